Context: an optimization exercise on an open-source flow, tuned for small area. The choices shown serve that exercise and are no tape-out recipe. At most, simulation tests tie the RTL to the original design; equivalence was not proved. The runs stand in the order in which they began. Some may have run side by side, so a run need not build on the results above it, and the first need not be the original design. The series may have gaps, and a smaller design here may also do less where the tests do not look. No functional check of the RTL was part of runs 2 to 5. In runs 4 to 13 the design's own scripts or RTL, not TritonCTS, make the clock network. The clock input has no modelled driver; a real chip could not lean on it and would need a root buffer or a full tree. Power and IR drop assume default switching activity.

==> design/flow/design.v <==
module slpe_rx #(
    parameter integer T_FIELD   = 100,   
    parameter integer MAX_RETRY = 5      
) (
    input  wire       clk,
    input  wire       rst,           
    input  wire       start,         
    input  wire       rx_valid,      
    input  wire [7:0] rx_data,
    output reg        busy,          
    output reg        tx_valid,      
    output reg  [7:0] tx_data,
    output reg        pl_valid,      
    output reg  [7:0] pl_data,
    output reg        pl_commit,     
    output reg        pl_discard,    
    output reg        done,          
    output reg        ok,            
    output reg  [2:0] retries        
);
    localparam [7:0] STX_B = 8'h02, ETX_B = 8'h03, ENQ_B = 8'h05,
                     ACK_B = 8'h06, NAK_B = 8'h15, EXT_B = 8'hFE;
    localparam [4:0] S_IDLE  = 5'd0,  S_POLL  = 5'd1,  S_ENQ   = 5'd2,
                     S_ACK   = 5'd3,  S_STX   = 5'd4,  S_LEN   = 5'd5,
                     S_CMD   = 5'd6,  S_EXTL  = 5'd7,  S_FNUM  = 5'd8,
                     S_DATA  = 5'd9,  S_ETX   = 5'd10, S_CS    = 5'd11,
                     S_ACK2  = 5'd12, S_NAK   = 5'd13, S_RETRY = 5'd14,
                     S_DONE  = 5'd15, S_ERROR = 5'd16, S_END   = 5'd17;
    reg  [4:0]  state;
    reg  [7:0]  last_byte;    
    reg  [7:0]  timer;        
    reg  [1:0]  idx;          
    reg         ext;          
    reg         div;          
    reg         mid;          
    reg  [23:0] extlen;
    reg  [15:0] frame_no;
    reg  [15:0] frame_cnt;
    reg  [10:0] remain;       
    reg  [7:0]  crc;
    reg  [7:0]  crc_next;
    integer     i;
    always @(*) begin
        crc_next = crc ^ rx_data;
        for (i = 0; i < 8; i = i + 1)
            crc_next = crc_next[7] ? ((crc_next << 1) ^ 8'h07) : (crc_next << 1);
    end
    wire        frame_state = (state == S_STX)  || (state == S_LEN)  ||
                              (state == S_CMD)  || (state == S_EXTL) ||
                              (state == S_FNUM) || (state == S_DATA) ||
                              (state == S_ETX)  || (state == S_CS);
    wire        timeout     = frame_state && !rx_valid && (timer == T_FIELD - 1);
    wire [23:0] extlen_full = {extlen[15:0], rx_data};
    wire [3:0]  retries_inc = {1'b0, retries} + 4'd1;
    always @(posedge clk) begin
        if (rst) begin
            state      <= S_IDLE;
            last_byte  <= 8'h00;
            timer      <= 8'h00;
            idx        <= 2'd0;
            ext        <= 1'b0;
            div        <= 1'b0;
            mid        <= 1'b0;
            extlen     <= 24'h0;
            frame_no   <= 16'h0;
            frame_cnt  <= 16'h0;
            remain     <= 11'h0;
            crc        <= 8'h00;
            busy       <= 1'b0;
            tx_valid   <= 1'b0;
            tx_data    <= 8'h00;
            pl_valid   <= 1'b0;
            pl_data    <= 8'h00;
            pl_commit  <= 1'b0;
            pl_discard <= 1'b0;
            done       <= 1'b0;
            ok         <= 1'b0;
            retries    <= 3'd0;
        end else begin
            tx_valid   <= 1'b0;
            tx_data    <= 8'h00;
            pl_valid   <= 1'b0;
            pl_data    <= 8'h00;
            pl_commit  <= 1'b0;
            pl_discard <= 1'b0;
            done       <= 1'b0;
            if (frame_state) begin
                if (rx_valid)
                    timer <= 8'h00;
                else
                    timer <= timer + 8'h01;
            end
            case (state)
            S_IDLE: begin
                if (start) begin
                    busy    <= 1'b1;
                    ok      <= 1'b0;
                    retries <= 3'd0;
                    mid     <= 1'b0;
                    state   <= S_POLL;
                end
            end
            S_POLL: begin
                if (rx_valid) begin
                    last_byte <= rx_data;
                    state     <= S_ENQ;
                end
            end
            S_ENQ: begin
                if (rx_valid)
                    last_byte <= rx_data;
                else if (last_byte == ENQ_B)
                    state <= S_ACK;
                else if (last_byte == NAK_B)
                    state <= S_POLL;
                else
                    state <= S_RETRY;
            end
            S_ACK: begin
                tx_valid <= 1'b1;
                tx_data  <= ACK_B;
                timer    <= 8'h00;
                ext      <= 1'b0;
                div      <= 1'b0;
                state    <= S_STX;
            end
            S_STX: begin
                if (timeout)
                    state <= S_ERROR;
                else if (rx_valid) begin
                    crc <= 8'h00;
                    if (rx_data == STX_B)
                        state <= S_LEN;
                    else
                        state <= S_NAK;
                end
            end
            S_LEN: begin
                if (timeout)
                    state <= S_ERROR;
                else if (rx_valid) begin
                    crc <= crc_next;
                    idx <= 2'd0;
                    if (rx_data == EXT_B) begin
                        ext   <= 1'b1;
                        state <= S_CMD;
                    end else if (rx_data >= 8'd5 && rx_data <= 8'd253) begin
                        ext    <= 1'b0;
                        remain <= {3'b000, rx_data} - 11'd5;
                        state  <= S_CMD;
                    end else
                        state <= S_NAK;
                end
            end
            S_CMD: begin
                if (timeout)
                    state <= S_ERROR;
                else if (rx_valid) begin
                    crc <= crc_next;
                    if (!mid) begin
                        pl_valid <= 1'b1;
                        pl_data  <= rx_data;
                    end
                    if (idx == 2'd2) begin
                        idx <= 2'd0;
                        if (ext)
                            state <= S_EXTL;
                        else if (remain == 11'd0)
                            state <= S_ETX;
                        else
                            state <= S_DATA;
                    end else
                        idx <= idx + 2'd1;
                end
            end
            S_EXTL: begin
                if (timeout)
                    state <= S_ERROR;
                else if (rx_valid) begin
                    crc    <= crc_next;
                    extlen <= extlen_full;
                    if (idx == 2'd2) begin
                        idx <= 2'd0;
                        if (mid || extlen_full > 24'd1032) begin
                            div <= 1'b1;
                            if (extlen_full < 24'd12 || extlen_full > 24'd1036)
                                state <= S_NAK;
                            else begin
                                remain <= extlen_full[10:0] - 11'd12;
                                state  <= S_FNUM;
                            end
                        end else begin
                            div <= 1'b0;
                            if (extlen_full < 24'd5)
                                state <= S_NAK;
                            else begin
                                remain <= extlen_full[10:0] - 11'd5;
                                if (extlen_full == 24'd5)
                                    state <= S_ETX;
                                else
                                    state <= S_DATA;
                            end
                        end
                    end else
                        idx <= idx + 2'd1;
                end
            end
            S_FNUM: begin
                if (timeout)
                    state <= S_ERROR;
                else if (rx_valid) begin
                    crc <= crc_next;
                    case (idx)
                    2'd0: frame_no[15:8]  <= rx_data;
                    2'd1: frame_no[7:0]   <= rx_data;
                    2'd2: frame_cnt[15:8] <= rx_data;
                    default: frame_cnt[7:0] <= rx_data;
                    endcase
                    if (idx == 2'd3) begin
                        idx <= 2'd0;
                        if (remain == 11'd0)
                            state <= S_ETX;
                        else
                            state <= S_DATA;
                    end else
                        idx <= idx + 2'd1;
                end
            end
            S_DATA: begin
                if (timeout)
                    state <= S_ERROR;
                else if (rx_valid) begin
                    crc      <= crc_next;
                    pl_valid <= 1'b1;
                    pl_data  <= rx_data;
                    remain   <= remain - 11'd1;
                    if (remain == 11'd1)
                        state <= S_ETX;
                end
            end
            S_ETX: begin
                if (timeout)
                    state <= S_ERROR;
                else if (rx_valid) begin
                    crc <= crc_next;
                    if (rx_data == ETX_B)
                        state <= S_CS;
                    else
                        state <= S_NAK;
                end
            end
            S_CS: begin
                if (timeout)
                    state <= S_NAK;
                else if (rx_valid) begin
                    if (rx_data == crc)
                        state <= S_ACK2;
                    else
                        state <= S_NAK;
                end
            end
            S_ACK2: begin
                tx_valid  <= 1'b1;
                tx_data   <= ACK_B;
                pl_commit <= 1'b1;
                state     <= S_DONE;
            end
            S_DONE: begin
                if (div && ({1'b0, frame_no} + 17'd1 != {1'b0, frame_cnt})) begin
                    mid   <= 1'b1;
                    state <= S_POLL;
                end else begin
                    ok    <= 1'b1;
                    state <= S_END;
                end
            end
            S_NAK: begin
                tx_valid   <= 1'b1;
                tx_data    <= NAK_B;
                pl_discard <= 1'b1;
                state      <= S_RETRY;
            end
            S_RETRY: begin
                retries <= retries_inc[2:0];
                if (retries_inc < MAX_RETRY)
                    state <= S_POLL;
                else
                    state <= S_ERROR;
            end
            S_ERROR: begin
                pl_discard <= 1'b1;
                ok         <= 1'b0;
                state      <= S_END;
            end
            S_END: begin
                busy  <= 1'b0;
                done  <= 1'b1;
                state <= S_IDLE;
            end
            default: state <= S_IDLE;
            endcase
        end
    end
endmodule
==> design/flow/run.sh <==
#!/bin/bash
# synth_recipe.tcl (not shown) runs the flow's synth.tcl, then flattens the netlist and writes it again
# the make line also repeats each setting of config.mk as NAME=value (left out here)
make -C /OpenROAD-flow-scripts/flow DESIGN_CONFIG=/design/flow/config.mk WORK_HOME=/design/flow/orfs CLKGATE_MAP_FILE= SYNTH_SCRIPT=/design/flow/synth_recipe.tcl finish
==> design/flow/config.mk <==
export PLATFORM = sky130hd
export DESIGN_NAME = slpe_rx
export DESIGN_NICKNAME = slpe_rx
export VERILOG_FILES = /design/flow/design.v
export SDC_FILE = /design/flow/constraint.sdc
export NUM_CORES = 4
export LEC_CHECK = 0
export CAP_MARGIN = 20
export CORE_MARGIN = 2
export CORE_UTILIZATION = 40
export SLEW_MARGIN = 20
==> design/flow/constraint.sdc <==
create_clock -name core_clock -period 5.0 [get_ports {clk}]
set_input_delay 1.0000 -clock core_clock [delete_from_list [all_inputs] [get_ports {clk}]]
set_output_delay 1.0000 -clock core_clock [all_outputs]
set_load 0.01 [all_outputs]
==> reports/results.txt, run 1 <==
status -> timing/DRC/antenna clean
buffers from clock root to sink, at most -> 2
total grt overflow -> 0
first-pass GRT wire length -> 31680 um
crit path launch type -> input port
Clock Latency Late Sink -> 0.42 ns
Post-CTS Hold Fix Bufs -> 0
fmax -> 0.2827 GHz
Top Ports -> 38
Slew @ Worst Pin -> 0.9202 ns
Worst VDD drop -> 0.0002351 V
post-synthesis sequential area ratio -> 33.71%
warnings from Yosys -> 1
initial core utilization -> 40.83%
Final Cycle Share -> 70.75%
count of cell types in the netlist -> 78
Synth Cell Area -> 6770 um2
Post-Route Utilization -> 47.03%
fin crit period -> 3.538 ns
CTS tree -> built
die area -> 17980 um2
area grow syn2layout -> 15.19%
Setup TNS -> 0 ns
cell area after layout -> 7799 um2
Post-Syn Instances -> 856
pin count of the biggest net entering global routing -> 65
Place WS -> 1.030 ns
Logic pwr share -> 28.4%
die span in y -> 134.1 um
Power Density -> 404.2 nW/um2
Detailed Routing Iterations Pass 1 -> 8
critical path arrival -> 3.86 ns
Post-DP Area -> 7217 um2
Hold Path Class -> reg -> reg
Synth Flop Type -> dfxtp_1
RSZ-0062 raised after global routing -> false
CP Cell Sequence -> clkdlybuf4s50_1 -> inv_1 -> ha_1 -> a21boi_0 -> o32ai_2 -> a21oi_1 -> nor2_1 -> a221o_1 -> a32o_1
GPL Wtd Cong -> 0.9377
crit path max fanout -> 12
Post-DP HPWL -> 13950 um
Slowest cell on crit path -> a21oi_1
Internal -> 0.002077 W
Slew Viols, Final -> 0
P_leak -> 2.866 nW
PortBufs -> 33
Post-CTS Repair Setup Buffers -> 0
detailed-route via count -> 6426
Clock Power Share -> 38.2%
Synth Register Bits -> 114
clk slew on worst S/H paths -> 0.06 ns
kind of critical path -> in -> reg
Reg power frac -> 33.4%
routed vias/inst -> 5.874
fraction of layout cells with a size suffix above 1 -> 7.551%
cts bufs inserted -> 17
clk sinks -> 114
Sw Ratio -> 34.11%
Slew HR -> 38.09%
drt drc -> 0
row cnt -> 47
initial antenna violation count -> 0
Die W -> 134.1 um
Final Hold Violating Endpoints -> 0
final setup violation count -> 0
Core ar. -> 16580 um2
DRT iter0 DRCs -> 598
Routed Antenna Nets -> 0
DR WL/cell -> 17.98 um
vias in the first global route -> 5915
final hold slack -> 0.4603 ns
max-capacitance violation count -> 0
FFs w/ async S/R, synth -> 0%
Mean Syn Cell Area -> 7.909 um2
CTS Root Cell -> clkbuf_16
peak per-stage delay on the critical path -> 0.74 ns
ant diodes -> 0
GRT Util Overall -> 22.43%
Nets -> 895
switching power -> 0.001075 W
htree depth -> 4
Post-synth EDFFs -> 0
clk_skew -> 0.007648 ns
CP required -> 5.32 ns
post_cts resized -> 0
Crit. End Element -> flop
Final WS setup -> 1.462 ns
WL final -> 19670 um
[routing by layer]
layer	part of all wire (%)	wire length, um	global-route usage [%]	vias to the layer above
li1	-	-	-	3112
met4	3.1	616	11.17	0
met1	47	9235	30.45	3061
met3	5.2	1031	4.573	44
met5	0	0	0	-
met2	45	8783	33.93	209
[power by group through the flow]
stage          combinational [W]  sequential [W]  clock [W]
2_1_floorplan           0.000670         0.00104          0
3_3_place_gp            0.000880         0.00107          0
3_5_place_dp            0.000876         0.00107          0
4_1_cts                 0.000881         0.00105    0.00122
5_1_grt                 0.000979         0.00106    0.00126
6_report                0.000895         0.00105    0.00120
[synthesized netlist by cell type, types with 15 or more instances]
cell      number  area [um2]
xor2_1        16       140.1
nor4_1        17       106.4
a21oi_1       69       345.3
dfxtp_1      114        2282
nand2_1       81       304.0
ha_1          22       275.3
xnor2_1       28       245.2
nand3_1       61       305.3
o21ai_0       28       140.1
mux2i_1       27       270.3
inv_1         15       56.30
nor3_1        20       100.1
clkbuf_1      51       191.4
a31oi_1       19       118.9
nor2_1        92       345.3
[state kept, by name, summed over array words and instances, names as in the netlist, 2 cells and up]
signal,count
retries,3
pl_data,8
remain,11
frame_no,16
state,5
last_byte,8
crc,8
tx_data,3
idx,2
extlen,16
frame_cnt,16
timer,8
[logic make-up (layout without fill, tap and decap cells)]
| group | count (synthesis) | count (layout) | synth area share (%) |
|---|---|---|---|
| AND/OR/NAND/NOR | 362 | 362 | 27.06 |
| multiplexers | 27 | 27 | 3.992 |
| other | 1 | 4 | 0.05539 |
| buffers and inverters | 80 | 95 | 4.971 |
| flip-flops | 114 | 114 | 33.71 |
| adder cells (fa/ha/maj) | 22 | 22 | 4.066 |
| XOR/XNOR | 45 | 45 | 6.043 |
| AO/OA/AOI/OAI | 205 | 205 | 20.11 |
[worst max-delay path: cells and delay by family]
family	cells	cell delay, ns
compound gates	5	1.83
simple gates	1	0.16
fa+ha+maj	1	0.21
buf+inv	2	0.65
[metrics by stage]
stage                     cells  total power [W]
after global routing       1094         0.003305
after CTS                  1094         0.003155
after global placement     1062         0.001950
after floorplan             859         0.001710
after detailed placement   1062         0.001947
final                      1094         0.003152
[layout make-up]
class                   instances  area, um2
fillers                      1675       8785
clock inverters                10      107.6
inverters                      16      60.06
clock buffers                  22      474.2
repair buffers                 47      430.4
multi-input cells             665       4169
well taps                     220      275.3
flip-flops and latches        114       2282
[cells in the final DEF, fill, tap and decap left out, drive strengths merged, types with 5 or more instances in the layout]
cell           Yosys  layout
nor4              19      19
a31oi             19      19
nand2             81      81
a211oi            11      11
nand4              7       7
and2              11      11
ha                22      22
and4               8       8
nor2              92      92
or3                5       5
nand2b            11      11
nand3             61      61
nand4b             6       6
buf               13      15
o21ai             33      33
clkinv             1       6
inv               15      15
nand3b             5       5
clkdlybuf4s50      0      32
nor3              21      21
xor2              16      16
xnor2             28      28
and3               8       8
or2                8       8
mux2i             27      27
dfxtp            114     114
a22oi              9       9
clkbuf            51      22
a21oi             69      69
a311oi             8       8
[final timing paths]
check,start,end,slack (ns),cells past startpoint
min reg2reg,frame_cnt[5],frame_cnt[5],0.46,2
min,frame_cnt[5],frame_cnt[5],0.46,2
max reg2reg,state[2],remain[5],1.81,6
max,rx_data[1],remain[5],1.46,9
==> inputs of run 2 (changes only) <==
==> design/flow/design.v (replaced) <==
module slpe_rx (
    input  wire       clk,
    input  wire       rst,
    input  wire       start,
    input  wire       rx_valid,
    input  wire [7:0] rx_data,
    output wire       busy,
    output reg        tx_valid,
    output wire [7:0] tx_data,
    output reg        pl_valid,
    output wire [7:0] pl_data,
    output reg        pl_commit,
    output reg        pl_discard,
    output reg        done,
    output reg        ok,
    output reg  [2:0] retries
);
    localparam [4:0] S_IDLE  = 5'd0,  S_POLL  = 5'd1,  S_ENQ   = 5'd2,
                     S_ACK   = 5'd3,  S_ACK2  = 5'd4,  S_DCHK  = 5'd5,
                     S_NAK   = 5'd6,  S_RETRY = 5'd7,  S_ERROR = 5'd8,
                     S_END   = 5'd9,
                     S_STX   = 5'd16, S_LEN   = 5'd17, S_CMD   = 5'd18,
                     S_EXTL  = 5'd19, S_FNUM  = 5'd20, S_DATA  = 5'd21,
                     S_ETX   = 5'd22, S_CS    = 5'd23;
    reg  [4:0]  st;
    reg  [7:0]  lb;         
    reg  [6:0]  tmr;        
    reg  [1:0]  idx;        
    reg         div, mid;
    reg  [10:0] rem;        
    reg  [7:0]  crc;
    reg  [7:0]  fr;         
    reg         fm;         
    assign pl_data = lb;
    assign tx_data = {3'b000, pl_discard, 1'b0, 1'b1, ~pl_discard, pl_discard};
    assign busy    = (st != S_IDLE);
    wire fs      = st[4];                  
    wire tmo     = fs && !rx_valid && (tmr == 7'b1001011);
    wire [6:0] tmr_n = {tmr[5:0], ~(tmr[6] ^ tmr[5])};
    wire [7:0] cx = crc ^ rx_data;
    reg  [7:0] cn;
    integer i;
    always @(*) begin
        cn = cx;
        for (i = 0; i < 8; i = i + 1)
            cn = cn[7] ? ((cn << 1) ^ 8'h07) : (cn << 1);
    end
    wire crc_ok = (cx == 8'h00);
    wire [10:0] e11    = {rem[2:0], rx_data};
    wire        isdata = (st == S_DATA);
    wire [10:0] kterm  = div ? (isdata ? 11'd13 : 11'd12) : (isdata ? 11'd6 : 11'd5);
    wire        z      = (rem == kterm);
    wire [8:0]  finc   = {1'b0, lb} + {8'h00, (idx == 2'd0) ? (rx_data == 8'hFF) : 1'b1};
    wire        feq    = (rx_data == fr);
    always @(posedge clk) begin
        if (rx_valid)
            lb <= rx_data;
        if (!fs || rx_valid)
            tmr <= 7'd0;
        else
            tmr <= tmr_n;
        if (st == S_STX)
            crc <= 8'h00;
        else if (rx_valid)
            crc <= cn;
        if (st == S_STX)
            idx <= 2'd0;
        else if (rx_valid)
            idx <= idx + 2'd1;
        if (st == S_FNUM && rx_valid) begin
            fr <= finc[7:0];
            fm <= (idx == 2'd0) ? ~finc[8] : (fm & feq);
        end
        tx_valid   <= 1'b0;
        pl_valid   <= 1'b0;
        pl_commit  <= 1'b0;
        pl_discard <= 1'b0;
        done       <= 1'b0;
        case (st)
        S_IDLE: if (start) begin
            retries <= 3'd0;
            mid     <= 1'b0;
            st      <= S_POLL;
        end
        S_POLL: if (rx_valid) st <= S_ENQ;
        S_ENQ: if (!rx_valid) begin
            if (lb == 8'h05)      st <= S_ACK;
            else if (lb == 8'h15) st <= S_POLL;
            else                  st <= S_RETRY;
        end
        S_ACK: begin
            tx_valid <= 1'b1;
            st       <= S_STX;
        end
        S_STX: if (tmo) st <= S_ERROR;
               else if (rx_valid) st <= (rx_data == 8'h02) ? S_LEN : S_NAK;
        S_LEN: if (tmo) st <= S_ERROR;
               else if (rx_valid) begin
                   div <= 1'b0;
                   rem <= {3'b000, rx_data};
                   st  <= (rx_data >= 8'd5 && rx_data != 8'hFF) ? S_CMD : S_NAK;
               end
        S_CMD: if (tmo) st <= S_ERROR;
               else if (rx_valid) begin
                   pl_valid <= !mid;
                   if (idx == 2'd3)
                       st <= (rem[7:0] == 8'hFE) ? S_EXTL : (z ? S_ETX : S_DATA);
               end
        S_EXTL: if (tmo) st <= S_ERROR;
                else if (rx_valid) begin
                    rem <= {rem[2:0], rx_data};
                    if (idx == 2'd0)
                        div <= (rx_data != 8'h00);
                    else if (idx == 2'd1)
                        div <= div | (rx_data[7:3] != 5'd0);
                    else begin
                        if (mid || div || e11 > 11'd1032) begin
                            div <= 1'b1;
                            st  <= (div || e11 < 11'd12 || e11 > 11'd1036) ? S_NAK : S_FNUM;
                        end else
                            st  <= (e11 < 11'd5) ? S_NAK : (e11 == 11'd5) ? S_ETX : S_DATA;
                    end
                end
        S_FNUM: if (tmo) st <= S_ERROR;
                else if (rx_valid && idx == 2'd2)
                    st <= z ? S_ETX : S_DATA;
        S_DATA: if (tmo) st <= S_ERROR;
                else if (rx_valid) begin
                    pl_valid <= 1'b1;
                    rem      <= rem - 11'd1;
                    if (z) st <= S_ETX;
                end
        S_ETX: if (tmo) st <= S_ERROR;
               else if (rx_valid) st <= (rx_data == 8'h03) ? S_CS : S_NAK;
        S_CS: if (tmo) st <= S_NAK;
              else if (rx_valid) st <= crc_ok ? S_ACK2 : S_NAK;
        S_ACK2: begin
            tx_valid  <= 1'b1;
            pl_commit <= 1'b1;
            st        <= S_DCHK;
        end
        S_DCHK: if (div && !fm) begin
                    mid <= 1'b1;
                    st  <= S_POLL;
                end else begin
                    ok  <= 1'b1;
                    st  <= S_END;
                end
        S_NAK: begin
            tx_valid   <= 1'b1;
            pl_discard <= 1'b1;
            st         <= S_RETRY;
        end
        S_RETRY: begin
            retries <= retries + 3'd1;
            st      <= retries[2] ? S_ERROR : S_POLL;
        end
        S_ERROR: begin
            pl_discard <= 1'b1;
            ok         <= 1'b0;
            st         <= S_END;
        end
        S_END: begin
            done <= 1'b1;
            st   <= S_IDLE;
        end
        default: st <= S_IDLE;
        endcase
        if (rst) begin
            st         <= S_IDLE;
            retries    <= 3'd0;
            tx_valid   <= 1'b0;
            pl_valid   <= 1'b0;
            pl_commit  <= 1'b0;
            pl_discard <= 1'b0;
            done       <= 1'b0;
        end
    end
endmodule
==> reports/results.txt, run 2 <==
status -> timing/DRC/antenna clean
Worst VDD drop -> 0.0002682 V (+14%)
CP required -> 5.23 ns (-0.09 ns)
share of the synthesized area in the top cell type -> 24.20% (-9.5 points)
warnings from Yosys -> 1 (unchanged)
crit path launch type -> input port
count of cell types in the netlist -> 60 (-23%)
clk_skew -> 0.01173 ns (+0.004083 ns)
Place WS -> 1.342 ns (+0.3120 ns)
cts bufs inserted -> 9 (-8)
Setup TNS -> 0 ns (unchanged)
most common cell in the netlist -> nand2_1
Crit. End Element -> flop
Synth Flop Type -> edfxtp_1
initial core utilization -> 41.44% (+0.62 points)
post_cts resized -> 0 (unchanged)
drt drc -> 0 (unchanged)
top area cells in the synthesized netlist -> edfxtp_1 24%, dfxtp_1 16%, xnor2_1 7.5%
clk sinks -> 61 (-46%)
kind of critical path -> in -> reg
Worst Reg-to-Reg Cells -> 4 (-2)
Synth Cell Area -> 3847 um2 (-43%)
CTS Root Cell -> clkbuf_8
RSZ-0062 raised after global routing -> false
most frequent cells in the layout -> 37 x nand2_1, 33 x xnor2_1, 33 x nor2_1
final hold slack -> 0.4663 ns (+0.006054 ns)
detailed-route via count -> 3150 (-51%)
max reg flops -> 11
GRT Util Overall -> 19.39% (-3.0 points)
Top Ports -> 38 (unchanged)
first-pass GRT wire length -> 15540 um (-51%)
DR WL/cell -> 16.30 um (-9.4%)
Post-DP HPWL -> 6650 um (-52%)
crit path max fanout -> 8 (-4)
WL final -> 9386 um (-52%)
total grt overflow -> 0 (unchanged)
Post-DP Area -> 4193 um2 (-42%)
DRT iter0 DRCs -> 437 (-27%)
fin crit period -> 3.306 ns (-0.2320 ns)
area occupied by multi-input gates -> 2116 um2 (-49%)
worst r2r src -> st[0]
Setup crit end -> st[4]
Final WS setup -> 1.694 ns (+0.2320 ns)
Post-Syn Instances -> 427 (-50%)
Routed Antenna Nets -> 0 (unchanged)
Nets -> 467 (-48%)
clk slew on worst S/H paths -> 0.07 ns (about the same)
GPL Wtd Cong -> 0.8950 (-4.6%)
fill cell count -> 919 (-45%)
Core ar. -> 9284 um2 (-44%)
post-synthesis sequential area ratio -> 39.80% (+6.1 points)
final setup violation count -> 0 (unchanged)
R2R Setup Slk -> 2.14 ns (+0.33 ns)
most common cell after layout, fill and taps aside -> nand2_1
Hold Path Class -> reg -> reg
routed vias/inst -> 5.469 (-6.9%)
Final Cycle Share -> 66.11% (-4.6 points)
Post-Route Utilization -> 47.40% (+0.37 points)
fmax -> 0.3025 GHz (+7.0%)
Synth Register Bits -> 61 (-46%)
row cnt -> 35 (-26%)
Post-CTS Repair Setup Buffers -> 0 (unchanged)
Final Hold Violating Endpoints -> 0 (unchanged)
Detailed Routing Iterations Pass 1 -> 5 (-3)
Register Area -> 1531 um2 (-33%)
GR Util met3 -> 3.899% (-0.67 points)
met2 usage -> 28.69% (-5.2 points)
die area -> 10420 um2 (-42%)
FFs w/ async S/R, synth -> 0% (unchanged)
initial antenna violation count -> 0 (unchanged)
buffers from clock root to sink, at most -> 2 (unchanged)
critical path arrival -> 3.53 ns (-0.33 ns)
Power Density -> 417.2 nW/um2 (+3.2%)
FF-to-FF End -> rem[10]
GR peak layer -> met2
cell area after layout -> 4400 um2 (-44%)
area grow syn2layout -> 14.37%
htree depth -> 3 (-1)
ant diodes -> 0 (unchanged)
Clock Latency Late Sink -> 0.35 ns (-0.07 ns)
max-capacitance violation count -> 0 (unchanged)
vias in the first global route -> 2975 (-50%)
Slew HR -> 49.68% (+12 points)
CTS tree -> built
crit path from -> rx_data[4]
PortBufs -> 32 (-3.0%)
most frequent cells after synthesis -> 37 x nand2_1, 33 x nor2_1, 33 x xnor2_1
Slew Viols, Final -> 0 (unchanged)
pin count of the biggest net entering global routing -> 30 (-54%)
Slew @ Worst Pin -> 0.7538 ns (-0.1664 ns)
P_leak -> 1.550 nW (-46%)
Mean Syn Cell Area -> 9.010 um2 (+14%)
met1 usage -> 28.56% (-1.9 points)
fraction of layout cells with a size suffix above 1 -> 4.922% (-2.6 points)
Post-synth EDFFs -> 31 (+31)
Post-CTS Hold Fix Bufs -> 0 (unchanged)
largest area contributor in the netlist -> edfxtp_1
Top reg by flops -> rem
die span in y -> 102.1 um (-24%)
Die W -> 102.1 um (-24%)
## run 2: cell types whose count changed after synthesis, moves of 9 or more
cell,delta
clkbuf_1,-30
nand2_1,-44
nor2_1,-59
nor4_1,-10
ha_1,-9
edfxtp_1,+31
a31oi_1,-16
mux2i_1,-23
o21ai_0,-10
a21oi_1,-60
dfxtp_1,-84
nand3_1,-43
## run 2: layout make-up
type | instances | area share (%)
repair buffers | 35 | 7.791
well taps | 129 | 3.668
multi-input cells | 324 | 48.08
clock buffers | 12 | 3.071
flip-flops and latches | 61 | 34.80
inverters | 11 | 0.9383
clock inverters | 4 | 1.649
## run 2: worst min-delay path by stage
stage / startpoint / to / slack, ns / cells past startpoint
floorplan: tmr[2] / tmr[3] / 0.43 / 1
global placement: tmr[4] / tmr[5] / 0.45 / 1
detailed placement: tmr[4] / tmr[5] / 0.46 / 1
CTS: tmr[4] / tmr[5] / 0.48 / 1
global route: tmr[4] / tmr[5] / 0.51 / 1
finish: tmr[4] / tmr[5] / 0.47 / 1
## run 2: kinds of logic (layout without fill, tap and decap cells)
| group | Yosys count | in the layout | synth area share, % |
|---|---|---|---|
| and+or+nand+nor | 175 | 175 | 23.97 |
| AOI/OAI and AO/OA | 75 | 75 | 13.37 |
| DFF | 61 | 61 | 39.80 |
| xor gates and xnor gates | 51 | 51 | 11.61 |
| buffers and inverters | 45 | 62 | 5.496 |
| adders and majority gates | 13 | 13 | 4.228 |
| muxes | 5 | 5 | 1.333 |
| other | 2 | 5 | 0.1952 |
## run 2: metal layers
metal	vias up	part of all wire, %
met5	-	0
met4	0	1.8
met3	14	5.5
met2	92	44
met1	1503	49
li1	1541	-
## run 2: worst max-delay path, stage by stage
cell and delay (ns):
clkdlybuf4s50_1 0.59, or4_4 0.66, a211o_1 0.36, nor2_1 0.17, mux2_2 0.35, a311oi_1 0.30
o2bb2ai_1 0.11
## run 2: power by group
group          switching [W]  internal [W]
Combinational       0.000354      0.000305
Clock               0.000196      0.000280
Sequential         0.0000958      0.000605
## run 2: per-stage QoR
stage | instances | total power [W]
after floorplan | 430 | 0.001200
after global placement | 560 | 0.001356
after detailed placement | 560 | 0.001368
after CTS | 576 | 0.001850
after global routing | 576 | 0.001961
final | 576 | 0.001836
==> inputs of run 3 (changes only) <==
--- a/design/flow/config.mk
+++ b/design/flow/config.mk
@@ -7,5 +7,9 @@
 export LEC_CHECK = 0
 export CAP_MARGIN = 20
 export CORE_MARGIN = 2
-export CORE_UTILIZATION = 40
+export CORE_UTILIZATION = 70
+export CTS_BUF_LIST = sky130_fd_sc_hd__clkbuf_8
+export CTS_CLUSTER_DIAMETER = 500
+export CTS_CLUSTER_SIZE = 100
+export PLACE_DENSITY = 0.8
 export SLEW_MARGIN = 20
==> reports/results.txt, run 3 <==
status -> timing/DRC/antenna clean
Mean Syn Cell Area -> 9.010 um2 (unchanged)
Routed Antenna Nets -> 0 (unchanged)
Slowest cell on crit path -> or4_4
Post-DP HPWL -> 6361 um (-4.3%)
FFs w/ async S/R, synth -> 0% (unchanged)
Worst Reg-to-Reg Cells -> 4 (unchanged)
P_leak -> 1.545 nW (-0.31%)
warnings from Yosys -> 1 (unchanged)
clk slew on worst S/H paths -> 0.07 ns (about the same)
routed vias/inst -> 6.393 (+17%)
Synth Cell Area -> 3847 um2 (unchanged)
Post-CTS Repair Setup Buffers -> 0 (unchanged)
xor/xnor cell area share of the yosys netlist -> 11.61% (unchanged)
Slew HR -> 42.20% (-7.5 points)
Worst VDD drop -> 0.0004188 V (+56%)
cts bufs inserted -> 9 (unchanged)
peak per-stage delay on the critical path -> 0.66 ns (about the same)
die area -> 6105 um2 (-41%)
initial core utilization -> 73.92% (+32 points)
Core ar. -> 5205 um2 (-44%)
Post-synth EDFFs -> 31 (unchanged)
area grow syn2layout -> 11.09%
Detailed Routing Iterations Pass 1 -> 4 (-1)
Final Cycle Share -> 66.50% (+0.39 points)
Nets -> 466 (-0.21%)
Crit path depth -> 7 (unchanged)
Clock Latency Late Sink -> 0.34 ns (about the same)
total grt overflow -> 0 (unchanged)
Placed Cells -> 500 (-11%)
GRT Util Overall -> 31.72% (+12 points)
compound-cell area share of the yosys netlist -> 13.37% (unchanged)
max-capacitance violation count -> 0 (unchanged)
crit path max fanout -> 8 (unchanged)
Post-Route Utilization -> 82.12% (+35 points)
row cnt -> 26 (-26%)
post-synthesis adder-cell area fraction -> 4.228% (unchanged)
buffers from clock root to sink, at most -> 2 (unchanged)
Final Hold Violating Endpoints -> 0 (unchanged)
clk sinks -> 61 (unchanged)
drt drc -> 0 (unchanged)
htree depth -> 3 (unchanged)
critical path arrival -> 3.54 ns (about the same)
largest area contributor in the netlist -> edfxtp_1
post_cts resized -> 0 (unchanged)
Crit. End Element -> flop
Top reg by flops -> rem
post-synthesis sequential area ratio -> 39.80% (unchanged)
share of the synthesized area in the top cell type -> 24.20% (unchanged)
CP required -> 5.22 ns (about the same)
CTS Root Cell -> clkbuf_8
Post-Syn Instances -> 427 (unchanged)
Synth Register Bits -> 61 (unchanged)
final setup violation count -> 0 (unchanged)
vias in the first global route -> 3139 (+5.5%)
most frequent cells in the layout -> 37 x nand2_1, 33 x xnor2_1, 33 x nor2_1
CTS tree -> built
fraction of layout cells with a size suffix above 1 -> 4.484% (-0.44 points)
pin count of the biggest net entering global routing -> 31 (+3.3%)
detailed-route via count -> 3299 (+4.7%)
Post-CTS Hold Fix Bufs -> 0 (unchanged)
Buf/Inv on CP -> 1 (unchanged)
max reg flops -> 11 (unchanged)
GPL Wtd Cong -> 0.9315 (+4.1%)
Setup TNS -> 0 ns (unchanged)
multiplexer share of the synthesized area -> 1.333% (unchanged)
DRT iter0 DRCs -> 337 (-23%)
PortBufs -> 32 (unchanged)
ant diodes -> 0 (unchanged)
hold depth -> 1 (unchanged)
kind of critical path -> in -> reg
top area cells in the synthesized netlist -> edfxtp_1 24%, dfxtp_1 16%, xnor2_1 7.5%
crit path launch type -> input port
WL final -> 9172 um (-2.3%)
fmax -> 0.3007 GHz (-0.58%)
Synth Flop Type -> edfxtp_1
post-synthesis simple-gate area fraction -> 23.97% (unchanged)
die span in y -> 78.14 um (-23%)
Die W -> 78.14 um (-23%)
total power -> 0.001734 W (-5.6%)
Top Ports -> 38 (unchanged)
fin crit period -> 3.325 ns (+0.01934 ns)
count of cell types in the netlist -> 60 (unchanged)
Slew Viols, Final -> 0 (unchanged)
clk_skew -> 0.007409 ns (-0.004322 ns)
DR WL/cell -> 17.78 um (+9.1%)
most frequent cells after synthesis -> 37 x nand2_1, 33 x nor2_1, 33 x xnor2_1
CP Cell Sequence -> clkdlybuf4s50_1 -> or4_4 -> a211o_1 -> nor2_1 -> mux2_2 -> a311oi_1 -> o2bb2ai_1
first-pass GRT wire length -> 15110 um (-2.7%)
Hold Path Class -> reg -> reg
most common cell after layout, fill and taps aside -> nand2_1
Slew @ Worst Pin -> 0.8658 ns (+0.1120 ns)
Power Density -> 405.6 nW/um2 (-2.8%)
most common cell in the netlist -> nand2_1
initial antenna violation count -> 0 (unchanged)
Finished Layout Cells -> 516 (-10%)
final hold slack -> 0.4786 ns (+0.01226 ns)
Crit path max-delay family -> simple AND/OR/NAND/NOR gates
largest family of logic cells by synthesized area -> simple AND/OR/NAND/NOR gates
RSZ-0062 raised after global routing -> false
run 3: kinds of logic (layout without fill, tap and decap cells):
kind of cell	after synthesis	after routing
multiplexers	5	5
buffers and inverters	45	61
XOR/XNOR	51	51
other	2	5
AND/OR/NAND/NOR	175	175
adder cells (fa/ha/maj)	13	13
AO/OA/AOI/OAI	75	75
flip-flops	61	61
run 3: layer usage:
layer / routed length, um / global-route usage, % / share of wire [%]
met5: 0 / 0 / 0
met4: 206 / 13.86 / 2.2
met3: 752 / 5.057 / 8.2
met2: 4339 / 51.21 / 47
met1: 3874 / 42.45 / 42
run 3: final cells by class:
| cell class | instances | area [um2] |
|---|---|---|
| Clock inverter | 6 | 25.02 |
| Timing Repair Buffer | 34 | 335.3 |
| Fill cell | 347 | 930.9 |
| Sequential cell | 61 | 1531 |
| Multi-Input combinational cell | 324 | 2116 |
| Clock buffer | 10 | 137.6 |
| Tap cell | 70 | 87.58 |
| Inverter | 11 | 41.29 |
run 3: path summary, 6_finish.rpt:
check / endpoint / start / slack, ns
max: st[4] / rx_data[4] / 1.67
min: tmr[5] / tmr[4] / 0.48
max reg2reg: rem[10] / st[0] / 2.19
min reg2reg: tmr[5] / tmr[4] / 0.48
run 3: power by group:
group / internal (W) / switching, W
logic: 0.000304 / 0.000353
clock network: 0.000184 / 0.000182
registers: 0.000605 / 0.000105
run 3: metrics by stage:
step                setup slack (ns)  instance area, um2
CTS                            1.706                4274
floorplan                      1.962                3859
detailed placement             1.370                4111
global placement               1.464                4111
global route                   1.605                4274
finish                         1.675                4274
==> inputs of run 4 (changes only) <==
==> design/flow/flow/run.sh (new file) <==
#!/bin/bash
# Own layout flow: the standard flow, with the port buffers made from buf_1
# and the clock tree replaced by a single clkbuf_16 that drives every register.
set -e
HERE=$(pwd)
export BUFFER_PORTS_ARGS="-buffer_cell sky130_fd_sc_hd__buf_1"
export PRE_CTS_TCL=$HERE/flow/cts_single.tcl
bash standard.sh > $HERE/standard.log 2>&1
==> design/flow/flow/cts_single.tcl (new file) <==
# Replace TritonCTS by a one-level clock tree: the clock port drives a few
# clkbuf cells directly, each driving one spatial cluster of the clock sinks.
rename clock_tree_synthesis _orig_clock_tree_synthesis
proc clock_tree_synthesis { args } {
  set nclust 4
  if { [info exists ::env(MY_CTS_NCLUST)] } { set nclust $::env(MY_CTS_NCLUST) }
  set bufname sky130_fd_sc_hd__clkbuf_8
  if { [info exists ::env(MY_CTS_BUF)] } { set bufname $::env(MY_CTS_BUF) }
  set block [ord::get_db_block]
  set db [ord::get_db]
  set master [$db findMaster $bufname]
  set clknet [$block findNet clk]
  # sinks with their pin locations
  set sinks {}
  foreach it [$clknet getITerms] {
    set inst [$it getInst]
    set box [$inst getBBox]
    set x [expr {([$box xMin] + [$box xMax]) / 2}]
    set y [expr {([$box yMin] + [$box yMax]) / 2}]
    lappend sinks [list $it $x $y]
  }
  # balanced split: by x into halves, each half by y into halves (for 4)
  set groups [list $sinks]
  set axis 1
  while { [llength $groups] < $nclust } {
    set ng {}
    foreach g $groups {
      set s [lsort -integer -index $axis $g]
      set h [expr {[llength $s] / 2}]
      lappend ng [lrange $s 0 [expr {$h - 1}]] [lrange $s $h end]
    }
    set groups $ng
    set axis [expr {3 - $axis}]
  }
  set k 0
  foreach g $groups {
    set newnet [odb::dbNet_create $block clknet_leaf_${k}_clk]
    $newnet setSigType CLOCK
    set sx 0
    set sy 0
    foreach s $g {
      set it [lindex $s 0]
      set sx [expr {$sx + [lindex $s 1]}]
      set sy [expr {$sy + [lindex $s 2]}]
      $it disconnect
      $it connect $newnet
    }
    set n [llength $g]
    set buf [odb::dbInst_create $block $master clkbuf_leaf_${k}_clk]
    [$buf findITerm A] connect $clknet
    [$buf findITerm X] connect $newnet
    $buf setLocation [expr {$sx / $n}] [expr {$sy / $n}]
    $buf setPlacementStatus PLACED
    puts "clock buffer $k drives $n sinks"
    incr k
  }
  set_propagated_clock [all_clocks]
}
==> design/flow/standard.sh (new file) <==
#!/bin/bash
# synth_recipe.tcl (not shown) runs the flow's synth.tcl, then flattens the netlist and writes it again
# the make line also repeats each setting of config.mk as NAME=value (left out here)
make -C /OpenROAD-flow-scripts/flow DESIGN_CONFIG=/design/flow/config.mk WORK_HOME=/design/flow/orfs CLKGATE_MAP_FILE= SYNTH_SCRIPT=/design/flow/synth_recipe.tcl "${@:-finish}"
==> design/flow/config.mk (replaced) <==
export PLATFORM = sky130hd
export DESIGN_NAME = slpe_rx
export DESIGN_NICKNAME = slpe_rx
export VERILOG_FILES = /design/flow/design.v
export SDC_FILE = /design/flow/constraint.sdc
export NUM_CORES = 4
export LEC_CHECK = 0
export CAP_MARGIN = 20
export CORE_MARGIN = 2
export CORE_UTILIZATION = 65
export PLACE_DENSITY = 0.75
export SLEW_MARGIN = 20
removed: design/flow/run.sh
==> reports/results.txt, run 4 <==
Worst VDD drop -> 0.0004100 V (-2.1%)
first-pass GRT wire length -> 14390 um (-4.8%)
RSZ-0062 raised after global routing -> false
detailed-route via count -> 3137 (-4.9%)
crit path max fanout -> 11 (+3)
DRT iter0 DRCs -> 377 (+12%)
WL final -> 8840 um (-3.6%)
Core ar. -> 5816 um2 (+12%)
Clock Latency Late Sink -> 0.16 ns (-0.18 ns)
warnings from Yosys -> 1 (unchanged)
crit path launch type -> input port
max reg flops -> 11 (unchanged)
Crit path max-delay family -> simple AND/OR/NAND/NOR gates
fraction of layout cells with a size suffix above 1 -> 2.765% (-1.7 points)
routed vias/inst -> 6.163 (-3.6%)
PortBufs -> 32 (unchanged)
clk_skew -> 0.01807 ns (+0.01066 ns)
die span in y -> 80.94 um (+3.6%)
most frequent cells after synthesis -> 37 x nand2_1, 33 x nor2_1, 33 x xnor2_1
final hold slack -> 0.4741 ns (-0.004429 ns)
most common cell in the netlist -> nand2_1
critical path arrival -> 2.98 ns (-0.56 ns)
most common cell after layout, fill and taps aside -> nand2_1
FFs w/ async S/R, synth -> 0% (unchanged)
ant diodes -> 0 (unchanged)
GPL Wtd Cong -> 1.009 (+8.3%)
met2 usage -> 43.06% (-8.1 points)
Final Cycle Share -> 61.40% (-5.1 points)
max-capacitance violation count -> 0 (unchanged)
Synth Register Bits -> 61 (unchanged)
initial core utilization -> 66.16% (-7.8 points)
count of cell types in the netlist -> 60 (unchanged)
die area -> 6550 um2 (+7.3%)
post-synthesis sequential area ratio -> 39.80% (unchanged)
Final Hold Violating Endpoints -> 0 (unchanged)
Routed Antenna Nets -> 0 (unchanged)
pin count of the biggest net entering global routing -> 31 (unchanged)
Synth Cell Area -> 3847 um2 (unchanged)
Slew Viols, Final -> 0 (unchanged)
fin crit period -> 3.070 ns (-0.2549 ns)
Post-CTS Repair Setup Buffers -> 0 (unchanged)
Crit. End Element -> flop
Die W -> 80.94 um (+3.6%)
final setup violation count -> 0 (unchanged)
clk slew on worst S/H paths -> 0.10 ns (+0.03 ns)
Power Density -> 387.9 nW/um2 (-4.4%)
area grow syn2layout -> 3.252%
GR Util met3 -> 1.667% (-3.4 points)
met1 usage -> 42.74% (+0.29 points)
initial antenna violation count -> 0 (unchanged)
drt drc -> 0 (unchanged)
GRT Util Overall -> 27.65% (-4.1 points)
largest area contributor in the netlist -> edfxtp_1
DR WL/cell -> 17.37 um (-2.3%)
Post-Syn Instances -> 427 (unchanged)
CP required -> 4.91 ns (-0.31 ns)
top area cells in the synthesized netlist -> edfxtp_1 24%, dfxtp_1 16%, xnor2_1 7.5%
Detailed Routing Iterations Pass 1 -> 5 (+1)
Buf/Inv on CP -> 1 (unchanged)
Slew @ Worst Pin -> 0.8229 ns (-0.04295 ns)
cell area after layout -> 3973 um2 (-7.1%)
row cnt -> 28 (+7.7%)
fill cell count -> 499 (+44%)
total power -> 0.001541 W (-11%)
CP Cell Sequence -> buf_1 -> nand2_1 -> nor3_1 -> nand2b_1 -> ha_1 -> ha_1 -> nand3_1 -> o21ai_0 -> o21ai_0
Synth Flop Type -> edfxtp_1
Top reg by flops -> rem
most frequent cells in the layout -> 37 x nand2_1, 33 x xnor2_1, 33 x nor2_1
Post-DP Area -> 3918 um2 (-4.7%)
Setup TNS -> 0 ns (unchanged)
share of the synthesized area in the top cell type -> 24.20% (unchanged)
Mean Syn Cell Area -> 9.010 um2 (unchanged)
Slowest cell on crit path -> buf_1
Nets -> 461 (-1.1%)
total grt overflow -> 0 (unchanged)
vias in the first global route -> 2821 (-10%)
Slew HR -> 45.07% (+2.9 points)
peak per-stage delay on the critical path -> 0.52 ns (-0.14 ns)
Hold Path Class -> reg -> reg
Post-DP HPWL -> 6381 um (+0.31%)
status -> timing/DRC/antenna clean
fmax -> 0.3257 GHz (+8.3%)
post_cts resized -> 0 (unchanged)
Top Ports -> 38 (unchanged)
GR peak layer -> met2
kind of critical path -> in -> reg
Post-synth EDFFs -> 31 (unchanged)
P_leak -> 1.390 nW (-10%)
Post-CTS Hold Fix Bufs -> 0 (unchanged)
==> run 4: cell types whose count changed in the layout (fill, tap and decap cells not counted) <==
cell	previous run	this run
buf_1	0	32
clkbuf_8	10	4
clkinv_2	2	0
inv_1	15	11
clkdlybuf4s50_1	32	0
==> run 4: per-stage QoR <==
stage,setup slack [ns],util [%],instances
after floorplan,1.962,-,430
after global placement,1.860,67.36,505
after detailed placement,1.793,67.36,505
after CTS,1.960,68.31,509
after global routing,1.737,68.31,509
final,1.930,68.31,509
==> run 4: final timing paths <==
check,from,endpoint,slack (ns),cells past startpoint
worst max-delay path,rx_data[2],fm,1.93,9
worst min-delay path,tmr[4],tmr[5],0.47,1
worst max register to register,st[0],rem[5],2.18,4
worst min register to register,tmr[4],tmr[5],0.47,1
==> run 4: cells by family after synthesis <==
family / count (synthesis) / share of synthesized area [%]
AO/OA/AOI/OAI: 75 / 13.37
XOR/XNOR: 51 / 11.61
adder cells (fa/ha/maj): 13 / 4.228
buffers and inverters: 45 / 5.496
flip-flops: 61 / 39.80
multiplexers: 5 / 1.333
other: 2 / 0.1952
AND/OR/NAND/NOR: 175 / 23.97
==> run 4: worst register-to-register path: stages, from the launching register on <==
cell     delay [ns]
dfxtp_1        0.82
nor2b_1        0.46
nand2_1        0.51
o21ai_0        0.20
and2_1         0.47
==> run 4: final cells by class <==
cell class / count / area, um2 / share of cell area, %
multi-input combinational: 324 / 2116 / 53.26
sequential: 61 / 1531 / 38.55
timing repair buffer: 34 / 135.1 / 3.402
tap: 75 / 93.84 / 2.362
buffer: 4 / 55.05 / 1.386
inverter: 11 / 41.29 / 1.039
==> run 4: power by group <==
part / switching, W / internal [W] / leakage (nW)
combinational: 0.000353 / 0.000279 / 0.832
clock: 0.000128 / 0.0000742 / 0.0288
sequential: 0.000103 / 0.000604 / 0.529
==> run 4: metal layers <==
| layer | share of wire (%) | vias to the layer above |
|---|---|---|
| met2 | 46 | 132 |
| li1 | - | 1520 |
| met3 | 6.5 | 14 |
| met5 | 0 | - |
| met1 | 46 | 1471 |
| met4 | 2.0 | 0 |
==> inputs of run 5 (changes only) <==
--- a/design/flow/flow/run.sh
+++ b/design/flow/flow/run.sh
@@ -5,4 +5,5 @@
 HERE=$(pwd)
 export BUFFER_PORTS_ARGS="-buffer_cell sky130_fd_sc_hd__buf_1"
 export PRE_CTS_TCL=$HERE/flow/cts_single.tcl
+export MY_CTS_NCLUST=4
 bash standard.sh > $HERE/standard.log 2>&1
--- a/design/flow/config.mk
+++ b/design/flow/config.mk
@@ -7,6 +7,5 @@
 export LEC_CHECK = 0
 export CAP_MARGIN = 20
 export CORE_MARGIN = 2
-export CORE_UTILIZATION = 65
-export PLACE_DENSITY = 0.75
+export CORE_UTILIZATION = 40
 export SLEW_MARGIN = 20
==> reports/results.txt, run 5 <==
Top Ports -> 38 (unchanged)
clk_skew -> 0.01674 ns (-0.001327 ns)
crit path launch type -> input port
Post-Syn Instances -> 427 (unchanged)
critical path arrival -> 3.07 ns (+0.09 ns)
first-pass GRT wire length -> 15300 um (+6.3%)
Hold Path Class -> reg -> reg
GRT Util Overall -> 18.14% (-9.5 points)
Top reg by flops -> rem
max reg flops -> 11 (unchanged)
Detailed Routing Iterations Pass 1 -> 4 (-1)
initial core utilization -> 41.44% (-25 points)
initial antenna violation count -> 0 (unchanged)
Routed Antenna Nets -> 0 (unchanged)
most common cell after layout, fill and taps aside -> nand2_1
vias in the first global route -> 2905 (+3.0%)
Power Density -> 379.6 nW/um2 (-2.1%)
PortBufs -> 32 (unchanged)
clk slew on worst S/H paths -> 0.10 ns (about the same)
DRT iter0 DRCs -> 321 (-15%)
Slew @ Worst Pin -> 0.8703 ns (+0.04745 ns)
Synth Register Bits -> 61 (unchanged)
Final Hold Violating Endpoints -> 0 (unchanged)
FFs w/ async S/R, synth -> 0% (unchanged)
Slew HR -> 41.90% (-3.2 points)
Synth Flop Type -> edfxtp_1
die area -> 10420 um2 (+59%)
fraction of layout cells with a size suffix above 1 -> 2.989% (+0.22 points)
top area cells in the synthesized netlist -> edfxtp_1 24%, dfxtp_1 16%, xnor2_1 7.5%
post-synthesis sequential area ratio -> 39.80% (unchanged)
routed vias/inst -> 5.489 (-11%)
Setup TNS -> 0 ns (unchanged)
Post-synth EDFFs -> 31 (unchanged)
post-synthesis adder-cell area fraction -> 4.228% (unchanged)
final hold slack -> 0.4664 ns (-0.007751 ns)
area grow syn2layout -> 5.203%
largest area contributor in the netlist -> edfxtp_1
kind of critical path -> in -> reg
pin count of the biggest net entering global routing -> 31 (unchanged)
status -> timing/DRC/antenna clean
RSZ-0062 raised after global routing -> false
Core ar. -> 9284 um2 (+60%)
fmax -> 0.3311 GHz (+1.6%)
most common cell in the netlist -> nand2_1
WL final -> 9270 um (+4.9%)
GPL Wtd Cong -> 0.8650 (-14%)
Final Cycle Share -> 60.41% (-0.99 points)
ant diodes -> 0 (unchanged)
largest family of logic cells by synthesized area -> simple AND/OR/NAND/NOR gates
Synth Cell Area -> 3847 um2 (unchanged)
Post-CTS Repair Setup Buffers -> 0 (unchanged)
cell area after layout -> 4048 um2 (+1.9%)
Mean Syn Cell Area -> 9.010 um2 (unchanged)
Slew Viols, Final -> 0 (unchanged)
Worst VDD drop -> 0.0002598 V (-37%)
multiplexer share of the synthesized area -> 1.333% (unchanged)
die span in y -> 102.1 um (+26%)
warnings from Yosys -> 1 (unchanged)
max-capacitance violation count -> 0 (unchanged)
row cnt -> 35 (+25%)
Crit. End Element -> flop
xor/xnor cell area share of the yosys netlist -> 11.61% (unchanged)
compound-cell area share of the yosys netlist -> 13.37% (unchanged)
Post-DP Area -> 3993 um2 (+1.9%)
post_cts resized -> 0 (unchanged)
CP required -> 5.05 ns (+0.14 ns)
most frequent cells after synthesis -> 37 x nand2_1, 33 x nor2_1, 33 x xnor2_1
final setup violation count -> 0 (unchanged)
Post-DP HPWL -> 6611 um (+3.6%)
fin crit period -> 3.021 ns (-0.04952 ns)
most frequent cells in the layout -> 37 x nand2_1, 33 x xnor2_1, 33 x nor2_1
Clock Latency Late Sink -> 0.17 ns (about the same)
Nets -> 462 (+0.22%)
drt drc -> 0 (unchanged)
detailed-route via count -> 3096 (-1.3%)
count of cell types in the netlist -> 60 (unchanged)
Post-CTS Hold Fix Bufs -> 0 (unchanged)
P_leak -> 1.395 nW (+0.37%)
crit path max fanout -> 8 (-3)
total grt overflow -> 0 (unchanged)
post-synthesis simple-gate area fraction -> 23.97% (unchanged)
Die W -> 102.1 um (+26%)
DR WL/cell -> 16.44 um (-5.4%)
share of the synthesized area in the top cell type -> 24.20% (unchanged)
==> run 5: cell counts after synthesis <==
Identical to the previous run, type by type.
==> run 5: final timing paths <==
check | start | to | slack (ns) | cells after the start
max reg2reg | st[1] | rem[0] | 2.34 | 4
min | tmr[2] | tmr[3] | 0.47 | 1
max | rx_data[4] | st[4] | 1.98 | 7
min reg2reg | tmr[2] | tmr[3] | 0.47 | 1
==> run 5: routing by layer <==
metal | wire, um | up-vias | track usage [%]
met3 | 572 | 6 | 1.778
li1 | - | 1537 | -
met4 | 76 | 0 | 2.359
met1 | 4517 | 1455 | 28.21
met5 | 0 | - | 0
met2 | 4103 | 98 | 27.99
==> run 5: critical path: stages <==
cell and delay (ns):
buf_1 0.20, or4_4 0.64, a211o_1 0.36, nor2_1 0.16
mux2_2 0.35, a311oi_1 0.26, o2bb2ai_1 0.09
==> run 5: final cells by class <==
type                       instances  area (um2)
fill                             966        5236
tap                              129       161.4
buffer                             4       55.05
multi-input combinational        324        2116
sequential                        61        1531
timing repair buffer              35       142.6
inverter                          11       41.29
==> run 5: per-stage QoR <==
stage	instances	utilization, %	setup slack [ns]	total power, W
CTS	564	43.60	1.985	0.001541
floorplan	430	-	1.962	0.001200
global placement	560	43.01	1.838	0.001328
finish	564	43.60	1.979	0.001537
detailed placement	560	43.01	1.799	0.001335
global route	564	43.60	1.685	0.001659
==> run 5: where the power goes <==
part	total (W)	switching [W]	internal, W
clock network	0.000209	0.000135	0.0000744
registers	0.000687	0.0000836	0.000604
logic	0.000640	0.000359	0.000281
==> run 5: cell families (layout without fill, tap and decap cells) <==
| family | after synthesis | in the layout |
|---|---|---|
| flip-flops | 61 | 61 |
| AND/OR/NAND/NOR | 175 | 175 |
| XOR/XNOR | 51 | 51 |
| buffers and inverters | 45 | 50 |
| multiplexers | 5 | 5 |
| other | 2 | 5 |
| adder cells (fa/ha/maj) | 13 | 13 |
| AO/OA/AOI/OAI | 75 | 75 |
==> inputs of run 6 (changes only) <==
==> design/flow/design.v (replaced) <==
module slpe_rx (
    input  wire       clk,
    input  wire       rst,
    input  wire       start,
    input  wire       rx_valid,
    input  wire [7:0] rx_data,
    output wire       busy,
    output wire       tx_valid,
    output wire [7:0] tx_data,
    output reg        pl_valid,
    output wire [7:0] pl_data,
    output wire       pl_commit,
    output wire       pl_discard,
    output wire       done,
    output wire       ok,
    output reg  [2:0] retries
);
    localparam [4:0] S_IDLE = 5'h0A, S_IDLEK = 5'h05, S_IDLEE = 5'h07,
                     S_POLL = 5'h03, S_ENQ = 5'h06, S_ACK = 5'h08,
                     S_ACK2 = 5'h0F, S_DCHK = 5'h01, S_NAK = 5'h00,
                     S_RETN = 5'h0B, S_RETE = 5'h04, S_ERROR = 5'h0E,
                     S_ENDK = 5'h02, S_ENDE = 5'h0C;
    localparam [4:0] S_STXA = 5'h10, S_STX = 5'h1E, S_LEN = 5'h1D,
                     S_CMD0 = 5'h11, S_CMD1 = 5'h1C, S_CMD2 = 5'h15,
                     S_EXT0 = 5'h1A, S_EXT1 = 5'h14, S_EXT2 = 5'h16,
                     S_FN0 = 5'h12, S_FN1 = 5'h1F, S_FN2 = 5'h1B,
                     S_FN3 = 5'h13, S_DATA = 5'h18, S_ETX = 5'h19,
                     S_CS = 5'h17;
    reg  [4:0]  st;
    reg  [7:0]  lb;         
    reg  [6:0]  tmr;        
    reg         div, mid;
    reg  [10:0] rem;        
    reg  [7:0]  crc;
    reg  [7:0]  fr;         
    reg         fm;         
    wire s_idle = (st == S_IDLE) || (st == S_IDLEK) || (st == S_IDLEE);
    assign busy       = !s_idle;
    assign done       = (st == S_IDLEK) || (st == S_IDLEE);
    assign ok         = (st == S_IDLEK);
    assign pl_commit  = (st == S_DCHK);
    assign pl_discard = (st == S_RETN) || (st == S_ENDE);
    assign tx_valid   = (st == S_STXA) || (st == S_DCHK) || (st == S_RETN);
    assign pl_data    = lb;
    assign tx_data    = {3'b000, pl_discard, 1'b0, 1'b1, ~pl_discard, pl_discard};
    wire fs      = st[4];                  
    wire tmo     = fs && !rx_valid && (tmr == 7'b1001011);
    wire [6:0] tmr_n = {tmr[5:0], ~(tmr[6] ^ tmr[5])};
    wire [7:0] cx = crc ^ rx_data;
    reg  [7:0] cn;
    integer i;
    always @(*) begin
        cn = cx;
        for (i = 0; i < 8; i = i + 1)
            cn = cn[7] ? ((cn << 1) ^ 8'h07) : (cn << 1);
    end
    wire crc_ok = (cx == 8'h00);
    wire [10:0] e11    = {rem[2:0], rx_data};
    wire        isdata = (st == S_DATA);
    wire [10:0] kterm  = div ? (isdata ? 11'd13 : 11'd12) : (isdata ? 11'd6 : 11'd5);
    wire        z      = (rem == kterm);
    wire        fcin   = (st == S_FN1) ? (rx_data == 8'hFF) : 1'b1;
    wire [8:0]  fcy;
    assign fcy[0] = fcin;
    genvar g;
    generate for (g = 0; g < 8; g = g + 1) begin : g_finc
        assign fcy[g+1] = fcy[g] & lb[g];
    end endgenerate
    wire [8:0]  finc   = {fcy[8], lb ^ fcy[7:0]};
    wire [11:0] rby;
    assign rby[0] = 1'b1;
    generate for (g = 0; g < 11; g = g + 1) begin : g_rdec
        assign rby[g+1] = rby[g] & ~rem[g];
    end endgenerate
    wire [10:0] rem_dec = rem ^ rby[10:0];
    wire        feq    = (rx_data == fr);
    wire        stx    = (st == S_STX) || (st == S_STXA);
    wire        fnum   = (st == S_FN0) || (st == S_FN1) || (st == S_FN2) || (st == S_FN3);
    always @(posedge clk) begin
        if (rx_valid)
            lb <= rx_data;
        if (!fs || rx_valid)
            tmr <= 7'd0;
        else
            tmr <= tmr_n;
        if (stx)
            crc <= 8'h00;
        else if (rx_valid)
            crc <= cn;
        if (fnum && rx_valid) begin
            fr <= finc[7:0];
            fm <= (st == S_FN1) ? ~finc[8] : (fm & feq);
        end
        pl_valid <= 1'b0;
        case (st)
        S_IDLE, S_IDLEK, S_IDLEE: if (start) begin
            retries <= 3'd0;
            mid     <= 1'b0;
            st      <= S_POLL;
        end else
            st      <= S_IDLE;
        S_POLL: if (rx_valid) st <= S_ENQ;
        S_ENQ: if (!rx_valid) begin
            if (lb == 8'h05)      st <= S_ACK;
            else if (lb == 8'h15) st <= S_POLL;
            else                  st <= S_RETE;
        end
        S_ACK: st <= S_STXA;
        S_STXA, S_STX:
               if (tmo) st <= S_ERROR;
               else if (rx_valid) st <= (rx_data == 8'h02) ? S_LEN : S_NAK;
               else st <= S_STX;
        S_LEN: if (tmo) st <= S_ERROR;
               else if (rx_valid) begin
                   div <= 1'b0;
                   rem <= {3'b000, rx_data};
                   st  <= (rx_data >= 8'd5 && rx_data != 8'hFF) ? S_CMD0 : S_NAK;
               end
        S_CMD0, S_CMD1: if (tmo) st <= S_ERROR;
               else if (rx_valid) begin
                   pl_valid <= !mid;
                   st <= (st == S_CMD0) ? S_CMD1 : S_CMD2;
               end
        S_CMD2: if (tmo) st <= S_ERROR;
               else if (rx_valid) begin
                   pl_valid <= !mid;
                   st <= (rem[7:0] == 8'hFE) ? S_EXT0 : (z ? S_ETX : S_DATA);
               end
        S_EXT0: if (tmo) st <= S_ERROR;
                else if (rx_valid) begin
                    div <= (rx_data != 8'h00);
                    st  <= S_EXT1;
                end
        S_EXT1: if (tmo) st <= S_ERROR;
                else if (rx_valid) begin
                    rem <= {rem[2:0], rx_data};
                    div <= div | (rx_data[7:3] != 5'd0);
                    st  <= S_EXT2;
                end
        S_EXT2: if (tmo) st <= S_ERROR;
                else if (rx_valid) begin
                    rem <= {rem[2:0], rx_data};
                    if (mid || div || e11 > 11'd1032) begin
                        div <= 1'b1;
                        st  <= (div || e11 < 11'd12 || e11 > 11'd1036) ? S_NAK : S_FN0;
                    end else
                        st  <= (e11 < 11'd5) ? S_NAK : (e11 == 11'd5) ? S_ETX : S_DATA;
                end
        S_FN0, S_FN1, S_FN2: if (tmo) st <= S_ERROR;
                else if (rx_valid)
                    st <= (st == S_FN0) ? S_FN1 : (st == S_FN1) ? S_FN2 : S_FN3;
        S_FN3: if (tmo) st <= S_ERROR;
                else if (rx_valid)
                    st <= z ? S_ETX : S_DATA;
        S_DATA: if (tmo) st <= S_ERROR;
                else if (rx_valid) begin
                    pl_valid <= 1'b1;
                    rem      <= rem_dec;
                    if (z) st <= S_ETX;
                end
        S_ETX: if (tmo) st <= S_ERROR;
               else if (rx_valid) st <= (rx_data == 8'h03) ? S_CS : S_NAK;
        S_CS: if (tmo) st <= S_NAK;
              else if (rx_valid) st <= crc_ok ? S_ACK2 : S_NAK;
        S_ACK2: st <= S_DCHK;
        S_DCHK: if (div && !fm) begin
                    mid <= 1'b1;
                    st  <= S_POLL;
                end else
                    st  <= S_ENDK;
        S_NAK: st <= S_RETN;
        S_RETN, S_RETE: begin
            retries <= {retries[2] ^ (retries[1] & retries[0]), retries[1] ^ retries[0], ~retries[0]};
            st      <= retries[2] ? S_ERROR : S_POLL;
        end
        S_ERROR: st <= S_ENDE;
        S_ENDK:  st <= S_IDLEK;
        S_ENDE:  st <= S_IDLEE;
        default: st <= S_IDLE;
        endcase
        if (rst) begin
            st       <= S_IDLE;
            retries  <= 3'd0;
            pl_valid <= 1'b0;
        end
    end
endmodule
==> design/flow/flow/run.sh (replaced) <==
#!/bin/bash
# Own layout flow: the standard flow (standard.sh) with three changes:
#  - synthesis: synth_recipe.tcl unchanged except that Yosys's abc call uses
#    an area-oriented ABC script (flow/area.abc); registers are untouched;
#  - port buffers are buf_1 cells (BUFFER_PORTS_ARGS);
#  - the clock tree is one level of clkbuf_8 cells fed by the clock port,
#    each driving one spatial quarter of the registers (flow/cts_single.tcl).
set -e
HERE=$(pwd)
{
  head -n 1 synth_recipe.tcl
  cat <<TCL
proc abc {args} {
  set i [lsearch \$args -script]
  if {\$i >= 0} { lset args [expr {\$i+1}] $HERE/flow/area.abc }
  yosys abc {*}\$args
}
TCL
  tail -n +2 synth_recipe.tcl
} > my_synth.tcl
sed "s#SYNTH_SCRIPT=[^ ]*#SYNTH_SCRIPT=$HERE/my_synth.tcl#" standard.sh > my_standard.sh
grep -q "SYNTH_SCRIPT=$HERE/my_synth.tcl" my_standard.sh
export BUFFER_PORTS_ARGS="-buffer_cell sky130_fd_sc_hd__buf_1"
export PRE_CTS_TCL=$HERE/flow/cts_single.tcl
export MY_CTS_NCLUST=4
bash my_standard.sh > $HERE/standard.log 2>&1
==> design/flow/flow/area.abc (new file) <==
strash
balance -l; resub -K 6 -l; rewrite -l; resub -K 6 -N 2 -l; refactor -l; resub -K 8 -l; balance -l; resub -K 8 -N 2 -l; rewrite -l; resub -K 10 -l; rewrite -z -l; resub -K 10 -N 2 -l; balance -l; resub -K 12 -l; refactor -z -l; resub -K 12 -N 2 -l; rewrite -z -l; balance -l
&get -n
&st
&dch -f
&nf -R 1000 -a
&put
topo
dnsize
--- a/design/flow/config.mk
+++ b/design/flow/config.mk
@@ -7,5 +7,6 @@
 export LEC_CHECK = 0
 export CAP_MARGIN = 20
 export CORE_MARGIN = 2
-export CORE_UTILIZATION = 40
+export CORE_UTILIZATION = 65
+export PLACE_DENSITY = 0.75
 export SLEW_MARGIN = 20
==> reports/results.txt, run 6 <==
Setup crit end -> st[1]
Final WS setup -> 1.260 ns (-0.7193 ns)
max reg flops -> 11 (unchanged)
Post-DP HPWL -> 6604 um (-0.10%)
final setup violation count -> 0 (unchanged)
crit path from -> st[4]
DRT iter0 DRCs -> 625 (+95%)
Worst VDD drop -> 0.0003294 V (+27%)
Routed Antenna Nets -> 0 (unchanged)
Place WS -> 1.146 ns (-0.6528 ns)
Slew Viols, Final -> 0 (unchanged)
CP required -> 5.09 ns (+0.04 ns)
Power Density -> 411.7 nW/um2 (+8.4%)
Reg power frac -> 41.4% (-3.3 points)
row cnt -> 26 (-26%)
drt drc -> 0 (unchanged)
Post-Route Utilization -> 71.78% (+28 points)
Synth Cell Area -> 3423 um2 (-11%)
detailed-route via count -> 3180 (+2.7%)
crit path launch type -> flop
count of cell types in the netlist -> 43 (-28%)
DR WL/cell -> 17.78 um (+8.2%)
Synth Register Bits -> 54 (-11%)
post_cts resized -> 0 (unchanged)
PortBufs -> 32 (unchanged)
die area -> 5863 um2 (-44%)
Post-CTS Repair Setup Buffers -> 0 (unchanged)
GPL Wtd Cong -> 1.030 (+19%)
crit path max fanout -> 29 (+21)
Synth Flop Type -> edfxtp_1
most frequent cells after synthesis -> 40 x nand2_1, 40 x nor2_1, 30 x edfxtp_1
Sw Ratio -> 40.99% (+3.4 points)
post-synthesis sequential area ratio -> 40.35% (+0.55 points)
routed vias/inst -> 6.386 (+16%)
share of the synthesized area in the top cell type -> 26.32% (+2.1 points)
switching power -> 0.0006186 W (+7.1%)
Mean Syn Cell Area -> 8.689 um2 (-3.6%)
total grt overflow -> 0 (unchanged)
Post-synth EDFFs -> 30 (-3.2%)
R2R Setup Slk -> 1.26 ns (-1.08 ns)
critical path arrival -> 3.83 ns (+0.76 ns)
Nets -> 465 (+0.65%)
RSZ-0062 raised after global routing -> false
FF-to-FF End -> st[1]
Final Hold Violating Endpoints -> 0 (unchanged)
top area cells in the synthesized netlist -> edfxtp_1 26%, dfxtp_1 14%, ha_1 8.4%
Die W -> 76.57 um (-25%)
WL final -> 8854 um (-4.5%)
clk_skew -> 0.01498 ns (-0.001764 ns)
Worst Reg-to-Reg Cells -> 9 (+5)
fraction of layout cells with a size suffix above 1 -> 1.636% (-1.4 points)
ant diodes -> 0 (unchanged)
kind of critical path -> reg -> reg
largest area contributor in the netlist -> edfxtp_1
Slew HR -> 37.40% (-4.5 points)
most frequent cells in the layout -> 40 x nand2_1, 40 x nor2_1, 32 x buf_1
max-capacitance violation count -> 0 (unchanged)
warnings from Yosys -> 1 (unchanged)
Post-CTS Hold Fix Bufs -> 0 (unchanged)
Logic pwr share -> 46.2% (+4.6 points)
Post-Syn Instances -> 394 (-7.7%)
Final Cycle Share -> 74.80% (+14 points)
Top reg by flops -> rem
Internal -> 0.0008906 W (-7.1%)
Detailed Routing Iterations Pass 1 -> 6 (+2)
vias in the first global route -> 2895 (-0.34%)
Core ar. -> 5107 um2 (-45%)
fin crit period -> 3.740 ns (+0.7193 ns)
P_leak -> 1.367 nW (-2.0%)
Hold Path Class -> reg -> reg
worst r2r src -> st[4]
Clock Latency Late Sink -> 0.15 ns (-0.02 ns)
initial antenna violation count -> 0 (unchanged)
Top Ports -> 38 (unchanged)
status -> timing/DRC/antenna clean
Clock Power Share -> 12.3% (-1.3 points)
Crit. End Element -> flop
first-pass GRT wire length -> 14490 um (-5.3%)
GRT Util Overall -> 30.01% (+12 points)
FFs w/ async S/R, synth -> 0% (unchanged)
Setup TNS -> 0 ns (unchanged)
area grow syn2layout -> 7.091%
fmax -> 0.2674 GHz (-19%)
Slew @ Worst Pin -> 0.9390 ns (+0.06871 ns)
die span in y -> 76.57 um (-25%)
initial core utilization -> 67.03% (+26 points)
clk slew on worst S/H paths -> 0.10 ns (about the same)
pin count of the biggest net entering global routing -> 31 (unchanged)
run 6: area by class of cell:
| type | count | area, um2 |
|---|---|---|
| sequential | 54 | 1381 |
| buffer | 4 | 55.05 |
| timing repair buffer | 34 | 135.1 |
| tap | 70 | 87.58 |
| fill | 418 | 1441 |
| inverter | 25 | 93.84 |
| multi-input combinational | 311 | 1913 |
run 6: layer usage:
layer | routed length, um | up-vias | global-route usage (%)
li1 | - | 1509 | -
met2 | 4129 | 200 | 48.32
met1 | 3692 | 1449 | 43.39
met5 | 0 | - | 0
met4 | 157 | 0 | 5.273
met3 | 875 | 22 | 4.858
run 6: cell families (layout without fill, tap and decap cells):
group,after synthesis,in the layout,share of synthesized area (%)
buf+inv,32,63,4.276
compound gates,82,82,15.10
other cells,2,5,0.2194
xor+xnor,24,24,6.140
flops,54,54,40.35
simple gates,177,177,25.51
fa+ha+maj,23,23,8.407
run 6: worst min path at each step:
stage	startpoint	to	slack (ns)	cells after the start
2_1_floorplan	tmr[4]	tmr[5]	0.42	1
3_3_place_gp	tmr[4]	tmr[5]	0.43	1
3_5_place_dp	tmr[3]	tmr[4]	0.45	1
4_1_cts	tmr[6]	tmr[0]	0.47	2
5_1_grt	tmr[6]	tmr[0]	0.49	2
6_report	tmr[6]	tmr[0]	0.46	2
run 6: critical path: stages (launching register included):
cell	delay, ns
dfxtp_1	0.90
and2_0	0.32
nand3_1	0.29
and3_1	0.33
nand4_1	0.09
nor2_1	0.08
and2_0	0.35
o41ai_1	0.91
a2111oi_0	0.22
o21bai_1	0.17
run 6: metrics by stage:
step / std cells / power, W / hold WS [ns] / cell area [um2]
2_1_floorplan: 397 / 0.001138 / 0.4229 / 3435
3_3_place_gp: 494 / 0.001297 / 0.4334 / 3605
3_5_place_dp: 494 / 0.001313 / 0.4459 / 3605
4_1_cts: 498 / 0.001497 / 0.4652 / 3660
5_1_grt: 498 / 0.001609 / 0.4930 / 3666
6_report: 498 / 0.001509 / 0.4596 / 3666
run 6: power groups by stage:
stage          registers, W  logic (W)  clock network [W]
6_report           0.000625   0.000698           0.000186
5_1_grt            0.000634   0.000773           0.000201
4_1_cts            0.000623   0.000686           0.000188
3_5_place_dp       0.000633   0.000680                  0
3_3_place_gp       0.000629   0.000668                  0
2_1_floorplan      0.000612   0.000526                  0
==> inputs of run 7 (changes only) <==
--- a/design/flow/design.v
+++ b/design/flow/design.v
@@ -15,17 +15,17 @@
     output wire       ok,
     output reg  [2:0] retries
 );
-    localparam [4:0] S_IDLE = 5'h0A, S_IDLEK = 5'h05, S_IDLEE = 5'h07,
-                     S_POLL = 5'h03, S_ENQ = 5'h06, S_ACK = 5'h08,
-                     S_ACK2 = 5'h0F, S_DCHK = 5'h01, S_NAK = 5'h00,
-                     S_RETN = 5'h0B, S_RETE = 5'h04, S_ERROR = 5'h0E,
-                     S_ENDK = 5'h02, S_ENDE = 5'h0C;
-    localparam [4:0] S_STXA = 5'h10, S_STX = 5'h1E, S_LEN = 5'h1D,
-                     S_CMD0 = 5'h11, S_CMD1 = 5'h1C, S_CMD2 = 5'h15,
-                     S_EXT0 = 5'h1A, S_EXT1 = 5'h14, S_EXT2 = 5'h16,
-                     S_FN0 = 5'h12, S_FN1 = 5'h1F, S_FN2 = 5'h1B,
-                     S_FN3 = 5'h13, S_DATA = 5'h18, S_ETX = 5'h19,
-                     S_CS = 5'h17;
+    localparam [4:0] S_IDLE = 5'h01, S_IDLEK = 5'h07, S_IDLEE = 5'h06,
+                     S_POLL = 5'h0C, S_ENQ = 5'h0D, S_ACK = 5'h02,
+                     S_ACK2 = 5'h09, S_DCHK = 5'h04, S_NAK = 5'h0B,
+                     S_RETN = 5'h05, S_RETE = 5'h0E, S_ERROR = 5'h03,
+                     S_ENDK = 5'h0A, S_ENDE = 5'h08;
+    localparam [4:0] S_STXA = 5'h16, S_STX = 5'h1D, S_LEN = 5'h1F,
+                     S_CMD0 = 5'h12, S_CMD1 = 5'h10, S_CMD2 = 5'h11,
+                     S_EXT0 = 5'h1E, S_EXT1 = 5'h15, S_EXT2 = 5'h17,
+                     S_FN0 = 5'h13, S_FN1 = 5'h1B, S_FN2 = 5'h19,
+                     S_FN3 = 5'h14, S_DATA = 5'h18, S_ETX = 5'h1A,
+                     S_CS = 5'h1C;
     reg  [4:0]  st;
     reg  [7:0]  lb;         
     reg  [6:0]  tmr;        
@@ -44,7 +44,7 @@
     assign pl_data    = lb;
     assign tx_data    = {3'b000, pl_discard, 1'b0, 1'b1, ~pl_discard, pl_discard};
     wire fs      = st[4];                  
-    wire tmo     = fs && !rx_valid && (tmr == 7'b1001011);
+    wire tmo     = fs && !rx_valid && !tmr[6] && tmr[5] && !tmr[4] && !tmr[1] && tmr[0];
     wire [6:0] tmr_n = {tmr[5:0], ~(tmr[6] ^ tmr[5])};
     wire [7:0] cx = crc ^ rx_data;
     reg  [7:0] cn;
@@ -80,7 +80,7 @@
         if (rx_valid)
             lb <= rx_data;
         if (!fs || rx_valid)
-            tmr <= 7'd0;
+            tmr <= 7'b0001000;
         else
             tmr <= tmr_n;
         if (stx)
--- a/design/flow/flow/run.sh
+++ b/design/flow/flow/run.sh
@@ -1,7 +1,9 @@
 #!/bin/bash
 # Own layout flow: the standard flow (standard.sh) with three changes:
 #  - synthesis: synth_recipe.tcl unchanged except that Yosys's abc call uses
-#    an area-oriented ABC script (flow/area.abc); registers are untouched;
+#    an area-oriented ABC script (flow/area.abc) and that adders are left to
+#    ABC instead of being extracted into half-adder cells; registers are
+#    untouched;
 #  - port buffers are buf_1 cells (BUFFER_PORTS_ARGS);
 #  - the clock tree is one level of clkbuf_8 cells fed by the clock port,
 #    each driving one spatial quarter of the registers (flow/cts_single.tcl).
@@ -10,6 +12,7 @@
 {
   head -n 1 synth_recipe.tcl
   cat <<TCL
+proc extract_fa {args} { puts "extract_fa skipped" }
 proc abc {args} {
   set i [lsearch \$args -script]
   if {\$i >= 0} { lset args [expr {\$i+1}] $HERE/flow/area.abc }
==> design/flow/flow/area.abc (replaced) <==
strash
balance -l; resub -K 6 -l; rewrite -l; resub -K 6 -N 2 -l; refactor -l; resub -K 8 -l; balance -l; resub -K 8 -N 2 -l; rewrite -l; resub -K 10 -l; rewrite -z -l; resub -K 10 -N 2 -l; balance -l; resub -K 12 -l; refactor -z -l; resub -K 12 -N 2 -l; rewrite -z -l; balance -l
&get -n
&st
&synch2
&nf -R 1000 -a
&put
strash
balance -l; resub -K 6 -l; rewrite -l; resub -K 6 -N 2 -l; refactor -l; resub -K 8 -l; balance -l; resub -K 8 -N 2 -l; rewrite -l; resub -K 10 -l; rewrite -z -l; resub -K 10 -N 2 -l; balance -l; resub -K 12 -l; refactor -z -l; resub -K 12 -N 2 -l; rewrite -z -l; balance -l
&get -n
&st
&dch -f
&nf -R 1000 -a
&put
topo
dnsize
==> reports/results.txt, run 7 <==
largest area contributor in the netlist -> edfxtp_1
GRT Util Overall -> 32.43% (+2.4 points)
post_cts resized -> 0 (unchanged)
area grow syn2layout -> 7.659%
Hold Path Class -> reg -> reg
die span in y -> 74.36 um (-2.9%)
clk slew on worst S/H paths -> 0.10 ns (about the same)
Post-Syn Instances -> 373 (-5.3%)
DR WL/cell -> 17.82 um (+0.22%)
row cnt -> 25 (-3.8%)
Worst VDD drop -> 0.0003486 V (+5.8%)
RSZ-0062 raised after global routing -> false
Synth Register Bits -> 54 (unchanged)
most common cell in the netlist -> nor2_1
most common cell after layout, fill and taps aside -> nor2_1
count of cell types in the netlist -> 48 (+12%)
GPL Wtd Cong -> 1.045 (+1.4%)
Top reg by flops -> rem
Slew Viols, Final -> 0 (unchanged)
fraction of layout cells with a size suffix above 1 -> 1.961% (+0.33 points)
switching power -> 0.0006277 W (+1.5%)
Core ar. -> 4755 um2 (-6.9%)
detailed-route via count -> 3073 (-3.4%)
initial core utilization -> 67.68% (+0.66 points)
crit path max fanout -> 10 (-66%)
clk_skew -> 0.01727 ns (+0.002299 ns)
Final Hold Violating Endpoints -> 0 (unchanged)
FFs w/ async S/R, synth -> 0% (unchanged)
post-synthesis sequential area ratio -> 42.92% (+2.6 points)
drt drc -> 0 (unchanged)
WL final -> 8464 um (-4.4%)
vias in the first global route -> 2893 (-0.069%)
kind of critical path -> reg -> out
Crit. End Element -> output port
fin crit period -> 3.534 ns (-0.2063 ns)
Synth Flop Type -> edfxtp_1
Reg power frac -> 41.8% (+0.4 points)
status -> timing/DRC/antenna clean
Routed Antenna Nets -> 0 (unchanged)
Post-CTS Repair Setup Buffers -> 0 (unchanged)
initial antenna violation count -> 0 (unchanged)
first-pass GRT wire length -> 14070 um (-2.9%)
max reg flops -> 11 (unchanged)
top area cells in the synthesized netlist -> edfxtp_1 28%, dfxtp_1 15%, xnor2_1 6.3%
final setup violation count -> 0 (unchanged)
pin count of the biggest net entering global routing -> 32 (+3.2%)
Logic pwr share -> 46.3% (about the same)
Final Cycle Share -> 70.67% (-4.1 points)
Setup TNS -> 0 ns (unchanged)
crit path launch type -> flop
ant diodes -> 0 (unchanged)
Top Ports -> 38 (unchanged)
Internal -> 0.0008933 W (+0.30%)
Synth Cell Area -> 3218 um2 (-6.0%)
Power Density -> 439.0 nW/um2 (+6.6%)
fill cell count -> 391 (-6.5%)
Die W -> 74.36 um (-2.9%)
share of the synthesized area in the top cell type -> 27.99% (+1.7 points)
P_leak -> 1.125 nW (-18%)
fmax -> 0.2830 GHz (+5.8%)
total grt overflow -> 0 (unchanged)
Nets -> 422 (-9.2%)
Detailed Routing Iterations Pass 1 -> 7 (+1)
die area -> 5529 um2 (-5.7%)
Clock Latency Late Sink -> 0.15 ns (about the same)
Post-DP HPWL -> 6240 um (-5.5%)
Post-synth EDFFs -> 30 (unchanged)
PortBufs -> 32 (unchanged)
DRT iter0 DRCs -> 452 (-28%)
most frequent cells after synthesis -> 41 x nor2_1, 33 x nand2_1, 30 x edfxtp_1
Sw Ratio -> 41.27% (+0.28 points)
Clock Power Share -> 11.9% (-0.4 points)
warnings from Yosys -> 1 (unchanged)
Slew HR -> 51.32% (+14 points)
CP required -> 4.00 ns (-1.09 ns)
critical path arrival -> 2.53 ns (-1.30 ns)
most frequent cells in the layout -> 41 x nor2_1, 33 x nand2_1, 32 x buf_1
Mean Syn Cell Area -> 8.628 um2 (-0.70%)
Slew @ Worst Pin -> 0.7235 ns (-0.2155 ns)
routed vias/inst -> 6.469 (+1.3%)
final hold slack -> 0.4366 ns (-0.02304 ns)
Post-CTS Hold Fix Bufs -> 0 (unchanged)
max-capacitance violation count -> 0 (unchanged)
-- run 7: through the flow --
| stage | cell area [um2] | total power, W | util [%] | instances | worst slack [ns] |
|---|---|---|---|---|---|
| final | 3465 | 0.001521 | 72.87 | 475 | 1.466 |
| after global routing | 3465 | 0.001628 | 72.87 | 475 | 0.9432 |
| after CTS | 3465 | 0.001507 | 72.87 | 475 | 1.534 |
| after detailed placement | 3410 | 0.001323 | 71.71 | 471 | 1.389 |
| after global placement | 3410 | 0.001311 | 71.71 | 471 | 1.341 |
| after floorplan | 3229 | 0.001149 | - | 376 | 2.093 |
-- run 7: critical path, stage by stage (launching register included) --
cell,delay (ns)
dfxtp_1,0.58
clkinv_1,0.26
nor2_1,0.44
a22o_1,0.28
nor2b_1,0.41
o21a_1,0.22
clkinv_1,0.07
buf_1,0.12
-- run 7: metal layers --
layer / routed length [um] / track usage, % / vias to the layer above
met2: 3961 / 52.61 / 188
met3: 742 / 5.827 / 25
met1: 3536 / 44.80 / 1414
li1: - / - / 1446
met4: 223 / 9.325 / 0
met5: 0 / 0 / -
-- run 7: power groups by stage --
| stage | clock (W) | sequential (W) | combinational (W) |
|---|---|---|---|
| 4_1_cts | 0.000185 | 0.000631 | 0.000691 |
| 3_3_place_gp | 0 | 0.000640 | 0.000671 |
| 5_1_grt | 0.000198 | 0.000643 | 0.000788 |
| 2_1_floorplan | 0 | 0.000626 | 0.000523 |
| 3_5_place_dp | 0 | 0.000640 | 0.000683 |
| 6_report | 0.000181 | 0.000636 | 0.000704 |
-- run 7: layout make-up --
class | count | area, um2 | area share [%]
tap | 67 | 83.83 | 2.420
buffer | 4 | 55.05 | 1.589
inverter | 19 | 71.32 | 2.059
multi-input combinational | 296 | 1730 | 49.95
timing repair buffer | 35 | 142.6 | 4.117
sequential | 54 | 1381 | 39.87
-- run 7: cell families after synthesis --
kind of cell / after synthesis / synth area share, %
simple gates: 155 / 23.64
xor+xnor: 34 / 9.253
flops: 54 / 42.92
compound gates: 101 / 19.79
other cells: 2 / 0.2334
buf+inv: 26 / 3.849
mux: 1 / 0.3111
-- run 7: path summary, 6_finish.rpt --
check,startpoint,end,slack [ns],cells after the start
max reg2reg,st[3],st[3],1.62,10
min,tmr[2],tmr[3],0.44,1
min reg2reg,tmr[2],tmr[3],0.44,1
max,st[0],tx_data[1],1.47,7
==> inputs of run 8 (changes only) <==
--- a/design/flow/design.v
+++ b/design/flow/design.v
@@ -15,17 +15,17 @@
     output wire       ok,
     output reg  [2:0] retries
 );
-    localparam [4:0] S_IDLE = 5'h01, S_IDLEK = 5'h07, S_IDLEE = 5'h06,
-                     S_POLL = 5'h0C, S_ENQ = 5'h0D, S_ACK = 5'h02,
-                     S_ACK2 = 5'h09, S_DCHK = 5'h04, S_NAK = 5'h0B,
-                     S_RETN = 5'h05, S_RETE = 5'h0E, S_ERROR = 5'h03,
-                     S_ENDK = 5'h0A, S_ENDE = 5'h08;
-    localparam [4:0] S_STXA = 5'h16, S_STX = 5'h1D, S_LEN = 5'h1F,
-                     S_CMD0 = 5'h12, S_CMD1 = 5'h10, S_CMD2 = 5'h11,
-                     S_EXT0 = 5'h1E, S_EXT1 = 5'h15, S_EXT2 = 5'h17,
-                     S_FN0 = 5'h13, S_FN1 = 5'h1B, S_FN2 = 5'h19,
-                     S_FN3 = 5'h14, S_DATA = 5'h18, S_ETX = 5'h1A,
-                     S_CS = 5'h1C;
+    localparam [4:0] S_IDLE = 5'h0C, S_IDLEK = 5'h07, S_IDLEE = 5'h0F,
+                     S_POLL = 5'h06, S_ENQ = 5'h03, S_ACK = 5'h02,
+                     S_ACK2 = 5'h05, S_DCHK = 5'h0B, S_NAK = 5'h01,
+                     S_RETN = 5'h0A, S_RETE = 5'h09, S_ERROR = 5'h04,
+                     S_ENDK = 5'h00, S_ENDE = 5'h08;
+    localparam [4:0] S_STXA = 5'h1E, S_STX = 5'h19, S_LEN = 5'h10,
+                     S_CMD0 = 5'h1D, S_CMD1 = 5'h18, S_CMD2 = 5'h1C,
+                     S_EXT0 = 5'h1B, S_EXT1 = 5'h17, S_EXT2 = 5'h1F,
+                     S_FN0 = 5'h13, S_FN1 = 5'h14, S_FN2 = 5'h15,
+                     S_FN3 = 5'h11, S_DATA = 5'h12, S_ETX = 5'h16,
+                     S_CS = 5'h1A;
     reg  [4:0]  st;
     reg  [7:0]  lb;         
     reg  [6:0]  tmr;        
@@ -37,7 +37,7 @@
     wire s_idle = (st == S_IDLE) || (st == S_IDLEK) || (st == S_IDLEE);
     assign busy       = !s_idle;
     assign done       = (st == S_IDLEK) || (st == S_IDLEE);
-    assign ok         = (st == S_IDLEK);
+    assign ok         = ~st[3];
     assign pl_commit  = (st == S_DCHK);
     assign pl_discard = (st == S_RETN) || (st == S_ENDE);
     assign tx_valid   = (st == S_STXA) || (st == S_DCHK) || (st == S_RETN);
--- a/design/flow/flow/run.sh
+++ b/design/flow/flow/run.sh
@@ -26,4 +26,6 @@
 export BUFFER_PORTS_ARGS="-buffer_cell sky130_fd_sc_hd__buf_1"
 export PRE_CTS_TCL=$HERE/flow/cts_single.tcl
 export MY_CTS_NCLUST=4
+export REMOVE_ABC_BUFFERS=1
+export SKIP_REPAIR_TIE_FANOUT=1
 bash my_standard.sh > $HERE/standard.log 2>&1
--- a/design/flow/config.mk
+++ b/design/flow/config.mk
@@ -8,5 +8,6 @@
 export CAP_MARGIN = 20
 export CORE_MARGIN = 2
 export CORE_UTILIZATION = 65
+export GPL_TIMING_DRIVEN = 0
 export PLACE_DENSITY = 0.75
 export SLEW_MARGIN = 20
==> reports/results.txt, run 8 <==
status -> timing/DRC/antenna clean
routed vias/inst -> 6.462 (-0.12%)
most common cell after layout, fill and taps aside -> nor2_1
vias in the first global route -> 2702 (-6.6%)
GPL Wtd Cong -> 1.017 (-2.7%)
warnings from Yosys -> 1 (unchanged)
Nets -> 419 (-0.71%)
max-capacitance violation count -> 0 (unchanged)
largest area contributor in the netlist -> edfxtp_1
Post-DP HPWL -> 6002 um (-3.8%)
Synth Register Bits -> 54 (unchanged)
Synth Cell Area -> 3194 um2 (-0.74%)
row cnt -> 25 (unchanged)
clk slew on worst S/H paths -> 0.09 ns (about the same)
multiplexer share of the synthesized area -> 0% (-0.31 points)
Hold Path Class -> reg -> reg
pin count of the biggest net entering global routing -> 32 (unchanged)
Post-Syn Instances -> 375 (+0.54%)
ant diodes -> 0 (unchanged)
count of cell types in the netlist -> 43 (-10%)
most common cell in the netlist -> nor2_1
fraction of layout cells with a size suffix above 1 -> 1.481% (-0.48 points)
Post-Route Utilization -> 72.19% (-0.68 points)
first-pass GRT wire length -> 12790 um (-9.1%)
Post-synth EDFFs -> 30 (unchanged)
post-synthesis simple-gate area fraction -> 25.85% (+2.2 points)
compound-cell area share of the yosys netlist -> 17.86% (-1.9 points)
post-synthesis adder-cell area fraction -> 0% (unchanged)
fmax -> 0.2393 GHz (-15%)
P_leak -> 1.114 nW (-0.98%)
initial core utilization -> 67.63% (about the same)
clk_skew -> 0.01442 ns (-0.002853 ns)
xor/xnor cell area share of the yosys netlist -> 9.048% (-0.21 points)
Die W -> 74.10 um (-0.35%)
crit path launch type -> flop
Clock Latency Late Sink -> 0.15 ns (about the same)
Post-CTS Hold Fix Bufs -> 0 (unchanged)
PortBufs -> 32 (unchanged)
Setup TNS -> 0 ns (unchanged)
Mean Syn Cell Area -> 8.518 um2 (-1.3%)
Power Density -> 412.3 nW/um2 (-6.1%)
top area cells in the synthesized netlist -> edfxtp_1 28%, dfxtp_1 15%, nor2_1 6.5%
detailed-route via count -> 3050 (-0.75%)
share of the synthesized area in the top cell type -> 28.20% (+0.21 points)
Final Cycle Share -> 83.58% (+13 points)
kind of critical path -> reg -> out
DR WL/cell -> 17.19 um (-3.5%)
post_cts resized -> 0 (unchanged)
most frequent cells after synthesis -> 55 x nor2_1, 37 x nand2_1, 30 x edfxtp_1
die span in y -> 74.10 um (-0.35%)
CP required -> 4.00 ns (about the same)
initial antenna violation count -> 0 (unchanged)
Post-CTS Repair Setup Buffers -> 0 (unchanged)
area grow syn2layout -> 6.737%
Top Ports -> 38 (unchanged)
crit path max fanout -> 13 (+3)
most frequent cells in the layout -> 55 x nor2_1, 37 x nand2_1, 31 x buf_1
Final Hold Violating Endpoints -> 0 (unchanged)
R2R Setup Slk -> 0.99 ns (-0.63 ns)
WL final -> 8114 um (-4.1%)
Routed Antenna Nets -> 0 (unchanged)
Detailed Routing Iterations Pass 1 -> 5 (-2)
total grt overflow -> 0 (unchanged)
post-synthesis sequential area ratio -> 43.24% (+0.32 points)
Slew HR -> 42.66% (-8.7 points)
Slew @ Worst Pin -> 0.8569 ns (+0.1334 ns)
Crit. End Element -> output port
Top reg by flops -> rem
FFs w/ async S/R, synth -> 0% (unchanged)
Core ar. -> 4723 um2 (-0.66%)
DRT iter0 DRCs -> 477 (+5.5%)
critical path arrival -> 3.18 ns (+0.65 ns)
Slew Viols, Final -> 0 (unchanged)
final setup violation count -> 0 (unchanged)
fin crit period -> 4.179 ns (+0.6453 ns)
die area -> 5491 um2 (-0.70%)
max reg flops -> 11 (unchanged)
Synth Flop Type -> edfxtp_1
Worst VDD drop -> 0.0003489 V (about the same)
largest family of logic cells by synthesized area -> simple AND/OR/NAND/NOR gates
GRT Util Overall -> 29.49% (-2.9 points)
RSZ-0062 raised after global routing -> false
drt drc -> 0 (unchanged)
[run 8: area by class of cell]
| type | count | area [um2] |
|---|---|---|
| fillers | 382 | 1314 |
| flip-flops and latches | 54 | 1381 |
| inverters | 18 | 67.56 |
| multi-input cells | 296 | 1693 |
| plain buffers | 4 | 55.05 |
| repair buffers | 33 | 128.9 |
| well taps | 67 | 83.83 |
[run 8: stage by stage]
step / power, W / instances / hold WS, ns / worst slack [ns] / area, um2
2_1_floorplan: 0.001073 / 368 / 0.3863 / 1.478 / 3142
3_3_place_gp: 0.001203 / 467 / 0.3951 / 0.6104 / 3346
3_5_place_dp: 0.001218 / 467 / 0.4153 / 0.6681 / 3347
4_1_cts: 0.001397 / 471 / 0.4452 / 0.4768 / 3402
5_1_grt: 0.001489 / 472 / 0.4801 / 0.6920 / 3410
6_report: 0.001406 / 472 / 0.4378 / 0.8211 / 3410
[run 8: cells by family (layout without fill, tap and decap cells)]
family,after synthesis,in the layout
buffers and inverters,25,55
DFF,54,54
AOI/OAI and AO/OA,90,90
and+or+nand+nor,171,171
xor gates and xnor gates,33,33
other,2,2
[run 8: final timing paths]
path,end,cells past startpoint,start
hold reg to reg,tmr[4],1,tmr[3]
hold / removal,tmr[4],1,tmr[3]
setup reg to reg,st[3],13,st[4]
setup / recovery,tx_valid,10,st[3]
[run 8: per-layer routing]
layer	GRT usage, %	up-vias	wire (um)
li1	-	1427	-
met5	0	-	0
met3	3.523	13	747
met4	4.444	0	96
met2	49.60	188	3940
met1	42.11	1422	3329
[run 8: worst max-delay path, stage by stage (launching register included)]
cell and delay (ns):
dfxtp_1 0.55, clkinv_1 0.34, nand2_1 0.20, nor2_1 0.10
nand2_1 0.40, nand3_1 0.11, or4_1 0.45, nor2_1 0.39
clkinv_1 0.12, a21boi_0 0.18, buf_1 0.17
[run 8: where the power goes]
group | total [W] | internal (W) | leakage [nW] | switching [W]
clock | 0.000181 | 0.0000736 | 0.0288 | 0.000108
combinational | 0.000606 | 0.000260 | 0.609 | 0.000346
sequential | 0.000619 | 0.000536 | 0.477 | 0.0000823
total | 0.00141 | 0.000869 | 1.11 | 0.000536
==> inputs of run 9 (changes only) <==
--- a/design/flow/design.v
+++ b/design/flow/design.v
@@ -15,17 +15,17 @@
     output wire       ok,
     output reg  [2:0] retries
 );
-    localparam [4:0] S_IDLE = 5'h0C, S_IDLEK = 5'h07, S_IDLEE = 5'h0F,
-                     S_POLL = 5'h06, S_ENQ = 5'h03, S_ACK = 5'h02,
-                     S_ACK2 = 5'h05, S_DCHK = 5'h0B, S_NAK = 5'h01,
-                     S_RETN = 5'h0A, S_RETE = 5'h09, S_ERROR = 5'h04,
-                     S_ENDK = 5'h00, S_ENDE = 5'h08;
-    localparam [4:0] S_STXA = 5'h1E, S_STX = 5'h19, S_LEN = 5'h10,
-                     S_CMD0 = 5'h1D, S_CMD1 = 5'h18, S_CMD2 = 5'h1C,
-                     S_EXT0 = 5'h1B, S_EXT1 = 5'h17, S_EXT2 = 5'h1F,
-                     S_FN0 = 5'h13, S_FN1 = 5'h14, S_FN2 = 5'h15,
-                     S_FN3 = 5'h11, S_DATA = 5'h12, S_ETX = 5'h16,
-                     S_CS = 5'h1A;
+    localparam [4:0] S_IDLE = 5'h0D, S_IDLEK = 5'h0E, S_IDLEE = 5'h08,
+                     S_POLL = 5'h03, S_ENQ = 5'h07, S_ACK = 5'h0F,
+                     S_ACK2 = 5'h02, S_DCHK = 5'h04, S_NAK = 5'h05,
+                     S_RETN = 5'h06, S_RETE = 5'h0C, S_ERROR = 5'h00,
+                     S_ENDK = 5'h01, S_ENDE = 5'h0A;
+    localparam [4:0] S_STXA = 5'h15, S_STX = 5'h1D, S_LEN = 5'h18,
+                     S_CMD0 = 5'h14, S_CMD1 = 5'h16, S_CMD2 = 5'h12,
+                     S_EXT0 = 5'h1A, S_EXT1 = 5'h1C, S_EXT2 = 5'h1E,
+                     S_FN0 = 5'h1F, S_FN1 = 5'h10, S_FN2 = 5'h13,
+                     S_FN3 = 5'h11, S_DATA = 5'h19, S_ETX = 5'h1B,
+                     S_CS = 5'h17;
     reg  [4:0]  st;
     reg  [7:0]  lb;         
     reg  [6:0]  tmr;        
@@ -37,12 +37,12 @@
     wire s_idle = (st == S_IDLE) || (st == S_IDLEK) || (st == S_IDLEE);
     assign busy       = !s_idle;
     assign done       = (st == S_IDLEK) || (st == S_IDLEE);
-    assign ok         = ~st[3];
+    assign ok         = st[1];
     assign pl_commit  = (st == S_DCHK);
     assign pl_discard = (st == S_RETN) || (st == S_ENDE);
     assign tx_valid   = (st == S_STXA) || (st == S_DCHK) || (st == S_RETN);
     assign pl_data    = lb;
-    assign tx_data    = {3'b000, pl_discard, 1'b0, 1'b1, ~pl_discard, pl_discard};
+    assign tx_data    = {3'b000, pl_discard, 1'b0, 1'b1, ~st[1], pl_discard};
     wire fs      = st[4];                  
     wire tmo     = fs && !rx_valid && !tmr[6] && tmr[5] && !tmr[4] && !tmr[1] && tmr[0];
     wire [6:0] tmr_n = {tmr[5:0], ~(tmr[6] ^ tmr[5])};
--- a/design/flow/flow/run.sh
+++ b/design/flow/flow/run.sh
@@ -6,7 +6,7 @@
 #    untouched;
 #  - port buffers are buf_1 cells (BUFFER_PORTS_ARGS);
 #  - the clock tree is one level of clkbuf_8 cells fed by the clock port,
-#    each driving one spatial quarter of the registers (flow/cts_single.tcl).
+#    each driving one spatial cluster of the registers (flow/cts_single.tcl).
 set -e
 HERE=$(pwd)
 {
--- a/design/flow/flow/area.abc
+++ b/design/flow/flow/area.abc
@@ -7,10 +7,7 @@
 &put
 strash
 balance -l; resub -K 6 -l; rewrite -l; resub -K 6 -N 2 -l; refactor -l; resub -K 8 -l; balance -l; resub -K 8 -N 2 -l; rewrite -l; resub -K 10 -l; rewrite -z -l; resub -K 10 -N 2 -l; balance -l; resub -K 12 -l; refactor -z -l; resub -K 12 -N 2 -l; rewrite -z -l; balance -l
-&get -n
-&st
-&dch -f
-&nf -R 1000 -a
-&put
+dch -f
+amap
 topo
 dnsize
--- a/design/flow/flow/cts_single.tcl
+++ b/design/flow/flow/cts_single.tcl
@@ -1,6 +1,18 @@
 # Replace TritonCTS by a one-level clock tree: the clock port drives a few
 # clkbuf cells directly, each driving one spatial cluster of the clock sinks.
 rename clock_tree_synthesis _orig_clock_tree_synthesis
+proc split_sinks { sinks n } {
+  if { $n <= 1 } { return [list $sinks] }
+  set xs [lsort -integer [lmap s $sinks {lindex $s 1}]]
+  set ys [lsort -integer [lmap s $sinks {lindex $s 2}]]
+  set axis 1
+  if { [lindex $ys end] - [lindex $ys 0] > [lindex $xs end] - [lindex $xs 0] } { set axis 2 }
+  set s [lsort -integer -index $axis $sinks]
+  set n1 [expr {$n / 2}]
+  set cut [expr {([llength $s] * $n1 + $n / 2) / $n}]
+  return [concat [split_sinks [lrange $s 0 [expr {$cut - 1}]] $n1] \
+                 [split_sinks [lrange $s $cut end] [expr {$n - $n1}]]]
+}
 proc clock_tree_synthesis { args } {
   set nclust 4
   if { [info exists ::env(MY_CTS_NCLUST)] } { set nclust $::env(MY_CTS_NCLUST) }
@@ -19,19 +31,9 @@
     set y [expr {([$box yMin] + [$box yMax]) / 2}]
     lappend sinks [list $it $x $y]
   }
-  # balanced split: by x into halves, each half by y into halves (for 4)
-  set groups [list $sinks]
-  set axis 1
-  while { [llength $groups] < $nclust } {
-    set ng {}
-    foreach g $groups {
-      set s [lsort -integer -index $axis $g]
-      set h [expr {[llength $s] / 2}]
-      lappend ng [lrange $s 0 [expr {$h - 1}]] [lrange $s $h end]
-    }
-    set groups $ng
-    set axis [expr {3 - $axis}]
-  }
+  # recursive bisection along the longer side, group sizes in proportion
+  # to the number of buffers each side gets
+  set groups [split_sinks $sinks $nclust]
   set k 0
   foreach g $groups {
     set newnet [odb::dbNet_create $block clknet_leaf_${k}_clk]
==> reports/results.txt, run 9 <==
detailed-route via count -> 3103 (+1.7%)
most common cell in the netlist -> nor2_1
Post-DP HPWL -> 5837 um (-2.8%)
GPL Wtd Cong -> 0.9956 (-2.1%)
count of cell types in the netlist -> 40 (-7.0%)
warnings from Yosys -> 1 (unchanged)
DR WL/cell -> 15.49 um (-9.9%)
Post-CTS Repair Setup Buffers -> 0 (unchanged)
CP required -> 5.05 ns (+1.05 ns)
die area -> 5450 um2 (-0.74%)
largest area contributor in the netlist -> edfxtp_1
first-pass GRT wire length -> 12270 um (-4.0%)
Post-Syn Instances -> 407 (+8.5%)
total grt overflow -> 0 (unchanged)
Finished Layout Cells -> 503 (+6.6%)
ant diodes -> 0 (unchanged)
most frequent cells in the layout -> 84 x nor2_1, 58 x clkinv_1, 33 x a21oi_1
Die W -> 73.83 um (-0.37%)
status -> timing/DRC/antenna clean
crit path max fanout -> 22 (+9)
Worst VDD drop -> 0.0003866 V (+11%)
clk slew on worst S/H paths -> 0.08 ns (about the same)
post-synthesis sequential area ratio -> 43.58% (+0.34 points)
pin count of the biggest net entering global routing -> 23 (-28%)
clk_skew -> 0.02225 ns (+0.007829 ns)
critical path arrival -> 4.45 ns (+1.27 ns)
post_cts resized -> 0 (unchanged)
fmax -> 0.2276 GHz (-4.9%)
final setup violation count -> 0 (unchanged)
DRT iter0 DRCs -> 373 (-22%)
Post-synth EDFFs -> 30 (unchanged)
Routed Antenna Nets -> 0 (unchanged)
Synth Register Bits -> 54 (unchanged)
vias in the first global route -> 2688 (-0.52%)
max-capacitance violation count -> 0 (unchanged)
Nets -> 450 (+7.4%)
FFs w/ async S/R, synth -> 0% (unchanged)
WL final -> 7791 um (-4.0%)
Clock Latency Late Sink -> 0.16 ns (about the same)
die span in y -> 73.83 um (-0.37%)
Setup TNS -> 0 ns (unchanged)
row cnt -> 25 (unchanged)
Hold Path Class -> reg -> reg
Top Ports -> 38 (unchanged)
top area cells in the synthesized netlist -> edfxtp_1 28%, dfxtp_1 15%, nor2_1 9.9%
Core ar. -> 4723 um2 (unchanged)
max reg flops -> 11 (unchanged)
area grow syn2layout -> 6.514%
final hold slack -> 0.4165 ns (-0.02126 ns)
RSZ-0062 raised after global routing -> false
Final Cycle Share -> 87.89% (+4.3 points)
Final Hold Violating Endpoints -> 0 (unchanged)
fin crit period -> 4.395 ns (+0.2157 ns)
routed vias/inst -> 6.169 (-4.5%)
drt drc -> 0 (unchanged)
Power Density -> 420.9 nW/um2 (+2.1%)
Mean Syn Cell Area -> 7.787 um2 (-8.6%)
Slew HR -> 34.08% (-8.6 points)
Placed Cells -> 499 (+6.9%)
Synth Cell Area -> 3169 um2 (-0.78%)
GRT Util Overall -> 28.41% (-1.1 points)
Detailed Routing Iterations Pass 1 -> 6 (+1)
Synth Flop Type -> edfxtp_1
Slew @ Worst Pin -> 0.9889 ns (+0.1320 ns)
crit path launch type -> input port
most frequent cells after synthesis -> 84 x nor2_1, 58 x clkinv_1, 33 x a21oi_1
most common cell after layout, fill and taps aside -> nor2_1
Post-DP Area -> 3321 um2 (-0.79%)
Post-CTS Hold Fix Bufs -> 0 (unchanged)
initial antenna violation count -> 0 (unchanged)
total power -> 0.001421 W (+1.1%)
initial core utilization -> 67.10% (-0.53 points)
cell area after layout -> 3376 um2 (-0.99%)
Top reg by flops -> rem
share of the synthesized area in the top cell type -> 28.42% (+0.22 points)
PortBufs -> 32 (unchanged)
Slew Viols, Final -> 0 (unchanged)
P_leak -> 1.076 nW (-3.4%)
kind of critical path -> in -> reg
fraction of layout cells with a size suffix above 1 -> 0.9174% (-0.56 points)
Crit. End Element -> flop
run 9: stage by stage:
stage | util (%) | setup slack, ns
after detailed placement | 70.30 | 0.4871
final | 71.47 | 0.6054
after global routing | 71.47 | 0.2246
after floorplan | - | 2.095
after CTS | 71.47 | 0.6189
after global placement | 70.30 | 0.5119
run 9: routing by layer:
layer / routed length (um) / share of wire (%) / vias to the layer above / track usage, %
li1: - / - / 1520 / -
met1: 3300 / 42 / 1423 / 39.45
met2: 3606 / 46 / 135 / 46.92
met3: 691 / 8.9 / 25 / 3.841
met4: 193 / 2.5 / 0 / 7.273
met5: 0 / 0 / - / 0
run 9: worst paths after layout:
check	from	endpoint	slack, ns	cells past startpoint
worst min-delay path	tmr[2]	tmr[3]	0.42	1
worst min register to register	tmr[2]	tmr[3]	0.42	1
worst max register to register	st[0]	st[3]	1.49	11
worst max-delay path	rx_valid	st[4]	0.61	11
run 9: kinds of logic (layout without fill, tap and decap cells):
| family | count (synthesis) | count (layout) | synth area share, % |
|---|---|---|---|
| AO/OA/AOI/OAI | 115 | 115 | 23.81 |
| flip-flops | 54 | 54 | 43.58 |
| buffers and inverters | 65 | 94 | 8.527 |
| other | 2 | 2 | 0.2370 |
| AND/OR/NAND/NOR | 171 | 171 | 23.85 |
run 9: critical path, stage by stage:
cell and delay, ns:
buf_1 0.72, clkinv_1 0.72, and3_1 0.41, nand4_1 0.21, clkinv_1 0.33, o31a_1 0.37
o22ai_1 0.13, a21oi_1 0.15, clkinv_1 0.15, nor3_1 0.06, a211oi_1 0.20
run 9: report_power, final:
group | internal (W) | total [W] | switching (W)
Combinational | 0.000215 | 0.000602 | 0.000387
Sequential | 0.000547 | 0.000634 | 0.0000871
Clock | 0.0000737 | 0.000185 | 0.000111
Total | 0.000836 | 0.00142 | 0.000585
run 9: layout make-up:
type                            count  area, um2
Buffer                              4      55.05
Timing Repair Buffer               32      120.1
Fill cell                         400       1348
Inverter                           58      217.7
Tap cell                           67      83.83
Multi-Input combinational cell    288       1518
Sequential cell                    54       1381
==> inputs of run 10 (changes only) <==
--- a/design/flow/flow/run.sh
+++ b/design/flow/flow/run.sh
@@ -25,7 +25,7 @@
 grep -q "SYNTH_SCRIPT=$HERE/my_synth.tcl" my_standard.sh
 export BUFFER_PORTS_ARGS="-buffer_cell sky130_fd_sc_hd__buf_1"
 export PRE_CTS_TCL=$HERE/flow/cts_single.tcl
-export MY_CTS_NCLUST=4
+export MY_CTS_NCLUST=3
 export REMOVE_ABC_BUFFERS=1
 export SKIP_REPAIR_TIE_FANOUT=1
 bash my_standard.sh > $HERE/standard.log 2>&1
==> reports/results.txt, run 10 <==
status -> timing/DRC/antenna clean
Nets -> 449 (-0.22%)
DRT iter0 DRCs -> 459 (+23%)
crit path max fanout -> 22 (unchanged)
Power Density -> 416.5 nW/um2 (-1.0%)
Core ar. -> 4723 um2 (unchanged)
crit path launch type -> input port
warnings from Yosys -> 1 (unchanged)
Top Ports -> 38 (unchanged)
compound-cell area share of the yosys netlist -> 23.81% (unchanged)
initial antenna violation count -> 0 (unchanged)
vias in the first global route -> 2658 (-1.1%)
drt drc -> 0 (unchanged)
count of cell types in the netlist -> 40 (unchanged)
first-pass GRT wire length -> 12240 um (-0.23%)
Slowest cell on crit path -> clkinv_1
Logic pwr share -> 42.8% (+0.4 points)
Post-DP HPWL -> 5837 um (unchanged)
most common cell after layout, fill and taps aside -> nor2_1
kind of critical path -> in -> reg
Post-synth EDFFs -> 30 (unchanged)
routed vias/inst -> 6.235 (+1.1%)
clk slew on worst S/H paths -> 0.12 ns (+0.04 ns)
fin crit period -> 4.392 ns (-0.003088 ns)
multiplexer share of the synthesized area -> 0% (unchanged)
largest area contributor in the netlist -> edfxtp_1
CP required -> 5.09 ns (+0.04 ns)
xor/xnor cell area share of the yosys netlist -> 0% (unchanged)
most common cell in the netlist -> nor2_1
Detailed Routing Iterations Pass 1 -> 5 (-1)
switching power -> 0.0005822 W (-0.50%)
max reg flops -> 11 (unchanged)
peak per-stage delay on the critical path -> 0.73 ns (about the same)
Clock Power Share -> 11.9% (-1.1 points)
Clock Latency Late Sink -> 0.17 ns (about the same)
Crit path max-delay family -> buffers and inverters
top area cells in the synthesized netlist -> edfxtp_1 28%, dfxtp_1 15%, nor2_1 9.9%
pin count of the biggest net entering global routing -> 23 (unchanged)
Final Cycle Share -> 87.83% (about the same)
PortBufs -> 32 (unchanged)
Synth Cell Area -> 3169 um2 (unchanged)
Top reg by flops -> rem
GRT Util Overall -> 28.29% (-0.12 points)
Setup TNS -> 0 ns (unchanged)
Reg power frac -> 45.3% (+0.7 points)
Slew Viols, Final -> 0 (unchanged)
row cnt -> 25 (unchanged)
area grow syn2layout -> 6.080%
post-synthesis adder-cell area fraction -> 0% (unchanged)
initial core utilization -> 67.10% (unchanged)
CP Cell Sequence -> buf_1 -> clkinv_1 -> and3_1 -> nand4_1 -> clkinv_1 -> o31a_1 -> o22ai_1 -> a21oi_1 -> clkinv_1 -> nor3_1 -> a211oi_1
ant diodes -> 0 (unchanged)
FFs w/ async S/R, synth -> 0% (unchanged)
cell area after layout -> 3362 um2 (-0.41%)
critical path arrival -> 4.48 ns (+0.03 ns)
post-synthesis simple-gate area fraction -> 23.85% (unchanged)
Sw Ratio -> 41.58% (+0.40 points)
Post-CTS Hold Fix Bufs -> 0 (unchanged)
most frequent cells after synthesis -> 84 x nor2_1, 58 x clkinv_1, 33 x a21oi_1
RSZ-0062 raised after global routing -> false
max-capacitance violation count -> 0 (unchanged)
fmax -> 0.2277 GHz (about the same)
final hold slack -> 0.4268 ns (+0.01029 ns)
Routed Antenna Nets -> 0 (unchanged)
die area -> 5450 um2 (unchanged)
WL final -> 7724 um (-0.86%)
Synth Flop Type -> edfxtp_1
share of the synthesized area in the top cell type -> 28.42% (unchanged)
DR WL/cell -> 15.39 um (-0.66%)
clk_skew -> 0.01599 ns (-0.006262 ns)
Final Hold Violating Endpoints -> 0 (unchanged)
post-synthesis sequential area ratio -> 43.58% (unchanged)
Hold Path Class -> reg -> reg
post_cts resized -> 0 (unchanged)
Slew @ Worst Pin -> 0.9929 ns (+0.004036 ns)
Post-DP Area -> 3321 um2 (unchanged)
Buf/Inv on CP -> 4 (unchanged)
Post-Syn Instances -> 407 (unchanged)
fraction of layout cells with a size suffix above 1 -> 0.6897% (-0.23 points)
Slew HR -> 33.81% (-0.27 points)
GPL Wtd Cong -> 0.9956 (unchanged)
Mean Syn Cell Area -> 7.787 um2 (unchanged)
most frequent cells in the layout -> 84 x nor2_1, 58 x clkinv_1, 33 x a21oi_1
detailed-route via count -> 3130 (+0.87%)
Crit. End Element -> flop
Internal -> 0.0008180 W (-2.1%)
final setup violation count -> 0 (unchanged)
largest family of logic cells by synthesized area -> simple AND/OR/NAND/NOR gates
most frequent CP cell -> clkinv_1
Die W -> 73.83 um (unchanged)
Worst VDD drop -> 0.0003132 V (-19%)
Post-CTS Repair Setup Buffers -> 0 (unchanged)
die span in y -> 73.83 um (unchanged)
total grt overflow -> 0 (unchanged)
Synth Register Bits -> 54 (unchanged)
P_leak -> 1.069 nW (-0.67%)
==> run 10: cell types whose count changed in the layout (fill, tap and decap cells not counted) <==
| cell | before | now |
|---|---|---|
| clkbuf_8 | 4 | 3 |
==> run 10: final cells by class <==
cell class                      instances  area [um2]
Inverter                               58       217.7
Timing Repair Buffer                   32       120.1
Buffer                                  3       41.29
Fill cell                             403        1361
Tap cell                               67       83.83
Sequential cell                        54        1381
Multi-Input combinational cell        288        1518
==> run 10: power by group through the flow <==
stage	Sequential [W]	Clock, W	Combinational (W)
floorplan	0.000622	0	0.000445
global placement	0.000638	0	0.000582
detailed placement	0.000640	0	0.000583
CTS	0.000630	0.000165	0.000587
global route	0.000645	0.000180	0.000667
finish	0.000634	0.000167	0.000600
==> run 10: metrics by stage <==
stage	cells	worst slack [ns]	total power (W)	util (%)
floorplan	400	2.095	0.001066	-
global placement	499	0.5119	0.001220	70.30
detailed placement	499	0.4871	0.001222	70.30
CTS	502	0.6495	0.001382	71.18
global route	502	0.2509	0.001492	71.18
finish	502	0.6085	0.001400	71.18
==> run 10: kinds of logic (layout without fill, tap and decap cells) <==
kind of cell,Yosys count,after routing
buffers and inverters,65,93
AOI/OAI and AO/OA,115,115
DFF,54,54
and+or+nand+nor,171,171
other,2,2
==> run 10: layer usage <==
metal	part of all wire, %	wire [um]	global-route usage, %	vias to the layer above
met5	0	0	0	-
met1	42	3269	39.72	1428
li1	-	-	-	1524
met3	8.5	660	4.390	26
met2	46	3582	46.13	152
met4	2.7	212	6.667	0
==> run 10: path summary, 6_finish.rpt <==
check	end	depth (start not counted)	slack, ns	startpoint
worst max-delay path	st[4]	11	0.61	rx_valid
worst min-delay path	tmr[3]	1	0.43	tmr[2]
worst max register to register	st[4]	10	1.49	st[4]
worst min register to register	tmr[3]	1	0.43	tmr[2]
==> inputs of run 11 (changes only) <==
--- a/design/flow/flow/area.abc
+++ b/design/flow/flow/area.abc
@@ -7,7 +7,14 @@
 &put
 strash
 balance -l; resub -K 6 -l; rewrite -l; resub -K 6 -N 2 -l; refactor -l; resub -K 8 -l; balance -l; resub -K 8 -N 2 -l; rewrite -l; resub -K 10 -l; rewrite -z -l; resub -K 10 -N 2 -l; balance -l; resub -K 12 -l; refactor -z -l; resub -K 12 -N 2 -l; rewrite -z -l; balance -l
+&get -n
+&st
+&dch -f
+&nf -R 1000 -a
+&put
+strash
+balance -l; resub -K 6 -l; rewrite -l; resub -K 6 -N 2 -l; refactor -l; resub -K 8 -l; balance -l; resub -K 8 -N 2 -l; rewrite -l; resub -K 10 -l; rewrite -z -l; resub -K 10 -N 2 -l; balance -l; resub -K 12 -l; refactor -z -l; resub -K 12 -N 2 -l; rewrite -z -l; balance -l
 dch -f
-amap
+amap -F 20 -A 20
 topo
 dnsize
==> reports/results.txt, run 11 <==
largest family of logic cells by synthesized area -> compound AO/OA/AOI/OAI gates
first-pass GRT wire length -> 12570 um (+2.7%)
Slew @ Worst Pin -> 0.7647 ns (-0.2282 ns)
Synth Register Bits -> 54 (unchanged)
xor/xnor cell area share of the yosys netlist -> 0.2821% (+0.28 points)
DRT iter0 DRCs -> 238 (-48%)
share of the synthesized area in the top cell type -> 29.02% (+0.60 points)
row cnt -> 25 (unchanged)
most common cell in the netlist -> nor2_1
crit path max fanout -> 13 (-41%)
status -> timing/DRC/antenna clean
ant diodes -> 0 (unchanged)
vias in the first global route -> 2705 (+1.8%)
Worst VDD drop -> 0.0003453 V (+10%)
Post-DP HPWL -> 6091 um (+4.4%)
die span in y -> 73.11 um (-0.98%)
Placed Cells -> 462 (-7.4%)
compound-cell area share of the yosys netlist -> 26.36% (+2.6 points)
most common cell after layout, fill and taps aside -> nor2_1
PortBufs -> 32 (unchanged)
area occupied by multi-input gates -> 1498 um2 (-1.3%)
Clock Latency Late Sink -> 0.17 ns (about the same)
Detailed Routing Iterations Pass 1 -> 6 (+1)
Slowest cell on crit path -> nor2_1
Post-synth EDFFs -> 30 (unchanged)
largest area contributor in the netlist -> edfxtp_1
GRT Util Overall -> 29.67% (+1.4 points)
P_leak -> 1.057 nW (-1.1%)
Routed Antenna Nets -> 0 (unchanged)
Finished Layout Cells -> 465 (-7.4%)
RSZ-0062 raised after global routing -> false
kind of critical path -> reg -> reg
crit path launch type -> flop
post-synthesis adder-cell area fraction -> 0% (unchanged)
critical path arrival -> 4.08 ns (-0.40 ns)
drt drc -> 0 (unchanged)
fin crit period -> 4.036 ns (-0.3558 ns)
fill cell count -> 401 (-0.50%)
WL final -> 7957 um (+3.0%)
Crit path max-delay family -> simple AND/OR/NAND/NOR gates
Synth Flop Type -> edfxtp_1
multiplexer share of the synthesized area -> 0% (unchanged)
CP required -> 5.04 ns (-0.05 ns)
Nets -> 425 (-5.3%)
Top Ports -> 38 (unchanged)
Setup TNS -> 0 ns (unchanged)
Slew HR -> 48.83% (+15 points)
GPL Wtd Cong -> 1.027 (+3.2%)
routed vias/inst -> 6.510 (+4.4%)
count of cell types in the netlist -> 40 (unchanged)
Top reg by flops -> rem
Post-CTS Repair Setup Buffers -> 0 (unchanged)
area grow syn2layout -> 5.844%
most frequent cells in the layout -> 60 x nor2_1, 47 x clkinv_1, 36 x nand2_1
FFs w/ async S/R, synth -> 0% (unchanged)
total grt overflow -> 0 (unchanged)
most frequent cells after synthesis -> 60 x nor2_1, 47 x clkinv_1, 36 x nand2_1
max-capacitance violation count -> 0 (unchanged)
Final Hold Violating Endpoints -> 0 (unchanged)
post-synthesis sequential area ratio -> 44.50% (+0.91 points)
Register Area -> 1381 um2 (unchanged)
Post-CTS Hold Fix Bufs -> 0 (unchanged)
Core ar. -> 4661 um2 (-1.3%)
post-synthesis simple-gate area fraction -> 21.24% (-2.6 points)
peak per-stage delay on the critical path -> 0.63 ns (-0.10 ns)
Crit. End Element -> flop
Synth Cell Area -> 3104 um2 (-2.1%)
DR WL/cell -> 17.11 um (+11%)
Post-Syn Instances -> 383 (-5.9%)
Slew Viols, Final -> 0 (unchanged)
fmax -> 0.2478 GHz (+8.8%)
max reg flops -> 11 (unchanged)
final setup violation count -> 0 (unchanged)
Power Density -> 443.1 nW/um2 (+6.4%)
top area cells in the synthesized netlist -> edfxtp_1 29%, dfxtp_1 15%, nor2_1 7.3%
initial antenna violation count -> 0 (unchanged)
post_cts resized -> 0 (unchanged)
CP Cell Sequence -> clkinv_1 -> nor3_1 -> clkinv_1 -> nor2_1 -> a21oi_1 -> o21a_1 -> nor4_1 -> nor3_1 -> a21oi_1 -> clkinv_1 -> nor3_1 -> a211oi_1
warnings from Yosys -> 1 (unchanged)
Hold Path Class -> reg -> reg
Buf/Inv on CP -> 3 (-1)
Die W -> 73.11 um (-0.98%)
Mean Syn Cell Area -> 8.105 um2 (+4.1%)
Final Cycle Share -> 80.71% (-7.1 points)
detailed-route via count -> 3027 (-3.3%)
pin count of the biggest net entering global routing -> 22 (-4.3%)
die area -> 5344 um2 (-1.9%)
fraction of layout cells with a size suffix above 1 -> 1.217% (+0.53 points)
initial core utilization -> 66.60% (-0.50 points)
clk slew on worst S/H paths -> 0.11 ns (about the same)
clk_skew -> 0.01177 ns (-0.004222 ns)
[run 11: changes by cell type in the layout (fill, tap and decap cells not counted), moves of 4 or more]
cell / change
nor2_1: -24
clkinv_1: -11
o21ai_0: +8
a21oi_1: -5
nand2_1: +5
a22oi_1: -4
[run 11: final timing paths]
| check | depth (start not counted) | slack (ns) | to | start |
|---|---|---|---|---|
| max reg2reg | 12 | 0.96 | st[4] | st[4] |
| max | 12 | 0.96 | st[4] | st[4] |
| min reg2reg | 1 | 0.46 | tmr[3] | tmr[2] |
| min | 1 | 0.46 | tmr[3] | tmr[2] |
[run 11: logic make-up (layout without fill, tap and decap cells)]
family / count (synthesis) / after routing
xor+xnor: 1 / 1
buf+inv: 54 / 82
simple gates: 149 / 149
other cells: 2 / 2
flops: 54 / 54
compound gates: 123 / 123
[run 11: where the power goes]
| part | internal, W | switching, W |
|---|---|---|
| clock network | 0.0000560 | 0.000107 |
| logic | 0.000224 | 0.000413 |
| registers | 0.000560 | 0.0000954 |
[run 11: through the flow]
stage / cell area, um2 / util [%] / hold WS [ns] / power, W / setup WS, ns
global placement: 3239 / 69.50 / 0.4011 / 0.001272 / 0.4253
detailed placement: 3239 / 69.50 / 0.4287 / 0.001282 / 0.3600
global route: 3286 / 70.50 / 0.4704 / 0.001556 / 0.4455
floorplan: 3052 / - / 0.3844 / 0.001113 / 2.094
CTS: 3281 / 70.39 / 0.4633 / 0.001441 / 0.5454
finish: 3286 / 70.50 / 0.4573 / 0.001456 / 0.9643
[run 11: final cells by class]
class,count,share of cell area [%]
flip-flops and latches,54,42.04
inverters,47,5.369
plain buffers,3,1.257
well taps,54,2.056
repair buffers,32,3.694
multi-input cells,275,45.58
[run 11: per-layer routing]
metal	routed length, um	vias to the layer above	global-route usage, %	part of all wire (%)
li1	-	1475	-	-
met1	3422	1408	40.96	43
met2	3930	130	52.15	49
met3	500	14	2.348	6.3
met4	104	0	4.115	1.3
met5	0	-	0	0
[run 11: worst reg2reg max path, stage by stage, from the launching register on]
cell	delay (ns)
dfxtp_1	0.54
clkinv_1	0.41
nor3_1	0.34
clkinv_1	0.22
nor2_1	0.63
a21oi_1	0.19
o21a_1	0.20
nor4_1	0.36
nor3_1	0.11
a21oi_1	0.40
clkinv_1	0.25
nor3_1	0.22
a211oi_1	0.06
==> inputs of run 12 (changes only) <==
--- a/design/flow/design.v
+++ b/design/flow/design.v
@@ -87,10 +87,10 @@
             crc <= 8'h00;
         else if (rx_valid)
             crc <= cn;
-        if (fnum && rx_valid) begin
+        if (rx_valid)
             fr <= finc[7:0];
+        if (fnum && rx_valid)
             fm <= (st == S_FN1) ? ~finc[8] : (fm & feq);
-        end
         pl_valid <= 1'b0;
         case (st)
         S_IDLE, S_IDLEK, S_IDLEE: if (start) begin
@@ -112,7 +112,7 @@
                else st <= S_STX;
         S_LEN: if (tmo) st <= S_ERROR;
                else if (rx_valid) begin
-                   div <= 1'b0;
+                   div <= (rx_data == 8'hFE);    
                    rem <= {3'b000, rx_data};
                    st  <= (rx_data >= 8'd5 && rx_data != 8'hFF) ? S_CMD0 : S_NAK;
                end
@@ -124,7 +124,7 @@
         S_CMD2: if (tmo) st <= S_ERROR;
                else if (rx_valid) begin
                    pl_valid <= !mid;
-                   st <= (rem[7:0] == 8'hFE) ? S_EXT0 : (z ? S_ETX : S_DATA);
+                   st <= div ? S_EXT0 : (z ? S_ETX : S_DATA);
                end
         S_EXT0: if (tmo) st <= S_ERROR;
                 else if (rx_valid) begin
==> reports/results.txt, run 12 <==
status -> timing/DRC/antenna clean
initial core utilization -> 66.50% (-0.11 points)
largest family of logic cells by synthesized area -> compound AO/OA/AOI/OAI gates
pin count of the biggest net entering global routing -> 28 (+27%)
most common cell in the netlist -> nor2_1
clk_skew -> 0.009022 ns (-0.002745 ns)
Place WS -> 0.5614 ns (+0.2014 ns)
area grow syn2layout -> 5.854% (about the same)
kind of critical path -> in -> reg
peak per-stage delay on the critical path -> 0.64 ns (about the same)
RSZ-0062 raised after global routing -> false
WL final -> 7984 um (+0.34%)
crit path max fanout -> 27 (+14)
Detailed Routing Iterations Pass 1 -> 6 (unchanged)
largest area contributor in the netlist -> edfxtp_1
die area -> 5336 um2 (-0.15%)
Top Ports -> 38 (unchanged)
Buf/Inv on CP -> 5 (+2)
P_leak -> 1.064 nW (+0.58%)
Routed Antenna Nets -> 0 (unchanged)
clk slew on worst S/H paths -> 0.11 ns (about the same)
CP Cell Sequence -> buf_2 -> clkinv_1 -> and3_1 -> nand4_1 -> clkinv_1 -> nor2_1 -> clkinv_1 -> o221ai_1 -> clkinv_1 -> o21ai_0 -> o211ai_1
Slew Viols, Final -> 0 (unchanged)
CP required -> 5.05 ns (about the same)
Post-CTS Hold Fix Bufs -> 0 (unchanged)
DRT iter0 DRCs -> 307 (+29%)
count of cell types in the netlist -> 37 (-7.5%)
warnings from Yosys -> 1 (unchanged)
top area cells in the synthesized netlist -> edfxtp_1 29%, dfxtp_1 16%, nor2_1 8.4%
DR WL/cell -> 16.99 um (-0.73%)
drt drc -> 0 (unchanged)
Post-Syn Instances -> 388 (+1.3%)
Worst VDD drop -> 0.0002854 V (-17%)
Final Hold Violating Endpoints -> 0 (unchanged)
post-synthesis adder-cell area fraction -> 0% (unchanged)
max-capacitance violation count -> 0 (unchanged)
row cnt -> 25 (unchanged)
share of the synthesized area in the top cell type -> 29.07% (+0.047 points)
Top reg by flops -> rem
Synth Register Bits -> 54 (unchanged)
multiplexer share of the synthesized area -> 0% (unchanged)
most frequent cells after synthesis -> 69 x nor2_1, 46 x clkinv_1, 42 x a21oi_1
Hold Path Class -> reg -> reg
post_cts resized -> 0 (unchanged)
Crit. End Element -> flop
most frequent CP cell -> clkinv_1
fraction of layout cells with a size suffix above 1 -> 1.202% (-0.015 points)
GPL Wtd Cong -> 0.9473 (-7.8%)
most frequent cells in the layout -> 69 x nor2_1, 46 x clkinv_1, 41 x a21oi_1
Finished Layout Cells -> 470 (+1.1%)
total grt overflow -> 0 (unchanged)
Slew @ Worst Pin -> 0.6772 ns (-0.08757 ns)
fin crit period -> 4.397 ns (+0.3618 ns)
Slowest cell on crit path -> clkinv_1
Synth Flop Type -> edfxtp_1
Power Density -> 418.6 nW/um2 (-5.5%)
die span in y -> 73.05 um (about the same)
ant diodes -> 0 (unchanged)
most common cell after layout, fill and taps aside -> nor2_1
Post-Route Utilization -> 70.39% (-0.11 points)
routed vias/inst -> 6.415 (-1.5%)
GRT Util Overall -> 31.01% (+1.3 points)
max reg flops -> 11 (unchanged)
fmax -> 0.2274 GHz (-8.2%)
detailed-route via count -> 3015 (-0.40%)
Post-DP HPWL -> 5959 um (-2.2%)
Final WS setup -> 0.6025 ns (-0.3618 ns)
Crit path max-delay family -> buffers and inverters
Post-CTS Repair Setup Buffers -> 0 (unchanged)
post-synthesis simple-gate area fraction -> 23.09% (+1.9 points)
Die W -> 73.05 um (about the same)
Nets -> 430 (+1.2%)
Post-synth EDFFs -> 30 (unchanged)
first-pass GRT wire length -> 13270 um (+5.5%)
Placed Cells -> 467 (+1.1%)
crit path launch type -> input port
xor/xnor cell area share of the yosys netlist -> 0% (-0.28 points)
Final Cycle Share -> 87.95% (+7.2 points)
PortBufs -> 32 (unchanged)
Core ar. -> 4661 um2 (unchanged)
Mean Syn Cell Area -> 7.988 um2 (-1.4%)
Synth Cell Area -> 3099 um2 (-0.16%)
post-synthesis sequential area ratio -> 44.57% (+0.072 points)
compound-cell area share of the yosys netlist -> 24.83% (-1.5 points)
vias in the first global route -> 2762 (+2.1%)
critical path arrival -> 4.45 ns (+0.37 ns)
Slew HR -> 54.86% (+6.0 points)
initial antenna violation count -> 0 (unchanged)
final setup violation count -> 0 (unchanged)
FFs w/ async S/R, synth -> 0% (unchanged)
Clock Latency Late Sink -> 0.17 ns (about the same)
==> run 12: changes by cell type after synthesis, sizes merged, moves of 4 or more <==
cell	delta
nor2	+9
nand2	-9
a31oi	-4
a21oi	+13
nor4	+4
==> run 12: worst paths after layout <==
path,start,end,slack [ns],depth (start not counted)
hold / removal,tmr[2],tmr[3],0.44,1
hold reg to reg,tmr[2],tmr[3],0.44,1
setup reg to reg,st[1],st[2],1.54,12
setup / recovery,rx_valid,st[2],0.60,11
==> run 12: metal layers <==
metal,share of wire (%),global-route usage (%),vias up
met2,47,50.55,151
li1,-,-,1485
met5,0,0,-
met1,42,44.67,1356
met3,8.6,1.934,23
met4,2.4,8.848,0
==> run 12: power by group <==
group / switching [W] / total, W / internal, W
Sequential: 0.0000874 / 0.000637 / 0.000550
Combinational: 0.000364 / 0.000572 / 0.000208
Clock: 0.000108 / 0.000164 / 0.0000560
==> run 12: metrics by stage <==
step / TNS [ns] / area, um2 / power [W] / hold slack (ns)
after detailed placement: 0 / 3236 / 0.001199 / 0.4035
after floorplan: 0 / 3047 / 0.001049 / 0.3844
after global placement: -0.3813 / 3234 / 0.001188 / 0.4051
after global routing: 0 / 3281 / 0.001475 / 0.4720
final: 0 / 3281 / 0.001373 / 0.4378
after CTS: 0 / 3277 / 0.001361 / 0.4401
==> run 12: layout make-up <==
cell class,instances,area (um2)
flip-flops and latches,54,1381
inverters,46,172.7
fillers,399,1380
multi-input cells,281,1496
repair buffers,32,121.4
plain buffers,3,41.29
well taps,54,67.56
==> run 12: cell families after synthesis <==
logic type      after synthesis
simple gates                157
other cells                   2
buf+inv                      53
compound gates              122
flops                        54
==> inputs of run 13 (changes only) <==
--- a/design/flow/flow/area.abc
+++ b/design/flow/flow/area.abc
@@ -16,5 +16,8 @@
 balance -l; resub -K 6 -l; rewrite -l; resub -K 6 -N 2 -l; refactor -l; resub -K 8 -l; balance -l; resub -K 8 -N 2 -l; rewrite -l; resub -K 10 -l; rewrite -z -l; resub -K 10 -N 2 -l; balance -l; resub -K 12 -l; refactor -z -l; resub -K 12 -N 2 -l; rewrite -z -l; balance -l
 dch -f
 amap -F 20 -A 20
+strash
+dch -f
+amap -F 20 -A 20
 topo
 dnsize
==> reports/results.txt, run 13 <==
warnings from Yosys -> 1 (unchanged)
Post-CTS Repair Setup Buffers -> 0 (unchanged)
post_cts resized -> 0 (unchanged)
Core ar. -> 4661 um2 (unchanged)
Hold Path Class -> reg -> reg
Post-DP HPWL -> 5645 um (-5.3%)
Clock Latency Late Sink -> 0.16 ns (about the same)
Synth Cell Area -> 3087 um2 (-0.40%)
hold worst-path end -> tmr[3]
Synth Register Bits -> 54 (unchanged)
Finished Layout Cells -> 469 (-0.21%)
critical path arrival -> 4.08 ns (-0.37 ns)
Routed Antenna Nets -> 0 (unchanged)
DRT iter0 DRCs -> 419 (+36%)
R2R Setup Slk -> 0.98 ns (-0.56 ns)
Detailed Routing Iterations Pass 1 -> 5 (-1)
first-pass GRT wire length -> 12160 um (-8.3%)
GR peak layer -> met2
hold depth -> 1 (unchanged)
P_leak -> 1.065 nW (+0.13%)
RSZ-0062 raised after global routing -> false
Top Ports -> 38 (unchanged)
area grow syn2layout -> 6.243%
Nets -> 429 (-0.23%)
GRT Util Overall -> 28.72% (-2.3 points)
Slew HR -> 51.59% (-3.3 points)
largest area contributor in the netlist -> edfxtp_1
Post-synth EDFFs -> 30 (unchanged)
WL final -> 7582 um (-5.0%)
Mean Syn Cell Area -> 7.997 um2 (+0.11%)
Power Density -> 423.0 nW/um2 (+1.1%)
Placed Cells -> 466 (-0.21%)
Top reg by flops -> rem
most frequent cells in the layout -> 64 x nor2_1, 49 x clkinv_1, 38 x a21oi_1
max reg flops -> 11 (unchanged)
Slew Viols, Final -> 0 (unchanged)
Synth Flop Type -> edfxtp_1
fmax -> 0.2486 GHz (+9.3%)
met2 usage -> 45.05% (-5.5 points)
initial core utilization -> 66.23% (-0.27 points)
Final Cycle Share -> 80.46% (-7.5 points)
ant diodes -> 0 (unchanged)
Die W -> 72.91 um (-0.19%)
Final Hold Violating Endpoints -> 0 (unchanged)
Post-Syn Instances -> 386 (-0.52%)
FFs w/ async S/R, synth -> 0% (unchanged)
initial antenna violation count -> 0 (unchanged)
final hold slack -> 0.4172 ns (-0.02058 ns)
CP required -> 5.05 ns (about the same)
die area -> 5316 um2 (-0.38%)
Setup TNS -> 0 ns (unchanged)
Crit. End Element -> flop
top area cells in the synthesized netlist -> edfxtp_1 29%, dfxtp_1 16%, nor2_1 7.8%
final setup violation count -> 0 (unchanged)
crit path max fanout -> 13 (-52%)
fraction of layout cells with a size suffix above 1 -> 1.687% (+0.48 points)
post-synthesis sequential area ratio -> 44.75% (+0.18 points)
most frequent cells after synthesis -> 64 x nor2_1, 49 x clkinv_1, 39 x a21oi_1
vias in the first global route -> 2674 (-3.2%)
GR Util met3 -> 2.762% (+0.83 points)
detailed-route via count -> 2997 (-0.60%)
Worst VDD drop -> 0.0002948 V (+3.3%)
Slew @ Worst Pin -> 0.7262 ns (+0.04906 ns)
crit path from -> st[3]
max-capacitance violation count -> 0 (unchanged)
drt drc -> 0 (unchanged)
fin crit period -> 4.023 ns (-0.3742 ns)
count of cell types in the netlist -> 39 (+5.4%)
total grt overflow -> 0 (unchanged)
clk slew on worst S/H paths -> 0.11 ns (about the same)
crit path launch type -> flop
Hold Crit Start -> tmr[2]
Worst Reg-to-Reg Cells -> 10 (-2)
kind of critical path -> reg -> reg
routed vias/inst -> 6.390 (-0.39%)
share of the synthesized area in the top cell type -> 29.19% (+0.12 points)
FF-to-FF End -> st[4]
total power -> 0.001387 W (+1.0%)
clk_skew -> 0.01002 ns (+0.0009983 ns)
die span in y -> 72.91 um (-0.19%)
pin count of the biggest net entering global routing -> 27 (-3.6%)
worst r2r src -> st[3]
most common cell after layout, fill and taps aside -> nor2_1
most common cell in the netlist -> nor2_1
DR WL/cell -> 16.17 um (-4.8%)
status -> timing/DRC/antenna clean
row cnt -> 25 (unchanged)
PortBufs -> 32 (unchanged)
Post-CTS Hold Fix Bufs -> 0 (unchanged)
GPL Wtd Cong -> 0.9439 (-0.36%)
met1 usage -> 42.59% (-2.1 points)
==> run 13: cell count changes after synthesis, moves of 3 or more <==
cell      before  now
a21oi_1       42   39
or3_1          5    1
clkinv_1      46   49
o21ai_0       29   24
nor2_1        69   64
o221a_1        6    1
or4_1          0    3
a221oi_1       1    5
o22ai_1       13   20
o21a_1         6    9
nor3_1        20   23
==> run 13: power breakdown <==
part           total, W  internal, W  switching (W)
Combinational  0.000586     0.000208       0.000377
Clock          0.000160    0.0000559       0.000104
Sequential     0.000642     0.000550      0.0000918
==> run 13: worst max path at each step <==
stage	to	slack, ns	depth (start not counted)
2_1_floorplan	fm	1.72	13
3_3_place_gp	st[1]	0.28	10
3_5_place_dp	st[1]	1.0	10
4_1_cts	st[4]	1.16	10
5_1_grt	st[4]	0.75	10
6_report	st[4]	0.98	10
==> run 13: layer usage <==
metal / wire [um] / up-vias
li1: - / 1473
met4: 197 / 0
met2: 3413 / 172
met3: 637 / 26
met5: 0 / -
met1: 3333 / 1326
==> run 13: layout make-up <==
cell class	count	area, um2
Fill cell	380	1381
Buffer	3	41.29
Sequential cell	54	1381
Tap cell	54	67.56
Multi-Input combinational cell	276	1479
Timing Repair Buffer	33	126.4
Inverter	49	183.9
==> run 13: logic make-up after synthesis <==
| kind of cell | synth area share, % |
|---|---|
| other cells | 0.2433 |
| flops | 44.75 |
| simple gates | 21.97 |
| buf+inv | 7.661 |
| xor+xnor | 0.5676 |
| compound gates | 24.81 |
==> run 13: critical path, cell delays in order (launching register included) <==
cell and delay [ns]:
dfxtp_1 0.61, clkinv_1 0.46, nor2_1 0.61, a21oi_1 0.18, o21a_1 0.21, nor3_1 0.14
o21ai_0 0.19, a221oi_1 0.70, clkinv_1 0.34, o41ai_1 0.40, a21oi_1 0.07
==> run 13: through the flow <==
step / utilization [%] / area, um2 / worst slack, ns
after floorplan: - / 3034 / 1.720
after global placement: 69.13 / 3222 / 0.2802
after detailed placement: 69.40 / 3234 / 0.9956
after CTS: 70.28 / 3276 / 1.165
after global routing: 70.36 / 3279 / 0.7508
final: 70.36 / 3279 / 0.9768

afterwards: timing with drivers on the ports:
The flow's constraints put no driver on any port. The routed layouts listed below were extracted and timed again, unchanged, in two steps. Step 1, drivers: a clkbuf_16 drives clk and a buf_2 each remaining input, both assumed. Step 2 moves the port delays by t, midway between the first and last clock arrival at a register: inputs arrive t later, outputs are due t later. That takes back most of the time a late clock gives input paths. Slacks: ideal / step 1 / step 2; pairs: ideal / step 1.
| run | t, ns | setup WS [ns] | worst hold slack (ns) | clock arrival spread, ns | pins driven straight from the clock port |
|---|---|---|---|---|---|
| run 1 | 0.467 | 1.462 / 1.487 / 1.020 | 0.460 / 0.460 / 0.460 | 0.008 / 0.008 | 1 |
| run 2 | 0.373 | 1.694 / 1.704 / 1.331 | 0.466 / 0.466 / 0.466 | 0.012 / 0.012 | 1 |
| run 3 | 0.364 | 1.675 / 1.683 / 1.319 | 0.479 / 0.479 / 0.479 | 0.008 / 0.008 | 1 |
| run 4 | 0.216 | 1.930 / 1.966 / 1.750 | 0.474 / 0.474 / 0.474 | 0.019 / 0.018 | 4 |
| run 5 | 0.222 | 1.979 / 2.023 / 1.802 | 0.466 / 0.466 / 0.466 | 0.018 / 0.017 | 4 |
| run 6 | 0.212 | 1.260 / 1.260 / 1.095 | 0.460 / 0.460 / 0.460 | 0.015 / 0.015 | 4 |
| run 7 | 0.206 | 1.466 / 1.405 / 1.332 | 0.437 / 0.437 / 0.437 | 0.017 / 0.017 | 4 |
| run 8 | 0.206 | 0.821 / 0.760 / 0.966 | 0.438 / 0.438 / 0.438 | 0.014 / 0.014 | 4 |
| run 9 | 0.212 | 0.605 / 0.640 / 0.429 | 0.417 / 0.417 / 0.417 | 0.023 / 0.023 | 4 |
| run 10 | 0.210 | 0.608 / 0.629 / 0.419 | 0.427 / 0.427 / 0.427 | 0.017 / 0.016 | 3 |
| run 11 | 0.211 | 0.964 / 0.964 / 0.884 | 0.457 / 0.457 / 0.457 | 0.012 / 0.012 | 3 |
| run 12 | 0.211 | 0.603 / 0.632 / 0.420 | 0.438 / 0.438 / 0.438 | 0.009 / 0.009 | 3 |
| run 13 | 0.209 | 0.977 / 0.977 / 0.936 | 0.417 / 0.417 / 0.417 | 0.011 / 0.011 | 3 |
After both steps every run listed still meets setup and hold. For run 1, which loses most, drivers alone change the setup slack by +0.025 ns; drivers and shift together by -0.442 ns.
